What follows belongs to an exercise in optimizing a design on an open flow for small area, a short achievable clock period and few clock cycles per item; a production flow would make more cautious choices.
At most, simulation tests tie the RTL to the original design; equivalence was not proved.
Runs are listed by start time; runs that overlapped did not see each other's results, and the first one shown may already differ from the original design.
Some runs may be left out. An edit can pass the tests and still lose a function that they never use.
Function not checked in runs 1 and 2: the RTL went through the layout flow alone.
No activity file was given, so power comes from the tool's default toggle rates.

[design/flow/config.mk]
export PLATFORM = sky130hd
export DESIGN_NAME = pe_core
export DESIGN_NICKNAME = pe_core
export VERILOG_FILES = /design/flow/design.v
export SDC_FILE = /design/flow/constraint.sdc
export NUM_CORES = 4
export LEC_CHECK = 0
export CAP_MARGIN = 20
export CORE_MARGIN = 2
export CORE_UTILIZATION = 40
export SLEW_MARGIN = 20
[design/flow/constraint.sdc]
create_clock -name core_clock -period 10.0 [get_ports {clk}]
set_input_delay 2.0000 -clock core_clock [delete_from_list [all_inputs] [get_ports {clk}]]
set_output_delay 2.0000 -clock core_clock [all_outputs]
set_load 0.01 [all_outputs]
[design/flow/design.v]
module pe_lut (
    input  wire [7:0]  idx,
    output reg  [15:0] val
);
    always @(*) begin
        case (idx)
            8'h00: val = 16'h0000;
            8'h01: val = 16'hC0C1;
            8'h02: val = 16'hC181;
            8'h03: val = 16'h0140;
            8'h04: val = 16'hC301;
            8'h05: val = 16'h03C0;
            8'h06: val = 16'h0280;
            8'h07: val = 16'hC241;
            8'h08: val = 16'hC601;
            8'h09: val = 16'h06C0;
            8'h0A: val = 16'h0780;
            8'h0B: val = 16'hC741;
            8'h0C: val = 16'h0500;
            8'h0D: val = 16'hC5C1;
            8'h0E: val = 16'hC481;
            8'h0F: val = 16'h0440;
            8'h10: val = 16'hCC01;
            8'h11: val = 16'h0CC0;
            8'h12: val = 16'h0D80;
            8'h13: val = 16'hCD41;
            8'h14: val = 16'h0F00;
            8'h15: val = 16'hCFC1;
            8'h16: val = 16'hCE81;
            8'h17: val = 16'h0E40;
            8'h18: val = 16'h0A00;
            8'h19: val = 16'hCAC1;
            8'h1A: val = 16'hCB81;
            8'h1B: val = 16'h0B40;
            8'h1C: val = 16'hC901;
            8'h1D: val = 16'h09C0;
            8'h1E: val = 16'h0880;
            8'h1F: val = 16'hC841;
            8'h20: val = 16'hD801;
            8'h21: val = 16'h18C0;
            8'h22: val = 16'h1980;
            8'h23: val = 16'hD941;
            8'h24: val = 16'h1B00;
            8'h25: val = 16'hDBC1;
            8'h26: val = 16'hDA81;
            8'h27: val = 16'h1A40;
            8'h28: val = 16'h1E00;
            8'h29: val = 16'hDEC1;
            8'h2A: val = 16'hDF81;
            8'h2B: val = 16'h1F40;
            8'h2C: val = 16'hDD01;
            8'h2D: val = 16'h1DC0;
            8'h2E: val = 16'h1C80;
            8'h2F: val = 16'hDC41;
            8'h30: val = 16'h1400;
            8'h31: val = 16'hD4C1;
            8'h32: val = 16'hD581;
            8'h33: val = 16'h1540;
            8'h34: val = 16'hD701;
            8'h35: val = 16'h17C0;
            8'h36: val = 16'h1680;
            8'h37: val = 16'hD641;
            8'h38: val = 16'hD201;
            8'h39: val = 16'h12C0;
            8'h3A: val = 16'h1380;
            8'h3B: val = 16'hD341;
            8'h3C: val = 16'h1100;
            8'h3D: val = 16'hD1C1;
            8'h3E: val = 16'hD081;
            8'h3F: val = 16'h1040;
            8'h40: val = 16'hF001;
            8'h41: val = 16'h30C0;
            8'h42: val = 16'h3180;
            8'h43: val = 16'hF141;
            8'h44: val = 16'h3300;
            8'h45: val = 16'hF3C1;
            8'h46: val = 16'hF281;
            8'h47: val = 16'h3240;
            8'h48: val = 16'h3600;
            8'h49: val = 16'hF6C1;
            8'h4A: val = 16'hF781;
            8'h4B: val = 16'h3740;
            8'h4C: val = 16'hF501;
            8'h4D: val = 16'h35C0;
            8'h4E: val = 16'h3480;
            8'h4F: val = 16'hF441;
            8'h50: val = 16'h3C00;
            8'h51: val = 16'hFCC1;
            8'h52: val = 16'hFD81;
            8'h53: val = 16'h3D40;
            8'h54: val = 16'hFF01;
            8'h55: val = 16'h3FC0;
            8'h56: val = 16'h3E80;
            8'h57: val = 16'hFE41;
            8'h58: val = 16'hFA01;
            8'h59: val = 16'h3AC0;
            8'h5A: val = 16'h3B80;
            8'h5B: val = 16'hFB41;
            8'h5C: val = 16'h3900;
            8'h5D: val = 16'hF9C1;
            8'h5E: val = 16'hF881;
            8'h5F: val = 16'h3840;
            8'h60: val = 16'h2800;
            8'h61: val = 16'hE8C1;
            8'h62: val = 16'hE981;
            8'h63: val = 16'h2940;
            8'h64: val = 16'hEB01;
            8'h65: val = 16'h2BC0;
            8'h66: val = 16'h2A80;
            8'h67: val = 16'hEA41;
            8'h68: val = 16'hEE01;
            8'h69: val = 16'h2EC0;
            8'h6A: val = 16'h2F80;
            8'h6B: val = 16'hEF41;
            8'h6C: val = 16'h2D00;
            8'h6D: val = 16'hEDC1;
            8'h6E: val = 16'hEC81;
            8'h6F: val = 16'h2C40;
            8'h70: val = 16'hE401;
            8'h71: val = 16'h24C0;
            8'h72: val = 16'h2580;
            8'h73: val = 16'hE541;
            8'h74: val = 16'h2700;
            8'h75: val = 16'hE7C1;
            8'h76: val = 16'hE681;
            8'h77: val = 16'h2640;
            8'h78: val = 16'h2200;
            8'h79: val = 16'hE2C1;
            8'h7A: val = 16'hE381;
            8'h7B: val = 16'h2340;
            8'h7C: val = 16'hE101;
            8'h7D: val = 16'h21C0;
            8'h7E: val = 16'h2080;
            8'h7F: val = 16'hE041;
            8'h80: val = 16'hA001;
            8'h81: val = 16'h60C0;
            8'h82: val = 16'h6180;
            8'h83: val = 16'hA141;
            8'h84: val = 16'h6300;
            8'h85: val = 16'hA3C1;
            8'h86: val = 16'hA281;
            8'h87: val = 16'h6240;
            8'h88: val = 16'h6600;
            8'h89: val = 16'hA6C1;
            8'h8A: val = 16'hA781;
            8'h8B: val = 16'h6740;
            8'h8C: val = 16'hA501;
            8'h8D: val = 16'h65C0;
            8'h8E: val = 16'h6480;
            8'h8F: val = 16'hA441;
            8'h90: val = 16'h6C00;
            8'h91: val = 16'hACC1;
            8'h92: val = 16'hAD81;
            8'h93: val = 16'h6D40;
            8'h94: val = 16'hAF01;
            8'h95: val = 16'h6FC0;
            8'h96: val = 16'h6E80;
            8'h97: val = 16'hAE41;
            8'h98: val = 16'hAA01;
            8'h99: val = 16'h6AC0;
            8'h9A: val = 16'h6B80;
            8'h9B: val = 16'hAB41;
            8'h9C: val = 16'h6900;
            8'h9D: val = 16'hA9C1;
            8'h9E: val = 16'hA881;
            8'h9F: val = 16'h6840;
            8'hA0: val = 16'h7800;
            8'hA1: val = 16'hB8C1;
            8'hA2: val = 16'hB981;
            8'hA3: val = 16'h7940;
            8'hA4: val = 16'hBB01;
            8'hA5: val = 16'h7BC0;
            8'hA6: val = 16'h7A80;
            8'hA7: val = 16'hBA41;
            8'hA8: val = 16'hBE01;
            8'hA9: val = 16'h7EC0;
            8'hAA: val = 16'h7F80;
            8'hAB: val = 16'hBF41;
            8'hAC: val = 16'h7D00;
            8'hAD: val = 16'hBDC1;
            8'hAE: val = 16'hBC81;
            8'hAF: val = 16'h7C40;
            8'hB0: val = 16'hB401;
            8'hB1: val = 16'h74C0;
            8'hB2: val = 16'h7580;
            8'hB3: val = 16'hB541;
            8'hB4: val = 16'h7700;
            8'hB5: val = 16'hB7C1;
            8'hB6: val = 16'hB681;
            8'hB7: val = 16'h7640;
            8'hB8: val = 16'h7200;
            8'hB9: val = 16'hB2C1;
            8'hBA: val = 16'hB381;
            8'hBB: val = 16'h7340;
            8'hBC: val = 16'hB101;
            8'hBD: val = 16'h71C0;
            8'hBE: val = 16'h7080;
            8'hBF: val = 16'hB041;
            8'hC0: val = 16'h5000;
            8'hC1: val = 16'h90C1;
            8'hC2: val = 16'h9181;
            8'hC3: val = 16'h5140;
            8'hC4: val = 16'h9301;
            8'hC5: val = 16'h53C0;
            8'hC6: val = 16'h5280;
            8'hC7: val = 16'h9241;
            8'hC8: val = 16'h9601;
            8'hC9: val = 16'h56C0;
            8'hCA: val = 16'h5780;
            8'hCB: val = 16'h9741;
            8'hCC: val = 16'h5500;
            8'hCD: val = 16'h95C1;
            8'hCE: val = 16'h9481;
            8'hCF: val = 16'h5440;
            8'hD0: val = 16'h9C01;
            8'hD1: val = 16'h5CC0;
            8'hD2: val = 16'h5D80;
            8'hD3: val = 16'h9D41;
            8'hD4: val = 16'h5F00;
            8'hD5: val = 16'h9FC1;
            8'hD6: val = 16'h9E81;
            8'hD7: val = 16'h5E40;
            8'hD8: val = 16'h5A00;
            8'hD9: val = 16'h9AC1;
            8'hDA: val = 16'h9B81;
            8'hDB: val = 16'h5B40;
            8'hDC: val = 16'h9901;
            8'hDD: val = 16'h59C0;
            8'hDE: val = 16'h5880;
            8'hDF: val = 16'h9841;
            8'hE0: val = 16'h8801;
            8'hE1: val = 16'h48C0;
            8'hE2: val = 16'h4980;
            8'hE3: val = 16'h8941;
            8'hE4: val = 16'h4B00;
            8'hE5: val = 16'h8BC1;
            8'hE6: val = 16'h8A81;
            8'hE7: val = 16'h4A40;
            8'hE8: val = 16'h4E00;
            8'hE9: val = 16'h8EC1;
            8'hEA: val = 16'h8F81;
            8'hEB: val = 16'h4F40;
            8'hEC: val = 16'h8D01;
            8'hED: val = 16'h4DC0;
            8'hEE: val = 16'h4C80;
            8'hEF: val = 16'h8C41;
            8'hF0: val = 16'h4400;
            8'hF1: val = 16'h84C1;
            8'hF2: val = 16'h8581;
            8'hF3: val = 16'h4540;
            8'hF4: val = 16'h8701;
            8'hF5: val = 16'h47C0;
            8'hF6: val = 16'h4680;
            8'hF7: val = 16'h8641;
            8'hF8: val = 16'h8201;
            8'hF9: val = 16'h42C0;
            8'hFA: val = 16'h4380;
            8'hFB: val = 16'h8341;
            8'hFC: val = 16'h4100;
            8'hFD: val = 16'h81C1;
            8'hFE: val = 16'h8081;
            8'hFF: val = 16'h4040;
            default: val = 16'h0000;
        endcase
    end
endmodule
module pe_core (
    input  wire         clk,
    input  wire         rst,         
    input  wire         start,       
    input  wire [7:0]   len,         
    output wire         busy,
    output wire         done,
    output wire [127:0] out_chars,   
    output wire         in_req,      
    output wire [7:0]   in_idx,      
    input  wire [7:0]   in_data,
    input  wire         in_ack
);
    reg         busy_q, done_q, req_q, fin_q, clr_q;
    reg [7:0]   j, len_q;
    reg [7:0]   d_q;         
    reg [3:0]   pq;          
    reg [127:0] y;           
    wire        take   = req_q & in_ack;
    wire [7:0]  j_inc  = j + 8'd1;
    wire        last   = (j_inc == len_q);
    wire        accept = start & ~busy_q;
    wire [15:0] pl, ph;
    wire [255:0] par;
    genvar g;
    generate
        for (g = 0; g < 16; g = g + 1) begin : g_nib
            assign pl[g] = ^(d_q[3:0] & g);
            assign ph[g] = ^(d_q[7:4] & g);
        end
        for (g = 0; g < 256; g = g + 1) begin : g_par
            assign par[g] = pl[g % 16] ^ ph[g / 16];
        end
    endgenerate
    reg [127:0] f;
    always @(*) begin
        case (pq)
            4'd0: f = {par[12], par[217], par[170], par[233], par[16], par[46], par[24], par[8], par[193], par[124], par[48], par[110], par[133], par[248], par[74], par[108], par[203], par[171], par[158], par[210], par[148], par[137], par[155], par[48], par[88], par[140], par[209], par[197], par[48], par[210], par[6], par[190], par[242], par[152], par[6], par[13], par[235], par[31], par[86], par[240], par[45], par[219], par[19], par[79], par[232], par[45], par[214], par[138], par[138], par[50], par[212], par[238], par[239], par[249], par[153], par[199], par[126], par[203], par[227], par[17], par[185], par[8], par[228], par[39], par[155], par[77], par[47], par[193], par[17], par[157], par[243], par[253], par[229], par[157], par[134], par[26], par[131], par[10], par[184], par[111], par[46], par[232], par[239], par[229], par[142], par[174], par[186], par[130], par[1], par[27], par[186], par[81], par[95], par[0], par[88], par[34], par[106], par[151], par[217], par[245], par[168], par[71], par[9], par[13], par[16], par[199], par[113], par[183], par[30], par[47], par[53], par[47], par[251], par[177], par[209], par[106], par[68], par[226], par[181], par[141], par[70], par[86], par[148], par[225], par[26], par[144], par[236], par[147]};
            4'd1: f = {par[182], par[156], par[105], par[106], par[116], par[63], par[234], par[242], par[6], par[154], par[254], par[210], par[133], par[62], par[21], par[100], par[147], par[206], par[240], par[178], par[126], par[108], par[163], par[240], par[115], par[183], par[145], par[90], par[75], par[188], par[187], par[29], par[123], par[213], par[45], par[31], par[238], par[123], par[210], par[214], par[15], par[48], par[130], par[232], par[114], par[96], par[111], par[37], par[186], par[36], par[133], par[115], par[253], par[86], par[6], par[122], par[56], par[174], par[72], par[141], par[82], par[57], par[134], par[254], par[172], par[63], par[134], par[9], par[57], par[244], par[50], par[125], par[50], par[124], par[30], par[103], par[124], par[253], par[32], par[8], par[30], par[177], par[198], par[174], par[95], par[30], par[151], par[240], par[142], par[142], par[107], par[220], par[21], par[75], par[155], par[147], par[100], par[131], par[169], par[119], par[102], par[8], par[89], par[124], par[222], par[91], par[47], par[238], par[80], par[41], par[92], par[19], par[75], par[73], par[173], par[192], par[51], par[159], par[210], par[249], par[168], par[169], par[254], par[148], par[24], par[89], par[146], par[175]};
            4'd2: f = {par[27], par[160], par[108], par[38], par[199], par[54], par[156], par[38], par[142], par[238], par[84], par[198], par[79], par[164], par[33], par[125], par[52], par[40], par[233], par[179], par[224], par[2], par[17], par[88], par[221], par[149], par[207], par[158], par[108], par[142], par[103], par[142], par[21], par[123], par[183], par[220], par[197], par[115], par[1], par[173], par[16], par[168], par[213], par[193], par[197], par[187], par[181], par[135], par[104], par[102], par[22], par[41], par[118], par[27], par[127], par[108], par[164], par[0], par[205], par[93], par[10], par[9], par[203], par[76], par[217], par[164], par[8], par[200], par[242], par[76], par[144], par[211], par[245], par[69], par[128], par[11], par[139], par[2], par[159], par[146], par[238], par[248], par[112], par[230], par[239], par[223], par[194], par[203], par[130], par[50], par[155], par[104], par[50], par[83], par[235], par[112], par[20], par[130], par[224], par[40], par[6], par[204], par[64], par[127], par[231], par[158], par[79], par[89], par[145], par[196], par[106], par[251], par[66], par[227], par[241], par[116], par[206], par[40], par[66], par[102], par[27], par[14], par[131], par[113], par[47], par[151], par[223], par[102]};
            4'd3: f = {par[176], par[162], par[190], par[156], par[68], par[209], par[125], par[210], par[140], par[52], par[157], par[198], par[242], par[120], par[65], par[221], par[138], par[83], par[204], par[191], par[77], par[199], par[224], par[184], par[224], par[82], par[251], par[236], par[133], par[87], par[56], par[200], par[38], par[213], par[43], par[133], par[104], par[45], par[187], par[137], par[255], par[245], par[227], par[98], par[105], par[40], par[35], par[60], par[96], par[68], par[181], par[161], par[114], par[45], par[153], par[112], par[168], par[49], par[47], par[188], par[78], par[154], par[97], par[198], par[114], par[29], par[180], par[229], par[185], par[108], par[233], par[177], par[2], par[25], par[138], par[227], par[83], par[120], par[172], par[185], par[28], par[229], par[201], par[187], par[95], par[91], par[118], par[241], par[21], par[59], par[154], par[226], par[4], par[141], par[186], par[109], par[32], par[214], par[13], par[142], par[43], par[98], par[152], par[41], par[187], par[44], par[98], par[218], par[154], par[114], par[106], par[32], par[187], par[43], par[244], par[77], par[97], par[1], par[127], par[53], par[15], par[10], par[96], par[132], par[167], par[225], par[48], par[148]};
            4'd4: f = {par[198], par[40], par[53], par[242], par[149], par[85], par[255], par[47], par[92], par[207], par[184], par[27], par[106], par[103], par[88], par[163], par[244], par[224], par[63], par[156], par[255], par[4], par[195], par[15], par[228], par[142], par[247], par[60], par[141], par[252], par[206], par[158], par[103], par[232], par[178], par[229], par[62], par[254], par[221], par[56], par[14], par[24], par[98], par[123], par[214], par[231], par[44], par[239], par[92], par[209], par[26], par[7], par[223], par[39], par[241], par[127], par[191], par[103], par[139], par[172], par[137], par[110], par[147], par[109], par[59], par[83], par[219], par[73], par[159], par[179], par[89], par[86], par[30], par[50], par[238], par[231], par[107], par[245], par[73], par[212], par[181], par[184], par[148], par[53], par[69], par[107], par[163], par[188], par[43], par[158], par[194], par[172], par[99], par[106], par[30], par[174], par[160], par[48], par[232], par[199], par[211], par[42], par[129], par[211], par[132], par[198], par[73], par[25], par[106], par[82], par[28], par[34], par[136], par[46], par[40], par[162], par[56], par[101], par[99], par[169], par[229], par[107], par[204], par[224], par[101], par[31], par[162], par[193]};
            4'd5: f = {par[105], par[87], par[159], par[17], par[237], par[213], par[191], par[173], par[255], par[209], par[89], par[131], par[158], par[229], par[106], par[128], par[180], par[208], par[1], par[6], par[115], par[44], par[67], par[51], par[169], par[177], par[64], par[67], par[130], par[218], par[152], par[151], par[76], par[205], par[58], par[76], par[183], par[6], par[89], par[208], par[106], par[92], par[72], par[84], par[91], par[37], par[23], par[140], par[137], par[225], par[195], par[236], par[167], par[199], par[110], par[106], par[175], par[145], par[170], par[158], par[139], par[59], par[32], par[185], par[209], par[93], par[130], par[9], par[240], par[187], par[105], par[87], par[47], par[56], par[136], par[26], par[152], par[139], par[109], par[118], par[220], par[222], par[164], par[245], par[49], par[3], par[80], par[166], par[183], par[28], par[99], par[169], par[235], par[166], par[232], par[172], par[71], par[87], par[253], par[81], par[117], par[66], par[189], par[249], par[12], par[208], par[45], par[18], par[162], par[13], par[149], par[22], par[128], par[24], par[123], par[12], par[36], par[28], par[183], par[143], par[106], par[26], par[27], par[201], par[1], par[184], par[36], par[208]};
            4'd6: f = {par[80], par[27], par[180], par[53], par[202], par[207], par[190], par[53], par[94], par[252], par[47], par[161], par[87], par[83], par[78], par[221], par[95], par[198], par[97], par[85], par[132], par[160], par[200], par[25], par[113], par[20], par[138], par[109], par[238], par[226], par[107], par[189], par[198], par[127], par[133], par[41], par[221], par[3], par[229], par[93], par[162], par[158], par[100], par[250], par[39], par[102], par[79], par[32], par[110], par[77], par[41], par[142], par[73], par[74], par[195], par[30], par[224], par[246], par[151], par[153], par[117], par[30], par[85], par[131], par[198], par[42], par[110], par[89], par[234], par[0], par[57], par[181], par[111], par[176], par[68], par[185], par[25], par[47], par[145], par[56], par[228], par[180], par[207], par[122], par[167], par[124], par[24], par[74], par[54], par[86], par[154], par[168], par[173], par[2], par[15], par[97], par[161], par[71], par[194], par[51], par[54], par[43], par[33], par[80], par[172], par[221], par[71], par[121], par[107], par[234], par[80], par[26], par[100], par[232], par[1], par[89], par[19], par[60], par[233], par[100], par[144], par[30], par[246], par[83], par[177], par[240], par[94], par[66]};
            4'd7: f = {par[217], par[102], par[113], par[127], par[210], par[51], par[101], par[151], par[10], par[120], par[121], par[12], par[172], par[188], par[179], par[249], par[163], par[182], par[205], par[254], par[171], par[108], par[131], par[32], par[155], par[166], par[212], par[52], par[42], par[1], par[156], par[40], par[70], par[170], par[155], par[99], par[70], par[124], par[14], par[117], par[205], par[68], par[152], par[214], par[247], par[119], par[88], par[181], par[126], par[104], par[184], par[169], par[84], par[211], par[28], par[67], par[179], par[64], par[26], par[216], par[220], par[198], par[190], par[181], par[85], par[39], par[186], par[85], par[198], par[106], par[215], par[21], par[27], par[106], par[16], par[81], par[135], par[200], par[249], par[117], par[118], par[234], par[154], par[231], par[242], par[191], par[103], par[172], par[226], par[172], par[148], par[210], par[233], par[117], par[99], par[111], par[111], par[63], par[112], par[241], par[134], par[78], par[0], par[244], par[4], par[13], par[30], par[59], par[165], par[219], par[213], par[149], par[233], par[187], par[145], par[188], par[157], par[19], par[56], par[128], par[63], par[243], par[94], par[59], par[172], par[128], par[238], par[34]};
            4'd8: f = {par[10], par[170], par[150], par[137], par[48], par[43], par[70], par[213], par[171], par[75], par[16], par[188], par[83], par[115], par[150], par[50], par[77], par[187], par[110], par[198], par[81], par[237], par[0], par[234], par[44], par[92], par[245], par[192], par[145], par[48], par[102], par[138], par[12], par[52], par[50], par[70], par[68], par[49], par[168], par[181], par[73], par[215], par[210], par[120], par[144], par[186], par[117], par[176], par[62], par[104], par[45], par[87], par[171], par[46], par[201], par[100], par[180], par[236], par[175], par[32], par[56], par[209], par[25], par[35], par[170], par[0], par[156], par[7], par[216], par[56], par[163], par[105], par[165], par[60], par[123], par[92], par[238], par[18], par[119], par[209], par[182], par[55], par[20], par[155], par[213], par[58], par[105], par[211], par[75], par[44], par[229], par[30], par[137], par[169], par[193], par[38], par[114], par[254], par[240], par[77], par[40], par[136], par[45], par[37], par[156], par[211], par[113], par[123], par[116], par[179], par[56], par[220], par[193], par[84], par[144], par[203], par[194], par[68], par[122], par[220], par[202], par[191], par[28], par[202], par[79], par[163], par[11], par[85]};
            4'd9: f = {par[98], par[172], par[24], par[173], par[214], par[214], par[191], par[144], par[52], par[142], par[228], par[160], par[99], par[53], par[47], par[44], par[37], par[230], par[25], par[161], par[29], par[25], par[96], par[175], par[38], par[185], par[50], par[60], par[189], par[198], par[244], par[174], par[83], par[115], par[103], par[192], par[225], par[136], par[230], par[203], par[107], par[201], par[175], par[235], par[51], par[97], par[247], par[127], par[139], par[16], par[50], par[222], par[196], par[161], par[140], par[36], par[233], par[186], par[113], par[2], par[245], par[19], par[79], par[51], par[173], par[64], par[228], par[167], par[158], par[111], par[208], par[72], par[139], par[186], par[25], par[96], par[165], par[149], par[69], par[5], par[157], par[122], par[92], par[63], par[204], par[178], par[130], par[62], par[140], par[246], par[130], par[244], par[6], par[86], par[52], par[46], par[37], par[249], par[248], par[239], par[59], par[77], par[65], par[163], par[172], par[227], par[82], par[6], par[241], par[61], par[230], par[145], par[60], par[98], par[251], par[137], par[142], par[89], par[167], par[74], par[200], par[184], par[57], par[90], par[90], par[203], par[176], par[219]};
            4'd10: f = {par[22], par[103], par[190], par[159], par[161], par[251], par[118], par[180], par[210], par[212], par[84], par[24], par[164], par[59], par[80], par[178], par[19], par[126], par[54], par[78], par[183], par[230], par[119], par[148], par[24], par[198], par[233], par[84], par[244], par[226], par[120], par[170], par[6], par[145], par[188], par[172], par[187], par[167], par[149], par[86], par[3], par[69], par[143], par[237], par[226], par[255], par[76], par[210], par[41], par[59], par[192], par[58], par[96], par[10], par[236], par[58], par[120], par[40], par[33], par[148], par[162], par[17], par[42], par[40], par[174], par[11], par[96], par[100], par[12], par[185], par[31], par[220], par[162], par[91], par[46], par[93], par[185], par[239], par[10], par[1], par[69], par[158], par[80], par[75], par[61], par[224], par[111], par[127], par[69], par[199], par[17], par[171], par[46], par[66], par[7], par[161], par[166], par[84], par[246], par[26], par[11], par[119], par[5], par[58], par[204], par[115], par[136], par[97], par[164], par[180], par[85], par[78], par[177], par[73], par[152], par[141], par[61], par[234], par[168], par[246], par[103], par[45], par[89], par[184], par[131], par[184], par[172], par[167]};
            4'd11: f = {par[214], par[228], par[255], par[22], par[160], par[137], par[80], par[194], par[20], par[170], par[228], par[223], par[22], par[215], par[122], par[161], par[140], par[236], par[8], par[31], par[86], par[110], par[152], par[140], par[220], par[111], par[204], par[194], par[89], par[70], par[58], par[195], par[83], par[92], par[250], par[180], par[147], par[96], par[237], par[140], par[68], par[174], par[240], par[162], par[203], par[126], par[254], par[223], par[173], par[132], par[132], par[237], par[37], par[173], par[193], par[236], par[217], par[140], par[60], par[10], par[63], par[184], par[58], par[59], par[15], par[233], par[120], par[19], par[34], par[93], par[122], par[2], par[198], par[247], par[165], par[66], par[134], par[84], par[198], par[72], par[135], par[19], par[144], par[234], par[212], par[163], par[2], par[188], par[112], par[63], par[175], par[123], par[216], par[57], par[171], par[9], par[135], par[115], par[102], par[141], par[220], par[96], par[117], par[213], par[224], par[251], par[210], par[19], par[7], par[49], par[247], par[24], par[202], par[156], par[109], par[162], par[204], par[75], par[22], par[188], par[185], par[216], par[218], par[175], par[110], par[37], par[165], par[177]};
            4'd12: f = {par[110], par[247], par[203], par[2], par[133], par[237], par[207], par[136], par[3], par[185], par[152], par[98], par[166], par[127], par[2], par[228], par[182], par[254], par[185], par[192], par[148], par[83], par[86], par[44], par[81], par[105], par[167], par[194], par[40], par[79], par[107], par[221], par[215], par[8], par[156], par[91], par[7], par[11], par[230], par[120], par[197], par[40], par[60], par[71], par[190], par[79], par[67], par[81], par[159], par[42], par[189], par[154], par[49], par[189], par[93], par[58], par[166], par[241], par[254], par[186], par[127], par[19], par[21], par[19], par[125], par[182], par[207], par[82], par[188], par[24], par[155], par[213], par[28], par[76], par[54], par[146], par[68], par[40], par[22], par[50], par[51], par[167], par[79], par[197], par[51], par[251], par[148], par[254], par[70], par[61], par[166], par[194], par[44], par[120], par[126], par[137], par[108], par[43], par[230], par[148], par[176], par[44], par[47], par[101], par[178], par[149], par[232], par[80], par[149], par[165], par[251], par[72], par[30], par[178], par[132], par[124], par[131], par[91], par[166], par[77], par[236], par[158], par[30], par[199], par[160], par[39], par[31], par[84]};
            4'd13: f = {par[12], par[131], par[204], par[30], par[11], par[41], par[195], par[235], par[183], par[2], par[228], par[155], par[38], par[95], par[62], par[218], par[51], par[14], par[177], par[233], par[228], par[221], par[57], par[116], par[193], par[0], par[244], par[229], par[62], par[131], par[58], par[70], par[175], par[106], par[141], par[122], par[253], par[226], par[151], par[212], par[156], par[81], par[203], par[244], par[77], par[201], par[151], par[112], par[186], par[163], par[146], par[103], par[125], par[167], par[36], par[101], par[188], par[3], par[200], par[215], par[162], par[22], par[87], par[52], par[252], par[131], par[2], par[200], par[8], par[197], par[250], par[139], par[127], par[20], par[27], par[241], par[18], par[255], par[67], par[38], par[196], par[27], par[20], par[68], par[221], par[120], par[201], par[131], par[43], par[32], par[175], par[30], par[216], par[91], par[46], par[119], par[135], par[1], par[251], par[89], par[95], par[20], par[233], par[155], par[245], par[134], par[176], par[115], par[33], par[187], par[155], par[83], par[77], par[188], par[185], par[42], par[77], par[237], par[34], par[216], par[99], par[131], par[0], par[244], par[188], par[50], par[167], par[5]};
            4'd14: f = {par[160], par[46], par[128], par[73], par[202], par[140], par[62], par[109], par[200], par[16], par[159], par[218], par[116], par[180], par[43], par[219], par[99], par[12], par[0], par[137], par[225], par[171], par[227], par[29], par[74], par[197], par[17], par[55], par[75], par[62], par[68], par[53], par[53], par[101], par[37], par[205], par[27], par[131], par[118], par[128], par[33], par[207], par[141], par[147], par[27], par[194], par[218], par[218], par[190], par[236], par[190], par[227], par[37], par[84], par[213], par[35], par[204], par[71], par[53], par[53], par[162], par[152], par[196], par[253], par[179], par[251], par[25], par[66], par[191], par[138], par[163], par[220], par[206], par[226], par[122], par[105], par[18], par[183], par[126], par[189], par[133], par[97], par[8], par[117], par[199], par[65], par[30], par[248], par[26], par[154], par[203], par[56], par[9], par[122], par[18], par[235], par[34], par[18], par[59], par[156], par[112], par[61], par[176], par[91], par[103], par[175], par[181], par[42], par[130], par[155], par[101], par[26], par[63], par[68], par[10], par[240], par[173], par[251], par[190], par[61], par[99], par[32], par[118], par[68], par[239], par[172], par[21], par[140]};
            4'd15: f = {par[145], par[238], par[125], par[4], par[68], par[31], par[86], par[238], par[244], par[60], par[152], par[48], par[105], par[231], par[131], par[119], par[174], par[27], par[95], par[116], par[164], par[203], par[167], par[80], par[88], par[225], par[189], par[9], par[204], par[146], par[1], par[171], par[10], par[117], par[77], par[27], par[140], par[55], par[174], par[24], par[196], par[234], par[185], par[22], par[176], par[179], par[184], par[225], par[44], par[55], par[201], par[248], par[45], par[251], par[121], par[87], par[217], par[149], par[80], par[128], par[1], par[190], par[153], par[104], par[30], par[222], par[72], par[168], par[93], par[56], par[174], par[251], par[7], par[162], par[217], par[86], par[148], par[144], par[158], par[160], par[1], par[137], par[29], par[176], par[211], par[76], par[108], par[74], par[25], par[93], par[111], par[56], par[48], par[201], par[129], par[247], par[247], par[2], par[26], par[9], par[217], par[92], par[9], par[168], par[27], par[66], par[90], par[42], par[165], par[136], par[195], par[5], par[220], par[201], par[244], par[250], par[5], par[198], par[49], par[3], par[235], par[66], par[250], par[16], par[51], par[89], par[164], par[152]};
            default: f = 128'd0;
        endcase
    end
    localparam [127:0] C = 128'h9f12cb5224f91487a2253875f4f197fd;
    localparam [127:0] MC = 128'h6a624b52637962696b63647574716a70;    
    always @(posedge clk) begin
        if (rst) begin
            busy_q <= 1'b0;
            done_q <= 1'b0;
            req_q  <= 1'b0;
            fin_q  <= 1'b0;
            clr_q  <= 1'b0;
        end else begin
            clr_q <= 1'b0;
            if (accept) begin
                busy_q <= 1'b1;
                done_q <= 1'b0;
                req_q  <= (len != 8'd0);
                fin_q  <= (len == 8'd0);
                clr_q  <= 1'b1;
            end
            if (take && last) begin
                req_q <= 1'b0;
                fin_q <= 1'b1;
            end
            if (fin_q) begin
                fin_q  <= 1'b0;
                busy_q <= 1'b0;
                done_q <= 1'b1;
            end
        end
    end
    always @(posedge clk) begin
        if (accept) begin
            len_q <= len;
            j     <= 8'd0;
        end else if (take) begin
            j <= j_inc;
        end
        if (take)
            pq <= j[3:0];
        d_q <= take ? in_data : 8'd0;
        if (clr_q)
            y <= fin_q ? MC : C;
        else if (fin_q)
            y <= map_all(y ^ f);
        else
            y <= y ^ f;
    end
    function [7:0] map_char;
        input [7:0] b;
        reg   [6:0] lower;
        begin
            lower = b[6:0];
            if ((lower >= 7'h41 && lower <= 7'h5A) || (lower >= 7'h61 && lower <= 7'h7A))
                map_char = {1'b0, lower};
            else
                map_char = {4'h0, b[7:4]} + 8'h61;
        end
    endfunction
    function [127:0] map_all;
        input [127:0] v;
        integer q;
        begin
            for (q = 0; q < 16; q = q + 1)
                map_all[8*q +: 8] = map_char(v[8*q +: 8]);
        end
    endfunction
    assign busy   = busy_q;
    assign done   = done_q;
    assign in_req = req_q;
    assign in_idx = j;
    generate
        for (g = 0; g < 16; g = g + 1) begin : g_out
            assign out_chars[8*g +: 8] = y[8*g +: 8];
        end
    endgenerate
endmodule
[design/flow/run.sh]
#!/bin/bash
# synth_recipe.tcl (not shown) runs the flow's synth.tcl, then flattens the netlist and writes it again
# the make line also repeats each setting of config.mk as NAME=value (left out here)
make -C /OpenROAD-flow-scripts/flow DESIGN_CONFIG=/design/flow/config.mk WORK_HOME=/design/flow/orfs CLKGATE_MAP_FILE= SYNTH_SCRIPT=/design/flow/synth_recipe.tcl finish
==> results of run 1 <==
==> metrics by stage <==
stage,hold WS (ns),instance area [sq um],setup WS [ns],total power [mW]
global placement,0.485,30000,3.93,5.05
floorplan,0.515,26300,5.93,3.20
CTS,0.514,30600,3.85,5.84
detailed placement,0.496,30000,3.89,5.09
==> metal layers <==
metal,overflow,GRT usage [%]
met1,0,80.9
met2,0,88.4
met3,0,69.0
met4,4,68.5
met5,0,51.7
==> power by group through the flow <==
stage	sequential [mW]	clock, mW	combinational, mW
CTS	1.16	0.709	3.97
detailed placement	1.17	0	3.92
global placement	1.17	0	3.88
floorplan	1.20	0	2.00
==> cells in the mapped netlist, drive strengths merged (33+ instances only) <==
cell / instances
buf: 216
nor3: 97
a22oi: 74
nand3: 52
xor2: 95
a21oi: 149
a221oi: 91
a2111oi: 38
nor2: 321
nand2: 173
xnor3: 56
dfxtp: 149
o21ai: 170
inv: 33
a31oi: 52
o211ai: 40
o221ai: 98
a211oi: 66
xnor2: 327
nor4: 64
o22ai: 291
clkbuf: 190
==> cell families after synthesis <==
logic type / count (synthesis) / share of synthesized area [%]
AOI/OAI and AO/OA: 1378 / 37.8
and+or+nand+nor: 922 / 17.4
xor gates and xnor gates: 504 / 22.0
buffers and inverters: 441 / 7.69
DFF: 161 / 12.7
muxes: 40 / 1.61
adders and majority gates: 17 / 0.808
==> worst min-delay path by stage <==
stage              to  slack, ns  cells after the start
2_1_floorplan  busy_q       0.52                      2
3_3_place_gp   done_q       0.49                      2
3_5_place_dp   done_q       0.50                      2
4_1_cts        busy_q       0.51                      2
==> results.toml, run 1 <==
[clock_network]
holdBufCountCts = 0
clock_tree.buffer_depth = 2
cts-htree-levels = 4
clock_sink_count = 161
cts_root_buffer = "clkbuf_16"
cts_resized = 0
number_of_cts_inserted_buffers = 17
cts.repair_timing.setup_buffer_count = 0

[synthesis]
ys_ff_latch = 161
postSynthCellCount = 3463
yosysWarningCount = 1
synth_top_area_cell = "dfxtp_1"
synth_area_sq_um = 26300
synth_area_per_cell_sq_um = 7.60
synth_sequential_area_ratio_pct = 12.7
top_area_cells_in_the_synthesized_netlist = "dfxtp_1 11%, xnor2_1 10%, o22ai_1 6.9%"
ys_async_sr_fraction_pct = 0
number_of_library_cell_types_mapped_by_synthesis = 101
synth_top_area_share_pct = 11.3
number_of_flops_mapped_to_enable_cells_by_yosys = 12
synth-main-ff-cell = "dfxtp_1"

[grt]
global_route.overflow_total = 4
grt_start_max_net_pins = 82
gr-usage-all-layers_pct = 78.0
wire_length_of_the_first_global_routing_pass_mm = 364
grt_pass1_vias = 39422

[placed_design]
numPlacedInstances = 4332
portBuffers = 158
gp_congestion = 1.28
dpl.hpwl_mm = 175

[floorplan]
initial_utilization_pct = 40.2
fp-row-count = 94
ios = 159
die_width_um = 261
chip_height_um = 261

[status]
outcome = "did not finish"
failing_step = "global routing"
tool.error = "[ERROR GRT-0116] Global routing finished with congestion. Check the congestion regions in the DRC Viewer."
==> run 2, diff against run 1 <==
==> design/flow/flow/run.sh (new file) <==
#!/bin/bash
# Own flow: the standard layout, with repair_timing aiming well below the
# 10 ns clock so that the achieved period is pushed down (SDC unchanged).
set -euo pipefail
MARGIN=${MARGIN:-6.7}
bash standard.sh SETUP_SLACK_MARGIN=$MARGIN finish > standard_flow.log 2>&1
==> design/flow/standard.sh (new file) <==
#!/bin/bash
# synth_recipe.tcl (not shown) runs the flow's synth.tcl, then flattens the netlist and writes it again
# the make line also repeats each setting of config.mk as NAME=value (left out here)
make -C /OpenROAD-flow-scripts/flow DESIGN_CONFIG=/design/flow/config.mk WORK_HOME=/design/flow/orfs CLKGATE_MAP_FILE= SYNTH_SCRIPT=/design/flow/synth_recipe.tcl "${@:-finish}"
--- a/design/flow/config.mk
+++ b/design/flow/config.mk
@@ -7,5 +7,5 @@
 export LEC_CHECK = 0
 export CAP_MARGIN = 20
 export CORE_MARGIN = 2
-export CORE_UTILIZATION = 40
+export CORE_UTILIZATION = 20
 export SLEW_MARGIN = 20
removed: design/flow/run.sh
==> run 2 against run 1 <==
Against the previous run:
- the flow again stops in global routing
- area after synthesis unchanged
- synthesized cell count unchanged
==> results.toml, run 2 <==
[synthesis]
synthTopCellsByCount = "321 x nor2_1, 307 x xnor2_1, 291 x o22ai_1"
postSynthCellCount = 3463
synth_area_per_cell_sq_um = 7.60
synth_top_area_cell = "dfxtp_1"
top_area_cells_in_the_synthesized_netlist = "dfxtp_1 11%, xnor2_1 10%, o22ai_1 6.9%"
ys_async_sr_fraction_pct = 0
synth_area_sq_um = 26300
yosysWarningCount = 1
ys_ff_latch = 161
number_of_library_cell_types_mapped_by_synthesis = 101
synth_sequential_area_ratio_pct = 12.7
synth-main-ff-cell = "dfxtp_1"
number_of_flops_mapped_to_enable_cells_by_yosys = 12
synth.most_common_cell = "nor2_1"
synth_top_area_share_pct = 11.3

[grt]
gr-usage-all-layers_pct = 55.6
grt_start_max_net_pins = 78
global_route.overflow_total = 2

[floorplan]
fp-row-count = 133
initial_utilization_pct = 20.1
chip_height_um = 367
ios = 159
die_width_um = 367

[placed_design]
place_worst_setup_slack_ns = 3.81
dpl.hpwl_mm = 202
gp_congestion = 1.15
portBuffers = 158

[clock_network]
cts-htree-levels = 4
cts_root_buffer = "clkbuf_16"
clock_sink_count = 161
number_of_cts_inserted_buffers = 17
holdBufCountCts = 0
clock_tree.buffer_depth = 2

[status]
failing_step = "global routing"
outcome = "did not finish"
tool.error = "[ERROR GRT-0232] Routing congestion too high. Check the congestion heatmap in the GUI."
-- run 2: cell counts after synthesis --
Identical to the previous run, type by type.
-- run 2: repair_timing --
item	CTS
setup buffers	563
pin swaps	250
gates cloned	93
gates resized for setup	1473
setup endpoints to repair	269
-- run 2: per-stage QoR --
stage / instance area [sq um] / total power, mW / std cells
after CTS: 47300 / 7.46 / 5929
after detailed placement: 32200 / 5.42 / 5241
after global placement: 32100 / 5.46 / 5241
after floorplan: 27700 / 3.35 / 3463
-- run 2: worst max path at each step --
stage | to | slack, ns | from
2_1_floorplan | y[106] | 6.37 | d_q[4]
3_3_place_gp | y[82] | 3.75 | d_q[4]
3_5_place_dp | y[96] | 3.81 | d_q[4]
4_1_cts | y[96] | 5.76 | pq[3]
-- run 2: logic make-up after synthesis --
family          after synthesis  share of synthesized area [%]
xor+xnor                    504                           22.0
buf+inv                     441                           7.69
fa+ha+maj                    17                          0.808
flops                       161                           12.7
mux                          40                           1.61
compound gates             1378                           37.8
simple gates                922                           17.4
-- run 2: power by group through the flow --
stage                     Combinational, mW  Clock (mW)  Sequential, mW
after global placement                 4.25           0            1.21
after floorplan                        2.13           0            1.21
after detailed placement               4.21           0            1.21
after CTS                              5.46       0.744            1.26
-- run 2: metal layers --
| layer | GRT usage, % | overflow |
|---|---|---|
| met2 | 64.7 | 0 |
| met5 | 38.9 | 0 |
| met4 | 53.3 | 2 |
| met1 | 54.4 | 0 |
| met3 | 49.3 | 0 |
==> run 3, diff against run 2 <==
==> design/flow/design.v (replaced) <==
module pe_lut (
    input  wire [7:0]  idx,
    output reg  [15:0] val
);
    always @(*) begin
        case (idx)
            8'h00: val = 16'h0000;
            8'h01: val = 16'hC0C1;
            8'h02: val = 16'hC181;
            8'h03: val = 16'h0140;
            8'h04: val = 16'hC301;
            8'h05: val = 16'h03C0;
            8'h06: val = 16'h0280;
            8'h07: val = 16'hC241;
            8'h08: val = 16'hC601;
            8'h09: val = 16'h06C0;
            8'h0A: val = 16'h0780;
            8'h0B: val = 16'hC741;
            8'h0C: val = 16'h0500;
            8'h0D: val = 16'hC5C1;
            8'h0E: val = 16'hC481;
            8'h0F: val = 16'h0440;
            8'h10: val = 16'hCC01;
            8'h11: val = 16'h0CC0;
            8'h12: val = 16'h0D80;
            8'h13: val = 16'hCD41;
            8'h14: val = 16'h0F00;
            8'h15: val = 16'hCFC1;
            8'h16: val = 16'hCE81;
            8'h17: val = 16'h0E40;
            8'h18: val = 16'h0A00;
            8'h19: val = 16'hCAC1;
            8'h1A: val = 16'hCB81;
            8'h1B: val = 16'h0B40;
            8'h1C: val = 16'hC901;
            8'h1D: val = 16'h09C0;
            8'h1E: val = 16'h0880;
            8'h1F: val = 16'hC841;
            8'h20: val = 16'hD801;
            8'h21: val = 16'h18C0;
            8'h22: val = 16'h1980;
            8'h23: val = 16'hD941;
            8'h24: val = 16'h1B00;
            8'h25: val = 16'hDBC1;
            8'h26: val = 16'hDA81;
            8'h27: val = 16'h1A40;
            8'h28: val = 16'h1E00;
            8'h29: val = 16'hDEC1;
            8'h2A: val = 16'hDF81;
            8'h2B: val = 16'h1F40;
            8'h2C: val = 16'hDD01;
            8'h2D: val = 16'h1DC0;
            8'h2E: val = 16'h1C80;
            8'h2F: val = 16'hDC41;
            8'h30: val = 16'h1400;
            8'h31: val = 16'hD4C1;
            8'h32: val = 16'hD581;
            8'h33: val = 16'h1540;
            8'h34: val = 16'hD701;
            8'h35: val = 16'h17C0;
            8'h36: val = 16'h1680;
            8'h37: val = 16'hD641;
            8'h38: val = 16'hD201;
            8'h39: val = 16'h12C0;
            8'h3A: val = 16'h1380;
            8'h3B: val = 16'hD341;
            8'h3C: val = 16'h1100;
            8'h3D: val = 16'hD1C1;
            8'h3E: val = 16'hD081;
            8'h3F: val = 16'h1040;
            8'h40: val = 16'hF001;
            8'h41: val = 16'h30C0;
            8'h42: val = 16'h3180;
            8'h43: val = 16'hF141;
            8'h44: val = 16'h3300;
            8'h45: val = 16'hF3C1;
            8'h46: val = 16'hF281;
            8'h47: val = 16'h3240;
            8'h48: val = 16'h3600;
            8'h49: val = 16'hF6C1;
            8'h4A: val = 16'hF781;
            8'h4B: val = 16'h3740;
            8'h4C: val = 16'hF501;
            8'h4D: val = 16'h35C0;
            8'h4E: val = 16'h3480;
            8'h4F: val = 16'hF441;
            8'h50: val = 16'h3C00;
            8'h51: val = 16'hFCC1;
            8'h52: val = 16'hFD81;
            8'h53: val = 16'h3D40;
            8'h54: val = 16'hFF01;
            8'h55: val = 16'h3FC0;
            8'h56: val = 16'h3E80;
            8'h57: val = 16'hFE41;
            8'h58: val = 16'hFA01;
            8'h59: val = 16'h3AC0;
            8'h5A: val = 16'h3B80;
            8'h5B: val = 16'hFB41;
            8'h5C: val = 16'h3900;
            8'h5D: val = 16'hF9C1;
            8'h5E: val = 16'hF881;
            8'h5F: val = 16'h3840;
            8'h60: val = 16'h2800;
            8'h61: val = 16'hE8C1;
            8'h62: val = 16'hE981;
            8'h63: val = 16'h2940;
            8'h64: val = 16'hEB01;
            8'h65: val = 16'h2BC0;
            8'h66: val = 16'h2A80;
            8'h67: val = 16'hEA41;
            8'h68: val = 16'hEE01;
            8'h69: val = 16'h2EC0;
            8'h6A: val = 16'h2F80;
            8'h6B: val = 16'hEF41;
            8'h6C: val = 16'h2D00;
            8'h6D: val = 16'hEDC1;
            8'h6E: val = 16'hEC81;
            8'h6F: val = 16'h2C40;
            8'h70: val = 16'hE401;
            8'h71: val = 16'h24C0;
            8'h72: val = 16'h2580;
            8'h73: val = 16'hE541;
            8'h74: val = 16'h2700;
            8'h75: val = 16'hE7C1;
            8'h76: val = 16'hE681;
            8'h77: val = 16'h2640;
            8'h78: val = 16'h2200;
            8'h79: val = 16'hE2C1;
            8'h7A: val = 16'hE381;
            8'h7B: val = 16'h2340;
            8'h7C: val = 16'hE101;
            8'h7D: val = 16'h21C0;
            8'h7E: val = 16'h2080;
            8'h7F: val = 16'hE041;
            8'h80: val = 16'hA001;
            8'h81: val = 16'h60C0;
            8'h82: val = 16'h6180;
            8'h83: val = 16'hA141;
            8'h84: val = 16'h6300;
            8'h85: val = 16'hA3C1;
            8'h86: val = 16'hA281;
            8'h87: val = 16'h6240;
            8'h88: val = 16'h6600;
            8'h89: val = 16'hA6C1;
            8'h8A: val = 16'hA781;
            8'h8B: val = 16'h6740;
            8'h8C: val = 16'hA501;
            8'h8D: val = 16'h65C0;
            8'h8E: val = 16'h6480;
            8'h8F: val = 16'hA441;
            8'h90: val = 16'h6C00;
            8'h91: val = 16'hACC1;
            8'h92: val = 16'hAD81;
            8'h93: val = 16'h6D40;
            8'h94: val = 16'hAF01;
            8'h95: val = 16'h6FC0;
            8'h96: val = 16'h6E80;
            8'h97: val = 16'hAE41;
            8'h98: val = 16'hAA01;
            8'h99: val = 16'h6AC0;
            8'h9A: val = 16'h6B80;
            8'h9B: val = 16'hAB41;
            8'h9C: val = 16'h6900;
            8'h9D: val = 16'hA9C1;
            8'h9E: val = 16'hA881;
            8'h9F: val = 16'h6840;
            8'hA0: val = 16'h7800;
            8'hA1: val = 16'hB8C1;
            8'hA2: val = 16'hB981;
            8'hA3: val = 16'h7940;
            8'hA4: val = 16'hBB01;
            8'hA5: val = 16'h7BC0;
            8'hA6: val = 16'h7A80;
            8'hA7: val = 16'hBA41;
            8'hA8: val = 16'hBE01;
            8'hA9: val = 16'h7EC0;
            8'hAA: val = 16'h7F80;
            8'hAB: val = 16'hBF41;
            8'hAC: val = 16'h7D00;
            8'hAD: val = 16'hBDC1;
            8'hAE: val = 16'hBC81;
            8'hAF: val = 16'h7C40;
            8'hB0: val = 16'hB401;
            8'hB1: val = 16'h74C0;
            8'hB2: val = 16'h7580;
            8'hB3: val = 16'hB541;
            8'hB4: val = 16'h7700;
            8'hB5: val = 16'hB7C1;
            8'hB6: val = 16'hB681;
            8'hB7: val = 16'h7640;
            8'hB8: val = 16'h7200;
            8'hB9: val = 16'hB2C1;
            8'hBA: val = 16'hB381;
            8'hBB: val = 16'h7340;
            8'hBC: val = 16'hB101;
            8'hBD: val = 16'h71C0;
            8'hBE: val = 16'h7080;
            8'hBF: val = 16'hB041;
            8'hC0: val = 16'h5000;
            8'hC1: val = 16'h90C1;
            8'hC2: val = 16'h9181;
            8'hC3: val = 16'h5140;
            8'hC4: val = 16'h9301;
            8'hC5: val = 16'h53C0;
            8'hC6: val = 16'h5280;
            8'hC7: val = 16'h9241;
            8'hC8: val = 16'h9601;
            8'hC9: val = 16'h56C0;
            8'hCA: val = 16'h5780;
            8'hCB: val = 16'h9741;
            8'hCC: val = 16'h5500;
            8'hCD: val = 16'h95C1;
            8'hCE: val = 16'h9481;
            8'hCF: val = 16'h5440;
            8'hD0: val = 16'h9C01;
            8'hD1: val = 16'h5CC0;
            8'hD2: val = 16'h5D80;
            8'hD3: val = 16'h9D41;
            8'hD4: val = 16'h5F00;
            8'hD5: val = 16'h9FC1;
            8'hD6: val = 16'h9E81;
            8'hD7: val = 16'h5E40;
            8'hD8: val = 16'h5A00;
            8'hD9: val = 16'h9AC1;
            8'hDA: val = 16'h9B81;
            8'hDB: val = 16'h5B40;
            8'hDC: val = 16'h9901;
            8'hDD: val = 16'h59C0;
            8'hDE: val = 16'h5880;
            8'hDF: val = 16'h9841;
            8'hE0: val = 16'h8801;
            8'hE1: val = 16'h48C0;
            8'hE2: val = 16'h4980;
            8'hE3: val = 16'h8941;
            8'hE4: val = 16'h4B00;
            8'hE5: val = 16'h8BC1;
            8'hE6: val = 16'h8A81;
            8'hE7: val = 16'h4A40;
            8'hE8: val = 16'h4E00;
            8'hE9: val = 16'h8EC1;
            8'hEA: val = 16'h8F81;
            8'hEB: val = 16'h4F40;
            8'hEC: val = 16'h8D01;
            8'hED: val = 16'h4DC0;
            8'hEE: val = 16'h4C80;
            8'hEF: val = 16'h8C41;
            8'hF0: val = 16'h4400;
            8'hF1: val = 16'h84C1;
            8'hF2: val = 16'h8581;
            8'hF3: val = 16'h4540;
            8'hF4: val = 16'h8701;
            8'hF5: val = 16'h47C0;
            8'hF6: val = 16'h4680;
            8'hF7: val = 16'h8641;
            8'hF8: val = 16'h8201;
            8'hF9: val = 16'h42C0;
            8'hFA: val = 16'h4380;
            8'hFB: val = 16'h8341;
            8'hFC: val = 16'h4100;
            8'hFD: val = 16'h81C1;
            8'hFE: val = 16'h8081;
            8'hFF: val = 16'h4040;
            default: val = 16'h0000;
        endcase
    end
endmodule
module pe_core (
    input  wire         clk,
    input  wire         rst,         
    input  wire         start,       
    input  wire [7:0]   len,         
    output wire         busy,
    output wire         done,
    output wire [127:0] out_chars,   
    output wire         in_req,      
    output wire [7:0]   in_idx,      
    input  wire [7:0]   in_data,
    input  wire         in_ack
);
    reg         busy_q, done_q, req_q, fin_q, clr_q;
    reg [7:0]   j;           
    reg [15:0]  sa;
    reg [127:0] y;           
    wire        take   = req_q & in_ack;
    wire        last   = (j == 8'd0);
    wire        accept = start & ~busy_q;
    genvar g;
    reg [15:0] pl, ph;
    wire [255:0] par;
    integer n;
    always @(posedge clk) begin
        for (n = 0; n < 16; n = n + 1) begin
            pl[n] <= take & (^(in_data[3:0] & n));
            ph[n] <= take & (^(in_data[7:4] & n));
        end
    end
    generate
        for (g = 0; g < 256; g = g + 1) begin : g_par
            assign par[g] = pl[g % 16] ^ ph[g / 16];
        end
    endgenerate
    wire [127:0] F [0:15];
    assign F[0] = {par[12], par[217], par[170], par[233], par[16], par[46], par[24], par[8], par[193], par[124], par[48], par[110], par[133], par[248], par[74], par[108], par[203], par[171], par[158], par[210], par[148], par[137], par[155], par[48], par[88], par[140], par[209], par[197], par[48], par[210], par[6], par[190], par[242], par[152], par[6], par[13], par[235], par[31], par[86], par[240], par[45], par[219], par[19], par[79], par[232], par[45], par[214], par[138], par[138], par[50], par[212], par[238], par[239], par[249], par[153], par[199], par[126], par[203], par[227], par[17], par[185], par[8], par[228], par[39], par[155], par[77], par[47], par[193], par[17], par[157], par[243], par[253], par[229], par[157], par[134], par[26], par[131], par[10], par[184], par[111], par[46], par[232], par[239], par[229], par[142], par[174], par[186], par[130], par[1], par[27], par[186], par[81], par[95], par[0], par[88], par[34], par[106], par[151], par[217], par[245], par[168], par[71], par[9], par[13], par[16], par[199], par[113], par[183], par[30], par[47], par[53], par[47], par[251], par[177], par[209], par[106], par[68], par[226], par[181], par[141], par[70], par[86], par[148], par[225], par[26], par[144], par[236], par[147]};
    assign F[1] = {par[182], par[156], par[105], par[106], par[116], par[63], par[234], par[242], par[6], par[154], par[254], par[210], par[133], par[62], par[21], par[100], par[147], par[206], par[240], par[178], par[126], par[108], par[163], par[240], par[115], par[183], par[145], par[90], par[75], par[188], par[187], par[29], par[123], par[213], par[45], par[31], par[238], par[123], par[210], par[214], par[15], par[48], par[130], par[232], par[114], par[96], par[111], par[37], par[186], par[36], par[133], par[115], par[253], par[86], par[6], par[122], par[56], par[174], par[72], par[141], par[82], par[57], par[134], par[254], par[172], par[63], par[134], par[9], par[57], par[244], par[50], par[125], par[50], par[124], par[30], par[103], par[124], par[253], par[32], par[8], par[30], par[177], par[198], par[174], par[95], par[30], par[151], par[240], par[142], par[142], par[107], par[220], par[21], par[75], par[155], par[147], par[100], par[131], par[169], par[119], par[102], par[8], par[89], par[124], par[222], par[91], par[47], par[238], par[80], par[41], par[92], par[19], par[75], par[73], par[173], par[192], par[51], par[159], par[210], par[249], par[168], par[169], par[254], par[148], par[24], par[89], par[146], par[175]};
    assign F[2] = {par[27], par[160], par[108], par[38], par[199], par[54], par[156], par[38], par[142], par[238], par[84], par[198], par[79], par[164], par[33], par[125], par[52], par[40], par[233], par[179], par[224], par[2], par[17], par[88], par[221], par[149], par[207], par[158], par[108], par[142], par[103], par[142], par[21], par[123], par[183], par[220], par[197], par[115], par[1], par[173], par[16], par[168], par[213], par[193], par[197], par[187], par[181], par[135], par[104], par[102], par[22], par[41], par[118], par[27], par[127], par[108], par[164], par[0], par[205], par[93], par[10], par[9], par[203], par[76], par[217], par[164], par[8], par[200], par[242], par[76], par[144], par[211], par[245], par[69], par[128], par[11], par[139], par[2], par[159], par[146], par[238], par[248], par[112], par[230], par[239], par[223], par[194], par[203], par[130], par[50], par[155], par[104], par[50], par[83], par[235], par[112], par[20], par[130], par[224], par[40], par[6], par[204], par[64], par[127], par[231], par[158], par[79], par[89], par[145], par[196], par[106], par[251], par[66], par[227], par[241], par[116], par[206], par[40], par[66], par[102], par[27], par[14], par[131], par[113], par[47], par[151], par[223], par[102]};
    assign F[3] = {par[176], par[162], par[190], par[156], par[68], par[209], par[125], par[210], par[140], par[52], par[157], par[198], par[242], par[120], par[65], par[221], par[138], par[83], par[204], par[191], par[77], par[199], par[224], par[184], par[224], par[82], par[251], par[236], par[133], par[87], par[56], par[200], par[38], par[213], par[43], par[133], par[104], par[45], par[187], par[137], par[255], par[245], par[227], par[98], par[105], par[40], par[35], par[60], par[96], par[68], par[181], par[161], par[114], par[45], par[153], par[112], par[168], par[49], par[47], par[188], par[78], par[154], par[97], par[198], par[114], par[29], par[180], par[229], par[185], par[108], par[233], par[177], par[2], par[25], par[138], par[227], par[83], par[120], par[172], par[185], par[28], par[229], par[201], par[187], par[95], par[91], par[118], par[241], par[21], par[59], par[154], par[226], par[4], par[141], par[186], par[109], par[32], par[214], par[13], par[142], par[43], par[98], par[152], par[41], par[187], par[44], par[98], par[218], par[154], par[114], par[106], par[32], par[187], par[43], par[244], par[77], par[97], par[1], par[127], par[53], par[15], par[10], par[96], par[132], par[167], par[225], par[48], par[148]};
    assign F[4] = {par[198], par[40], par[53], par[242], par[149], par[85], par[255], par[47], par[92], par[207], par[184], par[27], par[106], par[103], par[88], par[163], par[244], par[224], par[63], par[156], par[255], par[4], par[195], par[15], par[228], par[142], par[247], par[60], par[141], par[252], par[206], par[158], par[103], par[232], par[178], par[229], par[62], par[254], par[221], par[56], par[14], par[24], par[98], par[123], par[214], par[231], par[44], par[239], par[92], par[209], par[26], par[7], par[223], par[39], par[241], par[127], par[191], par[103], par[139], par[172], par[137], par[110], par[147], par[109], par[59], par[83], par[219], par[73], par[159], par[179], par[89], par[86], par[30], par[50], par[238], par[231], par[107], par[245], par[73], par[212], par[181], par[184], par[148], par[53], par[69], par[107], par[163], par[188], par[43], par[158], par[194], par[172], par[99], par[106], par[30], par[174], par[160], par[48], par[232], par[199], par[211], par[42], par[129], par[211], par[132], par[198], par[73], par[25], par[106], par[82], par[28], par[34], par[136], par[46], par[40], par[162], par[56], par[101], par[99], par[169], par[229], par[107], par[204], par[224], par[101], par[31], par[162], par[193]};
    assign F[5] = {par[105], par[87], par[159], par[17], par[237], par[213], par[191], par[173], par[255], par[209], par[89], par[131], par[158], par[229], par[106], par[128], par[180], par[208], par[1], par[6], par[115], par[44], par[67], par[51], par[169], par[177], par[64], par[67], par[130], par[218], par[152], par[151], par[76], par[205], par[58], par[76], par[183], par[6], par[89], par[208], par[106], par[92], par[72], par[84], par[91], par[37], par[23], par[140], par[137], par[225], par[195], par[236], par[167], par[199], par[110], par[106], par[175], par[145], par[170], par[158], par[139], par[59], par[32], par[185], par[209], par[93], par[130], par[9], par[240], par[187], par[105], par[87], par[47], par[56], par[136], par[26], par[152], par[139], par[109], par[118], par[220], par[222], par[164], par[245], par[49], par[3], par[80], par[166], par[183], par[28], par[99], par[169], par[235], par[166], par[232], par[172], par[71], par[87], par[253], par[81], par[117], par[66], par[189], par[249], par[12], par[208], par[45], par[18], par[162], par[13], par[149], par[22], par[128], par[24], par[123], par[12], par[36], par[28], par[183], par[143], par[106], par[26], par[27], par[201], par[1], par[184], par[36], par[208]};
    assign F[6] = {par[80], par[27], par[180], par[53], par[202], par[207], par[190], par[53], par[94], par[252], par[47], par[161], par[87], par[83], par[78], par[221], par[95], par[198], par[97], par[85], par[132], par[160], par[200], par[25], par[113], par[20], par[138], par[109], par[238], par[226], par[107], par[189], par[198], par[127], par[133], par[41], par[221], par[3], par[229], par[93], par[162], par[158], par[100], par[250], par[39], par[102], par[79], par[32], par[110], par[77], par[41], par[142], par[73], par[74], par[195], par[30], par[224], par[246], par[151], par[153], par[117], par[30], par[85], par[131], par[198], par[42], par[110], par[89], par[234], par[0], par[57], par[181], par[111], par[176], par[68], par[185], par[25], par[47], par[145], par[56], par[228], par[180], par[207], par[122], par[167], par[124], par[24], par[74], par[54], par[86], par[154], par[168], par[173], par[2], par[15], par[97], par[161], par[71], par[194], par[51], par[54], par[43], par[33], par[80], par[172], par[221], par[71], par[121], par[107], par[234], par[80], par[26], par[100], par[232], par[1], par[89], par[19], par[60], par[233], par[100], par[144], par[30], par[246], par[83], par[177], par[240], par[94], par[66]};
    assign F[7] = {par[217], par[102], par[113], par[127], par[210], par[51], par[101], par[151], par[10], par[120], par[121], par[12], par[172], par[188], par[179], par[249], par[163], par[182], par[205], par[254], par[171], par[108], par[131], par[32], par[155], par[166], par[212], par[52], par[42], par[1], par[156], par[40], par[70], par[170], par[155], par[99], par[70], par[124], par[14], par[117], par[205], par[68], par[152], par[214], par[247], par[119], par[88], par[181], par[126], par[104], par[184], par[169], par[84], par[211], par[28], par[67], par[179], par[64], par[26], par[216], par[220], par[198], par[190], par[181], par[85], par[39], par[186], par[85], par[198], par[106], par[215], par[21], par[27], par[106], par[16], par[81], par[135], par[200], par[249], par[117], par[118], par[234], par[154], par[231], par[242], par[191], par[103], par[172], par[226], par[172], par[148], par[210], par[233], par[117], par[99], par[111], par[111], par[63], par[112], par[241], par[134], par[78], par[0], par[244], par[4], par[13], par[30], par[59], par[165], par[219], par[213], par[149], par[233], par[187], par[145], par[188], par[157], par[19], par[56], par[128], par[63], par[243], par[94], par[59], par[172], par[128], par[238], par[34]};
    assign F[8] = {par[10], par[170], par[150], par[137], par[48], par[43], par[70], par[213], par[171], par[75], par[16], par[188], par[83], par[115], par[150], par[50], par[77], par[187], par[110], par[198], par[81], par[237], par[0], par[234], par[44], par[92], par[245], par[192], par[145], par[48], par[102], par[138], par[12], par[52], par[50], par[70], par[68], par[49], par[168], par[181], par[73], par[215], par[210], par[120], par[144], par[186], par[117], par[176], par[62], par[104], par[45], par[87], par[171], par[46], par[201], par[100], par[180], par[236], par[175], par[32], par[56], par[209], par[25], par[35], par[170], par[0], par[156], par[7], par[216], par[56], par[163], par[105], par[165], par[60], par[123], par[92], par[238], par[18], par[119], par[209], par[182], par[55], par[20], par[155], par[213], par[58], par[105], par[211], par[75], par[44], par[229], par[30], par[137], par[169], par[193], par[38], par[114], par[254], par[240], par[77], par[40], par[136], par[45], par[37], par[156], par[211], par[113], par[123], par[116], par[179], par[56], par[220], par[193], par[84], par[144], par[203], par[194], par[68], par[122], par[220], par[202], par[191], par[28], par[202], par[79], par[163], par[11], par[85]};
    assign F[9] = {par[98], par[172], par[24], par[173], par[214], par[214], par[191], par[144], par[52], par[142], par[228], par[160], par[99], par[53], par[47], par[44], par[37], par[230], par[25], par[161], par[29], par[25], par[96], par[175], par[38], par[185], par[50], par[60], par[189], par[198], par[244], par[174], par[83], par[115], par[103], par[192], par[225], par[136], par[230], par[203], par[107], par[201], par[175], par[235], par[51], par[97], par[247], par[127], par[139], par[16], par[50], par[222], par[196], par[161], par[140], par[36], par[233], par[186], par[113], par[2], par[245], par[19], par[79], par[51], par[173], par[64], par[228], par[167], par[158], par[111], par[208], par[72], par[139], par[186], par[25], par[96], par[165], par[149], par[69], par[5], par[157], par[122], par[92], par[63], par[204], par[178], par[130], par[62], par[140], par[246], par[130], par[244], par[6], par[86], par[52], par[46], par[37], par[249], par[248], par[239], par[59], par[77], par[65], par[163], par[172], par[227], par[82], par[6], par[241], par[61], par[230], par[145], par[60], par[98], par[251], par[137], par[142], par[89], par[167], par[74], par[200], par[184], par[57], par[90], par[90], par[203], par[176], par[219]};
    assign F[10] = {par[22], par[103], par[190], par[159], par[161], par[251], par[118], par[180], par[210], par[212], par[84], par[24], par[164], par[59], par[80], par[178], par[19], par[126], par[54], par[78], par[183], par[230], par[119], par[148], par[24], par[198], par[233], par[84], par[244], par[226], par[120], par[170], par[6], par[145], par[188], par[172], par[187], par[167], par[149], par[86], par[3], par[69], par[143], par[237], par[226], par[255], par[76], par[210], par[41], par[59], par[192], par[58], par[96], par[10], par[236], par[58], par[120], par[40], par[33], par[148], par[162], par[17], par[42], par[40], par[174], par[11], par[96], par[100], par[12], par[185], par[31], par[220], par[162], par[91], par[46], par[93], par[185], par[239], par[10], par[1], par[69], par[158], par[80], par[75], par[61], par[224], par[111], par[127], par[69], par[199], par[17], par[171], par[46], par[66], par[7], par[161], par[166], par[84], par[246], par[26], par[11], par[119], par[5], par[58], par[204], par[115], par[136], par[97], par[164], par[180], par[85], par[78], par[177], par[73], par[152], par[141], par[61], par[234], par[168], par[246], par[103], par[45], par[89], par[184], par[131], par[184], par[172], par[167]};
    assign F[11] = {par[214], par[228], par[255], par[22], par[160], par[137], par[80], par[194], par[20], par[170], par[228], par[223], par[22], par[215], par[122], par[161], par[140], par[236], par[8], par[31], par[86], par[110], par[152], par[140], par[220], par[111], par[204], par[194], par[89], par[70], par[58], par[195], par[83], par[92], par[250], par[180], par[147], par[96], par[237], par[140], par[68], par[174], par[240], par[162], par[203], par[126], par[254], par[223], par[173], par[132], par[132], par[237], par[37], par[173], par[193], par[236], par[217], par[140], par[60], par[10], par[63], par[184], par[58], par[59], par[15], par[233], par[120], par[19], par[34], par[93], par[122], par[2], par[198], par[247], par[165], par[66], par[134], par[84], par[198], par[72], par[135], par[19], par[144], par[234], par[212], par[163], par[2], par[188], par[112], par[63], par[175], par[123], par[216], par[57], par[171], par[9], par[135], par[115], par[102], par[141], par[220], par[96], par[117], par[213], par[224], par[251], par[210], par[19], par[7], par[49], par[247], par[24], par[202], par[156], par[109], par[162], par[204], par[75], par[22], par[188], par[185], par[216], par[218], par[175], par[110], par[37], par[165], par[177]};
    assign F[12] = {par[110], par[247], par[203], par[2], par[133], par[237], par[207], par[136], par[3], par[185], par[152], par[98], par[166], par[127], par[2], par[228], par[182], par[254], par[185], par[192], par[148], par[83], par[86], par[44], par[81], par[105], par[167], par[194], par[40], par[79], par[107], par[221], par[215], par[8], par[156], par[91], par[7], par[11], par[230], par[120], par[197], par[40], par[60], par[71], par[190], par[79], par[67], par[81], par[159], par[42], par[189], par[154], par[49], par[189], par[93], par[58], par[166], par[241], par[254], par[186], par[127], par[19], par[21], par[19], par[125], par[182], par[207], par[82], par[188], par[24], par[155], par[213], par[28], par[76], par[54], par[146], par[68], par[40], par[22], par[50], par[51], par[167], par[79], par[197], par[51], par[251], par[148], par[254], par[70], par[61], par[166], par[194], par[44], par[120], par[126], par[137], par[108], par[43], par[230], par[148], par[176], par[44], par[47], par[101], par[178], par[149], par[232], par[80], par[149], par[165], par[251], par[72], par[30], par[178], par[132], par[124], par[131], par[91], par[166], par[77], par[236], par[158], par[30], par[199], par[160], par[39], par[31], par[84]};
    assign F[13] = {par[12], par[131], par[204], par[30], par[11], par[41], par[195], par[235], par[183], par[2], par[228], par[155], par[38], par[95], par[62], par[218], par[51], par[14], par[177], par[233], par[228], par[221], par[57], par[116], par[193], par[0], par[244], par[229], par[62], par[131], par[58], par[70], par[175], par[106], par[141], par[122], par[253], par[226], par[151], par[212], par[156], par[81], par[203], par[244], par[77], par[201], par[151], par[112], par[186], par[163], par[146], par[103], par[125], par[167], par[36], par[101], par[188], par[3], par[200], par[215], par[162], par[22], par[87], par[52], par[252], par[131], par[2], par[200], par[8], par[197], par[250], par[139], par[127], par[20], par[27], par[241], par[18], par[255], par[67], par[38], par[196], par[27], par[20], par[68], par[221], par[120], par[201], par[131], par[43], par[32], par[175], par[30], par[216], par[91], par[46], par[119], par[135], par[1], par[251], par[89], par[95], par[20], par[233], par[155], par[245], par[134], par[176], par[115], par[33], par[187], par[155], par[83], par[77], par[188], par[185], par[42], par[77], par[237], par[34], par[216], par[99], par[131], par[0], par[244], par[188], par[50], par[167], par[5]};
    assign F[14] = {par[160], par[46], par[128], par[73], par[202], par[140], par[62], par[109], par[200], par[16], par[159], par[218], par[116], par[180], par[43], par[219], par[99], par[12], par[0], par[137], par[225], par[171], par[227], par[29], par[74], par[197], par[17], par[55], par[75], par[62], par[68], par[53], par[53], par[101], par[37], par[205], par[27], par[131], par[118], par[128], par[33], par[207], par[141], par[147], par[27], par[194], par[218], par[218], par[190], par[236], par[190], par[227], par[37], par[84], par[213], par[35], par[204], par[71], par[53], par[53], par[162], par[152], par[196], par[253], par[179], par[251], par[25], par[66], par[191], par[138], par[163], par[220], par[206], par[226], par[122], par[105], par[18], par[183], par[126], par[189], par[133], par[97], par[8], par[117], par[199], par[65], par[30], par[248], par[26], par[154], par[203], par[56], par[9], par[122], par[18], par[235], par[34], par[18], par[59], par[156], par[112], par[61], par[176], par[91], par[103], par[175], par[181], par[42], par[130], par[155], par[101], par[26], par[63], par[68], par[10], par[240], par[173], par[251], par[190], par[61], par[99], par[32], par[118], par[68], par[239], par[172], par[21], par[140]};
    assign F[15] = {par[145], par[238], par[125], par[4], par[68], par[31], par[86], par[238], par[244], par[60], par[152], par[48], par[105], par[231], par[131], par[119], par[174], par[27], par[95], par[116], par[164], par[203], par[167], par[80], par[88], par[225], par[189], par[9], par[204], par[146], par[1], par[171], par[10], par[117], par[77], par[27], par[140], par[55], par[174], par[24], par[196], par[234], par[185], par[22], par[176], par[179], par[184], par[225], par[44], par[55], par[201], par[248], par[45], par[251], par[121], par[87], par[217], par[149], par[80], par[128], par[1], par[190], par[153], par[104], par[30], par[222], par[72], par[168], par[93], par[56], par[174], par[251], par[7], par[162], par[217], par[86], par[148], par[144], par[158], par[160], par[1], par[137], par[29], par[176], par[211], par[76], par[108], par[74], par[25], par[93], par[111], par[56], par[48], par[201], par[129], par[247], par[247], par[2], par[26], par[9], par[217], par[92], par[9], par[168], par[27], par[66], par[90], par[42], par[165], par[136], par[195], par[5], par[220], par[201], par[244], par[250], par[5], par[198], par[49], par[3], par[235], par[66], par[250], par[16], par[51], par[89], par[164], par[152]};
    wire [127:0] f = ({128{sa[0]}} & F[0])
                   | ({128{sa[1]}} & F[1])
                   | ({128{sa[2]}} & F[2])
                   | ({128{sa[3]}} & F[3])
                   | ({128{sa[4]}} & F[4])
                   | ({128{sa[5]}} & F[5])
                   | ({128{sa[6]}} & F[6])
                   | ({128{sa[7]}} & F[7])
                   | ({128{sa[8]}} & F[8])
                   | ({128{sa[9]}} & F[9])
                   | ({128{sa[10]}} & F[10])
                   | ({128{sa[11]}} & F[11])
                   | ({128{sa[12]}} & F[12])
                   | ({128{sa[13]}} & F[13])
                   | ({128{sa[14]}} & F[14])
                   | ({128{sa[15]}} & F[15]);
    localparam [127:0] C  = 128'h9f12cb5224f91487a2253875f4f197fd;    
    localparam [127:0] MC = 128'h6a624b52637962696b63647574716a70;    
    always @(posedge clk) begin
        if (rst) begin
            busy_q <= 1'b0;
            done_q <= 1'b0;
            req_q  <= 1'b0;
            fin_q  <= 1'b0;
            clr_q  <= 1'b0;
        end else begin
            clr_q <= 1'b0;
            if (accept) begin
                busy_q <= 1'b1;
                done_q <= 1'b0;
                req_q  <= (len != 8'd0);
                fin_q  <= (len == 8'd0);
                clr_q  <= 1'b1;
            end
            if (take && last) begin
                req_q <= 1'b0;
                fin_q <= 1'b1;
            end
            if (fin_q) begin
                fin_q  <= 1'b0;
                busy_q <= 1'b0;
                done_q <= 1'b1;
            end
        end
    end
    always @(posedge clk) begin
        if (accept)
            j <= len - 8'd1;
        else if (take)
            j <= j - 8'd1;
        sa <=   16'd1 << j[3:0];
    end
    function [7:0] map_char;
        input [7:0] b;
        reg   [6:0] lower;
        begin
            lower = b[6:0];
            if ((lower >= 7'h41 && lower <= 7'h5A) || (lower >= 7'h61 && lower <= 7'h7A))
                map_char = {1'b0, lower};
            else
                map_char = {4'h0, b[7:4]} + 8'h61;
        end
    endfunction
    function is_letter;
        input [7:0] b;
        is_letter = b[6] && (b[4:0] != 5'd0) && (b[4:0] <= 5'd26);
    endfunction
    wire [127:0] y_nx = clr_q ? C : (y ^ f);
    reg  [15:0]  let_q;      
    always @(posedge clk) begin
        y <= y_nx;
    end
    generate
        for (g = 0; g < 16; g = g + 1) begin : g_out
            always @(posedge clk)
                let_q[g] <= is_letter(y_nx[8*g +: 8]);
            assign out_chars[8*g+7]          = 1'b0;
            assign out_chars[8*g+6]          = 1'b1;
            assign out_chars[8*g+5]          = ~let_q[g] | y[8*g+5];
            assign out_chars[8*g+4 : 8*g]    = let_q[g] ? y[8*g+4 : 8*g]
                                                        : ({1'b0, y[8*g+7 : 8*g+4]} + 5'd1);
        end
    endgenerate
    assign busy   = busy_q;
    assign done   = done_q;
    assign in_req = req_q;
    assign in_idx = j;
endmodule
==> design/flow/flow/run.sh (replaced) <==
#!/bin/bash
# Own flow: the standard layout (standard synthesis, floorplan, placement,
# CTS, routing) with one change: the buffers that port buffering puts on every
# input and output port are buf_2 cells rather than the default choice (a
# slow clkdlybuf4s50_1 delay cell).
set -euo pipefail
bash standard.sh "BUFFER_PORTS_ARGS=-buffer_cell sky130_fd_sc_hd__buf_2" finish > standard_flow.log 2>&1
--- a/design/flow/config.mk
+++ b/design/flow/config.mk
@@ -5,7 +5,8 @@
 export SDC_FILE = /design/flow/constraint.sdc
 export NUM_CORES = 4
 export LEC_CHECK = 0
-export CAP_MARGIN = 20
+export CAP_MARGIN = 40
 export CORE_MARGIN = 2
 export CORE_UTILIZATION = 20
-export SLEW_MARGIN = 20
+export PLACE_DENSITY = 0.4
+export SLEW_MARGIN = 40
==> run 3 against run 2 <==
Against the previous run:
- the run now finishes clean
- synthesized cell count fell by 5.2%
- area after synthesis fell by 11%
==> results.toml, run 3 <==
[sta]
finalCritPeriodShare_pct = 43.1
hold_viol_final = 0
tightest_slew_ns = 0.995
timing.fmax_ghz = 0.232
setup_tns_ns = 0
setup_viol = 0
holdWs_ns = 0.497
finalMaxSlewViolations = 0
maxSlewHeadroom_pct = 32.9
period_needed_ns = 4.31
fin_skew_ns = 0.0174
unrepaired_setup_endpoints_after_global_routing = "false"

[critical_path]
worst-endpoint-arrival_ns = 4.80
worstPathMaxFanout = 46
required_ns = 10.48
critical-path-top-cell-by-count = "buf_4"
worst-setup-path-type = "reg -> reg"
critPathLaunchType = "flip-flop"
cp_slowest_stage_delay_ns = 0.72
crit_slowest_cell = "buf_4"
timing.critical_path.to_type = "flip-flop"
path_cells = "buf_4, buf_4, nand2_1, nand4_1, nor4_1, xor2_1, nor2_1, or3_1, o311a_1"

[clock_network]
clk_pin_slew_worst_setup_hold_paths_ns = 0.06
cts-htree-levels = 1
clock_tree.buffer_depth = 3
cts.repair_timing.setup_buffer_count = 0
cts_resized = 0
cts_root_buffer = "clkbuf_16"
clkLatencyLatePin_ns = 0.61
holdBufCountCts = 0
number_of_cts_inserted_buffers = 25
clock_sink_count = 203
cts_tree = "done"

[synthesis]
synth_area_per_cell_sq_um = 7.14
synth_top_area_share_pct = 16.6
synth.most_common_cell = "nand2_1"
top_area_cells_in_the_synthesized_netlist = "dfxtp_1 17%, a22oi_1 12%, xor2_1 11%"
number_of_library_cell_types_mapped_by_synthesis = 71
synth_top_area_cell = "dfxtp_1"
synth_area_sq_um = 23500
ys_async_sr_fraction_pct = 0
yosysWarningCount = 1
synth_sequential_area_ratio_pct = 17.7
synth-main-ff-cell = "dfxtp_1"
number_of_flops_mapped_to_enable_cells_by_yosys = 8
postSynthCellCount = 3283
ys_ff_latch = 203
synthTopCellsByCount = "451 x nand2_1, 388 x a22oi_1, 307 x xor2_1"

[finish]
layout_commonest_cell = "nand2_1"
largest_registers = "y x128, let_q x16, sa x16"
area_delta_synth_final_pct = 18.8
nNetsFinal = 3291
layout_common_cells = "450 x nand2_1, 387 x a22oi_1, 219 x xor2_1"
largest_reg_flops = 128
reg_with_most_ffs = "y"
drive_gt1_share_pct = 17.9

[floorplan]
std_cell_core_area_sq_um = 116000
die_width_um = 346
chip_height_um = 346
initial_utilization_pct = 20.2
area_of_the_die_sq_um = 120000
fp-row-count = 125
ios = 159

[hold_path]
min-delay-path-class = "reg -> reg"

[grt]
grt_start_max_net_pins = 118
antenna_found_initial = 29
global_route.overflow_total = 0
wire_length_of_the_first_global_routing_pass_mm = 290
grt_pass1_vias = 29842
gr-usage-all-layers_pct = 35.3

[power_and_ir_drop]
power.density_nw_per_um2 = 193
post_route_total_power_mw = 5.38
ir_worst_vdd_mv = 0.116
power.static_leakage_nw = 10.9

[routing]
route.antenna.remaining_nets = 0
drc = 0
route.detailed.wl_per_inst_um = 45.9
drt_wl_total_mm = 221
routed-via-count = 32928
dr.first_iter.drc_count = 7579
drt_first_pass_iters = 11
detail_route.vias_per_cell = 6.82

[placed_design]
dpl.hpwl_mm = 150
portBuffers = 126
gp_congestion = 1.17

[job]
drv.max_cap_violation_count = 0

[status]
outcome = "finished clean"
==> run 3: stage by stage <==
step | utilization (%) | worst slack [ns] | instance area (sq um) | std cells
after floorplan | - | 6.45 | 23600 | 3313
after global placement | 22.7 | 5.97 | 26300 | 4741
after detailed placement | 23.0 | 6.02 | 26700 | 4743
after CTS | 23.7 | 6.01 | 27600 | 4789
after global routing | 23.9 | 5.75 | 27800 | 4799
final | 24.0 | 5.69 | 27900 | 4825
==> run 3: final timing paths <==
kind,cells past startpoint,slack (ns),from,to
setup / recovery,9,5.69,sa[1],let_q[11]
hold / removal,2,0.50,done_q,done_q
setup reg to reg,9,5.69,sa[1],let_q[11]
hold reg to reg,2,0.50,done_q,done_q
==> run 3: per-layer routing <==
metal / vias up / track usage [%] / share of wire [%]
li1: 12238 / - / -
met1: 15996 / 40.8 / 37
met2: 3562 / 45.8 / 37
met3: 1100 / 22.4 / 17
met4: 32 / 26.2 / 9.8
met5: - / 2.12 / 0.27
==> run 3: final cells by class <==
class,count,area [sq um]
fillers,13028,88300
multi-input cells,2619,18200
flip-flops and latches,203,4240
repair buffers,339,2320
well taps,1524,1910
clock buffers,28,657
inverters,66,248
clock inverters,18,190
diodes,28,70.1
==> run 3: where the power goes <==
part / total [mW] / switching, mW / internal (mW)
sequential: 1.56 / 0.445 / 1.12
clock: 0.974 / 0.419 / 0.554
combinational: 2.84 / 1.85 / 0.989
==> run 3: worst max-delay path: cells and delay by family, from the launching register on <==
| kind | cells | cell delay, ns |
|---|---|---|
| and+or+nand+nor | 5 | 1.51 |
| buffers and inverters | 2 | 1.42 |
| DFF | 1 | 0.69 |
| AOI/OAI and AO/OA | 1 | 0.30 |
| xor gates and xnor gates | 1 | 0.17 |
==> run 3: kinds of logic after synthesis <==
family	share of synthesized area (%)
and+or+nand+nor	23.8
AOI/OAI and AO/OA	31.8
buffers and inverters	9.57
xor gates and xnor gates	14.3
DFF	17.7
muxes	1.89
adders and majority gates	0.907
other	0.0320
Testbench counts for the RTL of run 3, summed over its fixed seeds: cycles 4,210, items 192.
==> run 4, diff against run 3 <==
==> design/flow/run.sh (new file) <==
#!/bin/bash
# synth_recipe.tcl (not shown) runs the flow's synth.tcl, then flattens the netlist and writes it again
# the make line also repeats each setting of config.mk as NAME=value (left out here)
make -C /OpenROAD-flow-scripts/flow DESIGN_CONFIG=/design/flow/config.mk WORK_HOME=/design/flow/orfs CLKGATE_MAP_FILE= SYNTH_SCRIPT=/design/flow/synth_recipe.tcl finish
removed: design/flow/flow/run.sh
removed: design/flow/standard.sh
==> run 4 against run 3 <==
Against the previous run:
- sequential share of layout area decreased by 0.36 points
- clock power decreased by 11%
- setup slack got worse by 0.099 ns
- first-iteration DRC count decreased by 8.2%
- core utilization increased by 0.59 points
- count of clock-buffer cells in the layout increased by 5
- power increased by 4.0%
- via count decreased by 0.93%
- die area unchanged
- fmax decreased by 2.2%
- cell count decreased by 0.23%
- hold slack improved by 0.0015 ns
- largest cell class unchanged
- largest power group unchanged
- highest routed layer unchanged
==> results.toml, run 4 <==
[sta]
period_needed_ns = 4.41
hold_viol_final = 0
finalCritPeriodShare_pct = 44.1
unrepaired_setup_endpoints_after_global_routing = "false"
finalMaxSlewViolations = 0
timing.fmax_ghz = 0.227
setup_tns_ns = 0
postLayoutSetupSlackWorst_ns = 5.59
holdWs_ns = 0.499
maxSlewHeadroom_pct = 26.2
fin_skew_ns = 0.0180
setup_viol = 0
tightest_slew_ns = 1.10

[grt]
wire_length_of_the_first_global_routing_pass_mm = 292
gr-usage-all-layers_pct = 35.6
grt_pass1_vias = 29640
antenna_found_initial = 30
global_route.overflow_total = 0
grt_start_max_net_pins = 125

[synthesis]
ys_async_sr_fraction_pct = 0
synth_top_area_share_pct = 16.6
postSynthCellCount = 3283
synthTopCellsByCount = "451 x nand2_1, 388 x a22oi_1, 307 x xor2_1"
synth.most_common_cell = "nand2_1"
number_of_library_cell_types_mapped_by_synthesis = 71
top_area_cells_in_the_synthesized_netlist = "dfxtp_1 17%, a22oi_1 12%, xor2_1 11%"
synth_sequential_area_ratio_pct = 17.7
synth_area_per_cell_sq_um = 7.14
synth-main-ff-cell = "dfxtp_1"
synth_area_sq_um = 23500
ys_ff_latch = 203
number_of_flops_mapped_to_enable_cells_by_yosys = 8
synth_top_area_cell = "dfxtp_1"
yosysWarningCount = 1

[clock_network]
clkLatencyLatePin_ns = 0.59
number_of_cts_inserted_buffers = 25
cts_root_buffer = "clkbuf_16"
holdBufCountCts = 0
clock_sink_count = 203
cts-htree-levels = 1
clock_tree.buffer_depth = 3
clk_pin_slew_worst_setup_hold_paths_ns = 0.06
cts_resized = 0
cts_tree = "done"
cts.repair_timing.setup_buffer_count = 0

[routing]
route.detailed.wl_per_inst_um = 46.3
drt_first_pass_iters = 11
routed-via-count = 32623
drc = 0
detail_route.vias_per_cell = 6.78
route.antenna.remaining_nets = 0
drt_wl_total_mm = 223
dr.first_iter.drc_count = 6955

[placed_design]
place_worst_setup_slack_ns = 5.81
dpl.hpwl_mm = 153
portBuffers = 126
gp_congestion = 1.11

[power_and_ir_drop]
ir_worst_vdd_mv = 0.120
power.density_nw_per_um2 = 196
power.static_leakage_nw = 10.9

[status]
outcome = "finished clean"

[critical_path]
worst-setup-path-type = "reg -> reg"
critPathLaunchType = "flip-flop"
worstPathMaxFanout = 24
worst-endpoint-arrival_ns = 4.87
timing.critical_path.to_type = "flip-flop"
required_ns = 10.46
setup.reg_to_reg.worst_slack_ns = 5.59

[floorplan]
fp-row-count = 125
ios = 159
die_width_um = 346
initial_utilization_pct = 20.2
area_of_the_die_sq_um = 120000
std_cell_core_area_sq_um = 116000
chip_height_um = 346

[finish]
layout_commonest_cell = "nand2_1"
reg_with_most_ffs = "y"
area_delta_synth_final_pct = 21.7
drive_gt1_share_pct = 14.4
largest_registers = "y x128, let_q x16, sa x16"
postLayoutCoreUtil_pct = 24.6
layout_common_cells = "450 x nand2_1, 388 x a22oi_1, 208 x buf_4"
nNetsFinal = 3296
largest_reg_flops = 128

[job]
drv.max_cap_violation_count = 0

[hold_path]
min-delay-path-class = "reg -> reg"
## run 4: logic make-up (layout without fill, tap and decap cells)
kind of cell	Yosys count	in the layout	synth area share [%]
compound gates	983	983	31.8
xor+xnor	380	380	14.3
fa+ha+maj	17	17	0.907
buf+inv	491	452	9.57
flops	203	203	17.7
mux	41	41	1.89
other cells	2	48	0.0320
simple gates	1166	1166	23.8
## run 4: layout make-up
cell class,instances,area (sq um)
Sequential cell,203,4240
Clock inverter,9,82.6
Fill cell,12946,87700
Clock buffer,33,666
Multi-Input combinational cell,2619,18400
Timing Repair Buffer,344,2960
Tap cell,1524,1910
Antenna cell,16,40.0
Inverter,66,248
## run 4: through the flow
stage	power [mW]	std cells	instance area (sq um)
floorplan	2.99	3313	23600
finish	5.59	4814	28500
global route	5.83	4798	28500
detailed placement	4.58	4754	27600
global placement	4.58	4749	27100
CTS	5.48	4796	28300
## run 4: worst paths after layout
kind           from        to  cells after the start
max           ph[2]  let_q[0]                     10
min          done_q    done_q                      2
max reg2reg   ph[2]  let_q[0]                     10
min reg2reg  done_q    done_q                      2
## run 4: layer usage
metal | vias to the layer above | wire length (um) | track usage (%)
met4 | 34 | 21800 | 26.4
li1 | 12224 | - | -
met1 | 15987 | 81400 | 41.3
met5 | - | 271 | 0.600
met3 | 1036 | 37600 | 22.6
met2 | 3342 | 81800 | 46.2
## run 4: power breakdown
group / internal [mW] / switching [mW] / total (mW)
Combinational: 1.27 / 1.89 / 3.15
Sequential: 1.12 / 0.448 / 1.57
Clock: 0.491 / 0.378 / 0.869
## run 4: worst max-delay path, cell delays in order, from the launching register on
cell and delay, ns:
dfxtp_4 0.56, buf_4 0.66, xor2_1 0.32, nand2_1 0.32, nand4_1 0.37, nor4_1 0.95, buf_4 0.28, mux2_2 0.36
nor3_1 0.20, nand3_1 0.10, o311a_1 0.13
==> run 5, diff against run 4 <==
--- a/design/flow/design.v
+++ b/design/flow/design.v
@@ -383,15 +383,14 @@
         input [7:0] b;
         is_letter = b[6] && (b[4:0] != 5'd0) && (b[4:0] <= 5'd26);
     endfunction
-    wire [127:0] y_nx = clr_q ? C : (y ^ f);
+    always @(posedge clk)
+        y <= clr_q ? C : (y ^ f);
+    wire [127:0] y_last = clr_q ? C : (y ^ F[0]);
     reg  [15:0]  let_q;      
-    always @(posedge clk) begin
-        y <= y_nx;
-    end
     generate
         for (g = 0; g < 16; g = g + 1) begin : g_out
             always @(posedge clk)
-                let_q[g] <= is_letter(y_nx[8*g +: 8]);
+                let_q[g] <= is_letter(y_last[8*g +: 8]);
             assign out_chars[8*g+7]          = 1'b0;
             assign out_chars[8*g+6]          = 1'b1;
             assign out_chars[8*g+5]          = ~let_q[g] | y[8*g+5];
==> design/flow/flow/run.sh (new file) <==
#!/bin/bash
# Own flow: the standard layout (standard synthesis, floorplan, placement,
# CTS, routing) with one change: the buffers that port buffering puts on every
# input and output port are buf_2 cells rather than the default choice (a
# slow clkdlybuf4s50_1 delay cell).
set -euo pipefail
bash standard.sh "BUFFER_PORTS_ARGS=-buffer_cell sky130_fd_sc_hd__buf_2" finish > standard_flow.log 2>&1
==> design/flow/standard.sh (new file) <==
#!/bin/bash
# synth_recipe.tcl (not shown) runs the flow's synth.tcl, then flattens the netlist and writes it again
# the make line also repeats each setting of config.mk as NAME=value (left out here)
make -C /OpenROAD-flow-scripts/flow DESIGN_CONFIG=/design/flow/config.mk WORK_HOME=/design/flow/orfs CLKGATE_MAP_FILE= SYNTH_SCRIPT=/design/flow/synth_recipe.tcl "${@:-finish}"
removed: design/flow/run.sh
==> run 5 against run 4 <==
Against the previous run:
- fmax rose by 1.3%
- still clean on timing, DRC and antenna
- critical path type unchanged
- routed wire length rose by 10%
- via count rose by 8.2%
- combinational power down 3%
- largest power group unchanged
- synthesized cell count is 9.4% higher
- sequential share of layout area is 0.85 points lower
- first-iteration DRC count is 13% higher
- highest routed layer unchanged
- count of clock-buffer cells in the layout increased by 3
- register-to-register slack improved by 0.06 ns
- cell count up 9.6%
==> results.toml, run 5 <==
[floorplan]
ios = 159
std_cell_core_area_sq_um = 129000
chip_height_um = 364
fp-row-count = 132
initial_utilization_pct = 20.1
die_width_um = 364
area_of_the_die_sq_um = 133000

[finish]
area_delta_synth_final_pct = 17.0
nNetsFinal = 3525
layout_common_cells = "457 x nand2_1, 370 x a22oi_1, 281 x xor2_1"
reg_with_most_ffs = "y"
final-instance-count-excl-fill = 5278
largest_registers = "y x128, let_q x16, sa x16"
drive_gt1_share_pct = 17.7
postLayoutCoreUtil_pct = 23.5
layout_commonest_cell = "nand2_1"
largest_reg_flops = 128

[critical_path]
timing.critical_path.to_type = "flip-flop"
worst-setup-path-type = "reg -> reg"
worstPathMaxFanout = 36
worst-endpoint-arrival_ns = 4.86
required_ns = 10.51
critPathLaunchType = "flip-flop"

[sta]
tightest_slew_ns = 1.08
setup_viol = 0
fin_skew_ns = 0.0388
period_needed_ns = 4.36
finalCritPeriodShare_pct = 43.6
timing.fmax_ghz = 0.230
maxSlewHeadroom_pct = 27.2
unrepaired_setup_endpoints_after_global_routing = "false"
finalMaxSlewViolations = 0
hold_viol_final = 0
postLayoutSetupSlackWorst_ns = 5.64
setup_tns_ns = 0

[clock_network]
cts.repair_timing.setup_buffer_count = 0
clk_pin_slew_worst_setup_hold_paths_ns = 0.06
cts-htree-levels = 1
number_of_cts_inserted_buffers = 29
clock_sink_count = 203
cts_resized = 0
clkLatencyLatePin_ns = 0.66
cts_root_buffer = "clkbuf_16"
cts_tree = "done"
clock_tree.buffer_depth = 3
holdBufCountCts = 0

[synthesis]
synth-main-ff-cell = "dfxtp_1"
synth.most_common_cell = "nand2_1"
synth_sequential_area_ratio_pct = 16.0
synth_top_area_cell = "dfxtp_1"
yosys.area_share.adder_pct = 0.819
synthTopCellsByCount = "458 x nand2_1, 379 x xor2_1, 370 x a22oi_1"
synth_top_area_share_pct = 15.0
top_area_cells_in_the_synthesized_netlist = "dfxtp_1 15%, xor2_1 13%, a22oi_1 11%"
synth.area.mux_share_pct = 1.05
synth_area_per_cell_sq_um = 7.23
yosysWarningCount = 1
dominant_combinational_cell_family_by_area_after_synthesis = "compound AO/OA/AOI/OAI gates"
ys_ff_latch = 203
synth-xor-area-share_pct = 17.1
synth-simple-area-share_pct = 23.3
number_of_library_cell_types_mapped_by_synthesis = 76
postSynthCellCount = 3593
ys_async_sr_fraction_pct = 0
number_of_flops_mapped_to_enable_cells_by_yosys = 8
synth_compound_area_share_pct = 31.8
synth_area_sq_um = 26000

[placed_design]
gp_congestion = 1.11
place_worst_setup_slack_ns = 6.05
portBuffers = 126
numPlacedInstances = 5194
dpl.hpwl_mm = 165

[routing]
drt_wl_total_mm = 245
drc = 0
detail_route.vias_per_cell = 6.68
route.antenna.remaining_nets = 0
routed-via-count = 35283
drt_first_pass_iters = 9
route.detailed.wl_per_inst_um = 46.4
dr.first_iter.drc_count = 7864

[grt]
grt_start_max_net_pins = 117
antenna_found_initial = 33
grt_pass1_vias = 31488
wire_length_of_the_first_global_routing_pass_mm = 319
global_route.overflow_total = 0
gr-usage-all-layers_pct = 35.6

[status]
outcome = "finished clean"

[power_and_ir_drop]
power.density_nw_per_um2 = 195
power.static_leakage_nw = 11.3
ir_worst_vdd_mv = 0.130

[job]
drv.max_cap_violation_count = 0

[hold_path]
min-delay-path-class = "reg -> reg"
[run 5: changes by cell type after synthesis, moves of 17 or more]
cell	previous run	this run
a221o_1	11	28
xnor2_1	72	114
nand3_1	147	128
nand2b_1	70	140
a22oi_1	388	370
a221oi_1	114	147
inv_1	65	30
xor2_1	307	379
a31oi_1	41	89
buf_2	114	137
buf_1	64	41
clkbuf_1	187	227
buf_6	9	26
[run 5: logic make-up after synthesis]
kind of cell | Yosys count
and+or+nand+nor | 1231
AOI/OAI and AO/OA | 1086
buffers and inverters | 529
xor gates and xnor gates | 500
DFF | 203
muxes | 25
adders and majority gates | 17
other | 2
[run 5: layer usage]
metal	share of wire, %	routed length [um]	track usage [%]	vias up
li1	-	-	-	13211
met1	37	89600	41.7	17288
met2	37	91500	47.1	3614
met3	16	38900	20.3	1140
met4	10	24900	27.4	30
met5	0.083	203	0	-
[run 5: worst max-delay path, stage by stage, from the launching register on]
cell	delay, ns
dfxtp_2	0.31
buf_4	0.41
buf_4	0.71
xor2_2	0.20
buf_4	0.28
a221oi_2	0.56
nand4_1	0.52
nor4_1	0.71
mux2_2	0.40
[run 5: report_power, final]
part           internal [mW]  leakage [nW]  switching (mW)
registers               1.11          1.73           0.610
clock network          0.651         0.480           0.503
logic                   1.09          9.08            1.96
total                   2.86          11.3            3.07
[run 5: path summary, 6_finish.rpt]
path,slack [ns],cells past startpoint,endpoint,startpoint
worst min-delay path,0.47,1,busy_q,fin_q
worst max-delay path,5.64,8,y[114],ph[3]
worst min register to register,0.47,1,busy_q,fin_q
worst max register to register,5.64,8,y[114],ph[3]
[run 5: layout make-up]
class / count / area [sq um]
clock inverters: 18 / 200
well taps: 1742 / 2180
multi-input cells: 2891 / 20500
clock buffers: 36 / 803
repair buffers: 330 / 2240
flip-flops and latches: 203 / 4260
inverters: 33 / 124
diodes: 25 / 62.6
fillers: 14488 / 98700
[run 5: through the flow]
step | hold WS [ns] | total power, mW | area [sq um]
detailed placement | 0.450 | 4.63 | 29100
finish | 0.465 | 5.92 | 30400
global placement | 0.455 | 4.62 | 28700
CTS | 0.468 | 5.81 | 30100
floorplan | 0.422 | 3.24 | 26100
global route | 0.506 | 6.18 | 30300
Testbench counts for the RTL of run 5, summed over its fixed seeds: cycles 4,210, items 192.

separate check: timing with driven ports:
Ports are ideal in the flow. The routed layouts listed here were re-timed in OpenROAD. Step 1 (the two cells are an assumption about what drives the block):
set clk [get_ports {clk}]
set_driving_cell -lib_cell sky130_fd_sc_hd__clkbuf_16 $clk
set_driving_cell -lib_cell sky130_fd_sc_hd__buf_2 [delete_from_list [all_inputs] $clk]
Step 2, shift: input delay + t, output delay - t, t = (earliest + latest rising clock arrival at the registers) / 2. This alone moves slack from input paths to output paths. Three values: no drivers, after step 1, after step 2; two values: the first two.
| run | shift t [ns] | slack for setup (ns) | clock arrival spread, ns | worst slew at a driven data input, ns | pins driven straight from the clock port |
|---|---|---|---|---|---|
| run 3 | 0.673 | 5.687 / 5.687 / 5.687 | 0.017 / 0.017 | 0.06 | 1 |
| run 4 | 0.653 | 5.588 / 5.588 / 5.588 | 0.018 / 0.018 | 0.04 | 1 |
| run 5 | 0.719 | 5.645 / 5.645 / 5.645 | 0.046 / 0.046 | 0.04 | 1 |
After both steps every run listed still meets setup and hold.
